Background: an optimization exercise with open tools, aiming at small area, a short achievable clock period and few clock cycles. Do not read the settings as production practice. Where RTL was checked, it was by simulation tests only, not by an equivalence proof against the original. Order is by start time. A run may have started before the one above it ended, and the first run may already hold edits. Some runs may be left out. An edit can pass the tests and still lose a function that they never use. For run 2, only the layout was checked, not whether the RTL still works. No activity file was given, so power comes from the tool's default toggle rates.

<file path="design.v">
module rfbi_timing_solver (
    input  wire         clk,
    input  wire         rst,
    input  wire         cmd_valid,
    output wire         cmd_ready,
    input  wire         cmd_op,
    input  wire [31:0]  cmd_rate_khz,
    input  wire [319:0] cmd_req,
    output reg          done,
    output reg          res_ok,
    output wire         res_gran,
    output wire [31:0]  res_word_a,
    output wire [31:0]  res_word_b,
    output wire [329:0] res_rounded,
    output wire [31:0]  period_ps
);
    localparam [2:0] S_IDLE   = 3'd0;
    localparam [2:0] S_CLKDIV = 3'd1;
    localparam [2:0] S_LOAD   = 3'd2;
    localparam [2:0] S_DIV    = 3'd3;
    localparam [2:0] S_STORE  = 3'd4;
    localparam [2:0] S_CHECK  = 3'd5;
    localparam [31:0] PS_PER_KHZ = 32'd1000000000;
    localparam F_CS_ON    = 0;
    localparam F_CS_OFF   = 1;
    localparam F_WE_ON    = 2;
    localparam F_WE_OFF   = 3;
    localparam F_WE_CYCLE = 4;
    localparam F_RE_ON    = 5;
    localparam F_RE_OFF   = 6;
    localparam F_RE_CYCLE = 7;
    localparam F_ACCESS   = 8;
    localparam F_CS_PULSE = 9;
    reg  [2:0]  state;
    reg  [31:0] period_q;
    reg  [31:0] req_q [0:9];
    reg         div2;            
    reg  [3:0]  field;
    reg  [5:0]  step;
    reg  [31:0] num;
    reg  [31:0] den;
    reg  [32:0] rem;
    reg  [31:0] quo;
    reg  [32:0] ticks   [0:9];
    reg  [32:0] rounded [0:9];
    wire [31:0] tick = div2 ? {period_q[30:0], 1'b0} : period_q;
    wire [32:0] rem_shift = {rem[31:0], num[31]};
    wire        rem_ge    = rem_shift >= {1'b0, den};
    wire [32:0] rem_next  = rem_ge ? rem_shift - {1'b0, den} : rem_shift;
    integer i;
    reg [32:0] a_cs_on, a_cs_off, a_we_on, a_we_off, a_re_on, a_re_off;
    reg [32:0] a_access, a_we_cycle, a_re_cycle, a_cs_pulse;
    reg        fits;
    always @(*) begin
        a_we_on  = ticks[F_WE_ON];
        a_we_off = ticks[F_WE_OFF];
        if (a_we_off <= a_we_on) a_we_off = a_we_on + 33'd1;
        a_re_on  = ticks[F_RE_ON];
        a_re_off = ticks[F_RE_OFF];
        if (a_re_off <= a_re_on) a_re_off = a_re_on + 33'd1;
        a_cs_on  = ticks[F_CS_ON];
        a_cs_off = ticks[F_CS_OFF];
        if (a_cs_off <= a_cs_on) a_cs_off = a_cs_on + 33'd1;
        if (a_cs_off < a_we_off) a_cs_off = a_we_off;
        if (a_cs_off < a_re_off) a_cs_off = a_re_off;
        a_access = ticks[F_ACCESS];
        if (a_access <= a_re_on) a_access = a_re_on + 33'd1;
        a_we_cycle = ticks[F_WE_CYCLE];
        if (a_we_cycle < a_we_off) a_we_cycle = a_we_off;
        a_re_cycle = ticks[F_RE_CYCLE];
        if (a_re_cycle < a_re_off) a_re_cycle = a_re_off;
        a_cs_pulse = ticks[F_CS_PULSE];
        fits = (a_cs_on    <= 33'd15) && (a_we_on    <= 33'd15) &&
               (a_re_on    <= 33'd15) &&
               (a_cs_off   <= 33'd63) && (a_we_off   <= 33'd63) &&
               (a_re_off   <= 33'd63) && (a_access   <= 33'd63) &&
               (a_we_cycle <= 33'd63) && (a_re_cycle <= 33'd63) &&
               (a_cs_pulse <= 33'd63);
    end
    assign res_word_a = {2'b00, a_re_off[5:0], a_re_on[3:0], a_we_off[5:0],
                         a_we_on[3:0], a_cs_off[5:0], a_cs_on[3:0]};
    assign res_word_b = {4'b0000, a_access[5:0], 4'b0000, a_cs_pulse[5:0],
                         a_re_cycle[5:0], a_we_cycle[5:0]};
    assign res_gran   = div2;
    assign period_ps  = period_q;
    assign cmd_ready  = (state == S_IDLE);
    genvar g;
    generate
        for (g = 0; g < 10; g = g + 1) begin : g_rounded
            assign res_rounded[33*g +: 33] = rounded[g];
        end
    endgenerate
    always @(posedge clk) begin
        if (rst) begin
            state <= S_IDLE;
            done  <= 1'b0;
        end else begin
            done <= 1'b0;
            case (state)
                S_IDLE: begin
                    if (cmd_valid) begin
                        if (cmd_op == 1'b0) begin
                            num   <= PS_PER_KHZ;
                            den   <= cmd_rate_khz;
                            rem   <= 33'd0;
                            quo   <= 32'd0;
                            step  <= 6'd0;
                            state <= S_CLKDIV;
                        end else begin
                            for (i = 0; i < 10; i = i + 1)
                                req_q[i] <= cmd_req[32*i +: 32];
                            div2  <= 1'b0;
                            field <= 4'd0;
                            state <= S_LOAD;
                        end
                    end
                end
                S_CLKDIV: begin
                    rem  <= rem_next;
                    quo  <= {quo[30:0], rem_ge};
                    num  <= {num[30:0], 1'b0};
                    step <= step + 6'd1;
                    if (step == 6'd31) begin
                        period_q <= {quo[30:0], rem_ge};
                        done     <= 1'b1;
                        state    <= S_IDLE;
                    end
                end
                S_LOAD: begin
                    num   <= req_q[field];
                    den   <= tick;
                    rem   <= 33'd0;
                    quo   <= 32'd0;
                    step  <= 6'd0;
                    state <= S_DIV;
                end
                S_DIV: begin
                    rem  <= rem_next;
                    quo  <= {quo[30:0], rem_ge};
                    num  <= {num[30:0], 1'b0};
                    step <= step + 6'd1;
                    if (step == 6'd31)
                        state <= S_STORE;
                end
                S_STORE: begin
                    if (rem == 33'd0) begin
                        ticks[field]   <= {1'b0, quo};
                        rounded[field] <= {1'b0, req_q[field]};
                    end else begin
                        ticks[field]   <= {1'b0, quo} + 33'd1;
                        rounded[field] <= {1'b0, req_q[field]} - rem + {1'b0, tick};
                    end
                    if (field == 4'd9) begin
                        state <= S_CHECK;
                    end else begin
                        field <= field + 4'd1;
                        state <= S_LOAD;
                    end
                end
                S_CHECK: begin
                    if (fits) begin
                        res_ok <= 1'b1;
                        done   <= 1'b1;
                        state  <= S_IDLE;
                    end else if (!div2) begin
                        div2  <= 1'b1;
                        field <= 4'd0;
                        state <= S_LOAD;
                    end else begin
                        res_ok <= 1'b0;
                        done   <= 1'b1;
                        state  <= S_IDLE;
                    end
                end
                default: state <= S_IDLE;
            endcase
        end
    end
endmodule
</file>
<file path="run.sh">
#!/bin/bash
# synth_recipe.tcl (not shown) runs the flow's synth.tcl, then flattens the netlist and writes it again
# the make line also repeats each setting of config.mk as NAME=value (left out here)
make -C /OpenROAD-flow-scripts/flow DESIGN_CONFIG=/design/flow/config.mk WORK_HOME=/design/flow/orfs CLKGATE_MAP_FILE= SYNTH_SCRIPT=/design/flow/synth_recipe.tcl finish
</file>
<file path="config.mk">
export PLATFORM = sky130hd
export DESIGN_NAME = rfbi_timing_solver
export DESIGN_NICKNAME = rfbi_timing_solver
export VERILOG_FILES = /design/flow/design.v
export SDC_FILE = /design/flow/constraint.sdc
export NUM_CORES = 4
export LEC_CHECK = 0
export CAP_MARGIN = 20
export CORE_MARGIN = 2
export CORE_UTILIZATION = 40
export PLACE_DENSITY = 0.6
export SLEW_MARGIN = 20
</file>
<file path="constraint.sdc">
create_clock -name core_clock -period 11.0 [get_ports {clk}]
set_input_delay 2.2000 -clock core_clock [delete_from_list [all_inputs] [get_ports {clk}]]
set_output_delay 2.2000 -clock core_clock [all_outputs]
set_load 0.01 [all_outputs]
</file>
==> flow_metrics.py, run 1 <==
metrics = {
    "routing": {
        "vias_per_cell": 5.72,
        "routedWlPerCell_um": 30.2,
        "drcViolationCount": 0,
        "drtIter0Drc": 4095,
        "ant_nets": 0,
        "vias": 40400,
        "wl_um": 214000,
        "drt_pass1_iterations": 8,
    },
    "final_layout": {
        "fin_util_pct": 51.8,
        "area_growth_pct": 28.7,
        "seqCellArea_um2": 34700,
        "multi_input_area_um2": 19500,
        "final_cell_area_um2": 71200,
        "drive_gt1_share_pct": 10.5,
        "fillers": 11800,
        "nets": 5890,
    },
    "clock_network": {
        "clockBufferDepth": 3,
        "htreeDepth": 4,
        "cts_tree": "done",
        "clkTransAtPathRegs_ns": 0.06,
        "cts_root_buffer": "clkbuf_16",
        "cts.sinks": 1157,
        "clk_latency_ns": 0.80,
        "numCtsBuffers": 131,
        "cts_hold_buffers": 0,
    },
    "floorplanning": {
        "initial_utilization_pct": 40.3,
        "die_h_um": 376,
        "die_x_um": 376,
        "dieArea_um2": 141000,
        "core_area_um2": 137000,
        "rows": 136,
        "num_io_pins": 786,
    },
    "global_routing": {
        "first_global_vias": 39700,
        "overflow": 0,
        "grt_max_degree": 164,
        "grt_use_total_pct": 29.7,
        "grt_first_pass_wirelength_um": 295000,
        "antenna_found_initial": 41,
    },
    "sta": {
        "slew_viol_final": 0,
        "worst-slew-pin-transition_ns": 1.27,
        "finalSetupViolCount": 0,
        "hold_viol": 0,
        "fin_crit_sh_pct": 97.2,
        "max_freq_mhz": 93.5,
        "rsz0062_at_grt": "yes",
        "slew_headroom_pct": 14.8,
        "fin_skew_ns": 0.0523,
        "finalCriticalPeriod_ns": 10.70,
    },
    "synthesis": {
        "syn_area_um2": 55300,
        "synth_seq_area_share_pct": 62.8,
        "async_flop_share_pct": 0,
        "synth_area_leaders": "edfxtp_1 63%, ha_1 7.6%, xnor2_1 2.5%",
        "ys_warn_count": 2,
        "synth_cells": 4198,
        "synth-main-ff-cell": "edfxtp_1",
        "synth_top_area_share_pct": 62.6,
        "synthDistinctLibCells": 97,
        "synth_seq_cells": 1157,
        "synth-edff-count": 1153,
        "avgSynthCellArea_um2": 13.2,
        "synth_top_cell_by_area": "edfxtp_1",
    },
    "status": {
        "status": "timing/DRC/antenna clean",
    },
    "job": {
        "max_cap_violations": 0,
    },
    "setup_path": {
        "startpoint": "ticks[2][12]",
        "path_class": "reg -> out",
        "start_kind": "flip-flop",
        "r2r_start": "ticks[2][12]",
        "cp.arrival_ns": 8.50,
        "rr_worst_depth": 36,
        "r2r-end": "field[2]",
        "reg2reg_slack_ns": 2.65,
        "critPathRequiredTime_ns": 8.80,
        "cpPeakStageDelay_ns": 0.55,
        "endpoint": "res_word_a[5]",
        "cp_max_fo": 33,
        "worst_setup_path_end_kind": "primary output",
        "worst_path_most_repeated_cell": "buf_4",
        "cpMaxStageDelayCell": "edfxtp_1",
    },
    "power": {
        "p_switching_mw": 2.65,
        "cellLeakagePower_nw": 26.0,
        "clkPwrFrac_pct": 41.6,
        "power_density_nw_per_um2": 149,
        "seqPwrFrac_pct": 47.7,
        "p_int_mw": 7.97,
        "p_sw_share_pct": 25.0,
        "pwr-share-comb_pct": 10.7,
        "ir_drop_uv": 140,
    },
    "place": {
        "hpwl_um": 163000,
        "place_area_um2": 66500,
        "gp_congestion": 0.978,
        "portBuffers": 775,
    },
    "hold_path": {
        "hold_path.class": "reg -> reg",
    },
}
## through the flow
stage / hold slack, ns / total power, mW / setup TNS (ns) / cells / worst slack [ns]
floorplan: 0.472 / 5.77 / 0 / 4207 / 0.320
global placement: 0.501 / 6.27 / 0 / 6804 / 0.292
detailed placement: 0.515 / 6.28 / 0 / 6805 / 0.260
CTS: 0.531 / 10.7 / 0 / 7039 / 0.0435
global route: 0.544 / 10.9 / -0.179 / 7064 / -0.0529
finish: 0.525 / 10.6 / 0 / 7072 / 0.303
## cells in the mapped netlist, types with 30 or more instances
| cell type | n |
|---|---|
| a211oi_1 | 50 |
| a21o_1 | 69 |
| a21oi_1 | 230 |
| a222oi_1 | 30 |
| a22o_1 | 30 |
| a22oi_1 | 58 |
| and2_1 | 55 |
| and3_1 | 33 |
| buf_4 | 30 |
| clkbuf_1 | 88 |
| edfxtp_1 | 1153 |
| fa_1 | 33 |
| ha_1 | 334 |
| inv_1 | 261 |
| mux2i_1 | 101 |
| nand2_1 | 240 |
| nand3_1 | 132 |
| nand4_1 | 97 |
| nor2_1 | 242 |
| nor3_1 | 70 |
| nor4_1 | 97 |
| o21ai_0 | 183 |
| xnor2_1 | 156 |
## registers in the layout, indices dropped and copies added, names as in the netlist
name / count
done: 1
quo: 32
period_q: 32
rounded: 330
num: 32
field: 4
den: 32
res_ok: 1
ticks: 330
req_q: 320
state: 3
rem: 33
step: 6
div2: 1
## critical path, delay by kind of cell (launching register included)
kind | cells | cell delay (ns)
AO/OA/AOI/OAI | 13 | 2.45
buffers and inverters | 7 | 1.66
AND/OR/NAND/NOR | 9 | 1.45
adder cells (fa/ha/maj) | 3 | 0.80
multiplexers | 2 | 0.80
flip-flops | 1 | 0.55
## worst min path at each step
stage	start	to	slack (ns)	cells after the start
3_3_place_gp	num[9]	num[10]	0.50	2
3_5_place_dp	num[15]	num[16]	0.51	2
2_1_floorplan	quo[29]	period_q[30]	0.47	0
4_1_cts	num[20]	num[21]	0.53	2
6_report	num[5]	num[6]	0.52	2
5_1_grt	num[20]	num[21]	0.54	2
## layer usage
metal  global-route usage, %  vias to the layer above  share of wire [%]
li1                        -                    18000                  -
met5                       0                        -               0.11
met2                    49.9                     1792                 49
met1                    36.6                    20200                 39
met4                    12.1                       36                4.1
met3                    7.14                      367                8.1
## power groups by stage
| stage | Sequential, mW | Clock (mW) | Combinational, mW |
|---|---|---|---|
| floorplan | 5.14 | 0 | 0.627 |
| detailed placement | 5.16 | 0 | 1.12 |
| CTS | 5.07 | 4.47 | 1.13 |
| global placement | 5.16 | 0 | 1.11 |
| global route | 5.07 | 4.65 | 1.22 |
| finish | 5.07 | 4.42 | 1.13 |
## cells in the final DEF, fill, tap and decap left out, types with 17 or more instances in the layout
cell type / count
xnor2_2: 20
a22o_1: 30
o21ai_0: 182
a31oi_1: 18
a222oi_1: 30
clkbuf_1: 19
clkdlybuf4s50_1: 774
a21oi_1: 216
fa_1: 33
nor4_1: 90
xnor2_1: 135
a22oi_1: 58
a211oi_1: 46
inv_1: 261
nand2b_1: 26
or3_1: 20
or2_2: 17
mux2i_1: 92
and2_1: 54
and4_1: 24
mux2_2: 17
and3_1: 32
clkinv_2: 17
nand4_1: 97
nor2_1: 230
clkinv_1: 26
xor2_1: 17
clkbuf_16: 132
o21a_1: 22
a21o_1: 69
nor3_1: 66
edfxtp_1: 1153
ha_1: 334
nand3_1: 132
nand2_1: 237
buf_4: 195
nor2b_1: 23
## cell type report
class / count / share of cell area [%]
clock inverter: 78 / 1.32
antenna: 15 / 0.0527
sequential: 1157 / 48.8
tap: 1794 / 3.15
clock buffer: 151 / 4.74
inverter: 263 / 1.39
multi-input combinational: 2636 / 27.4
timing repair buffer: 978 / 13.1
## cell families (layout without fill, tap and decap cells)
logic type / count (synthesis) / count (layout) / share of synthesized area (%)
fa+ha+maj: 367 / 367 / 8.75
flops: 1157 / 1157 / 62.8
simple gates: 1124 / 1124 / 10.4
mux: 119 / 119 / 2.20
xor+xnor: 179 / 179 / 2.83
buf+inv: 414 / 1470 / 3.08
compound gates: 837 / 837 / 9.93
other cells: 1 / 25 / 0.00678
## timing repair
item / CTS / global route
resized for setup: 6 / 28
setup buffers: 5 / 18
endpoints found under the hold margin: 0 / 0
pin swaps: 2 / 4
setup endpoints to repair: 6 / 6
Testbench counts, summed over its fixed seeds: cycles 243,500.
==> run 2, diff against run 1 <==
==> design.v (replaced) <==
module rfbi_timing_solver (
    input  wire         clk,
    input  wire         rst,
    input  wire         cmd_valid,
    output wire         cmd_ready,
    input  wire         cmd_op,
    input  wire [31:0]  cmd_rate_khz,
    input  wire [319:0] cmd_req,
    output reg          done,
    output reg          res_ok,
    output reg          res_gran,
    output reg  [31:0]  res_word_a,
    output reg  [31:0]  res_word_b,
    output wire [329:0] res_rounded,
    output wire [31:0]  period_ps
);
    localparam [2:0] S_IDLE  = 3'd0;
    localparam [2:0] S_STEP  = 3'd1;    
    localparam [2:0] S_FIN   = 3'd2;    
    localparam [2:0] S_SINIT = 3'd3;    
    localparam [2:0] S_SSTEP = 3'd4;    
    localparam [29:0] PS_PER_KHZ = 30'd1000000000;
    reg  [2:0]  state;
    reg  [4:0]  cnt;
    reg  [29:0] per;                    
    wire idle  = (state == S_IDLE);
    wire step  = (state == S_STEP);
    wire fin   = (state == S_FIN);
    wire sinit = (state == S_SINIT);
    wire sstep = (state == S_SSTEP);
    wire stepping = step | sstep;
    assign cmd_ready = idle;
    assign period_ps = {2'b00, per};
    reg  [30:0] rem  [0:9];
    reg  [6:0]  lo   [0:9];             
    reg  [32:0] acc  [0:9];
    wire        set_bit = PS_PER_KHZ[cnt];
    reg  [4:0]  blen;
    integer b;
    always @(*) begin
        blen = 5'd0;
        for (b = 0; b < 30; b = b + 1)
            if (per[b]) blen = b[4:0] + 5'd1;
    end
    wire [4:0]  sbits   = 5'd31 - blen;           
    wire [29:0] set_rem = PS_PER_KHZ >> sbits;
    wire [9:0]  nz;
    wire [7:0]  t1 [0:9];
    wire [6:0]  t2 [0:9];
    wire [9:0]  fit1, fit2;
    wire        all1 = &fit1;
    wire        all2 = &fit2;
    wire        div2 = ~all1;
    wire [9:0]  ge;
    wire [31:0] cand [0:9];
    wire [32:0] sum  [0:9];
    genvar g;
    generate
        for (g = 0; g < 10; g = g + 1) begin : g_eng
            wire in_bit = (g == 0 && sstep) ? set_bit : lo[g][6];
            assign cand[g] = {rem[g], in_bit};
            wire [32:0] diff = {1'b0, cand[g]} - {3'b000, per};
            assign ge[g] = ~diff[32];
            assign nz[g] = |rem[g];
            assign t1[g] = {1'b0, lo[g]} + {7'd0, nz[g]};
            assign t2[g] = t1[g][7:1] + {6'd0, t1[g][0]};
            if (g == 0 || g == 2 || g == 5) begin : g_on
                assign fit1[g] = t1[g] <= 8'd15;
                assign fit2[g] = t1[g] <= 8'd30;
            end else begin : g_off
                assign fit1[g] = t1[g] <= 8'd63;
                assign fit2[g] = t1[g] <= 8'd126;
            end
            wire [1:0]  k   = div2 ? {nz[g] & ~lo[g][0], lo[g][0]}
                                   : {1'b0, nz[g]};
            wire [32:0] kp  = k[1] ? {2'b00, per, 1'b0} :
                              k[0] ? {3'b000, per} : 33'd0;
            wire [32:0] opa = fin ? acc[g] : {acc[g][31:0], 1'b0};
            wire [32:0] opb = fin ? kp :
                              (g == 0 && sstep) ? 33'd1 : {3'b000, per};
            assign sum[g] = opa + opb;
            always @(posedge clk) begin
                if (idle) begin
                    rem[g] <= {6'd0, cmd_req[32*g+7 +: 25]};
                    lo[g]  <= cmd_req[32*g +: 7];
                    acc[g] <= 33'd0;
                end else begin
                    if (g == 0 && sinit)
                        rem[g] <= {1'b0, set_rem};
                    else
                        rem[g] <= ge[g] ? diff[30:0] : cand[g][30:0];
                    lo[g]  <= {lo[g][5:0], ge[g]};
                    if (fin | (stepping & ge[g]))
                        acc[g] <= sum[g];
                    else
                        acc[g] <= {acc[g][31:0], 1'b0};
                end
            end
            assign res_rounded[33*g +: 33] = acc[g];
        end
    endgenerate
    reg [5:0] t [0:9];
    reg [5:0] cs_on, cs_off, we_on, we_off, re_on, re_off;
    reg [5:0] access, we_cycle, re_cycle, cs_pulse, mx;
    integer f;
    always @(*) begin
        for (f = 0; f < 10; f = f + 1)
            t[f] = div2 ? t2[f][5:0] : t1[f][5:0];
        we_on  = t[2];
        we_off = t[3]; if (we_off <= we_on) we_off = we_on + 6'd1;
        re_on  = t[5];
        re_off = t[6]; if (re_off <= re_on) re_off = re_on + 6'd1;
        cs_on  = t[0];
        cs_off = t[1]; if (cs_off <= cs_on) cs_off = cs_on + 6'd1;
        mx = (we_off > re_off) ? we_off : re_off;
        if (cs_off < mx) cs_off = mx;
        access   = t[8]; if (access <= re_on) access = re_on + 6'd1;
        we_cycle = t[4]; if (we_cycle < we_off) we_cycle = we_off;
        re_cycle = t[7]; if (re_cycle < re_off) re_cycle = re_off;
        cs_pulse = t[9];
    end
    always @(posedge clk) begin
        if (rst) begin
            state <= S_IDLE;
            done  <= 1'b0;
        end else begin
            done <= 1'b0;
            case (state)
                S_IDLE: begin
                    if (cmd_valid) begin
                        cnt   <= 5'd6;
                        state <= cmd_op ? S_STEP : S_SINIT;
                    end
                end
                S_STEP: begin
                    cnt <= cnt - 5'd1;
                    if (cnt == 5'd0) state <= S_FIN;
                end
                S_FIN: begin
                    done  <= 1'b1;
                    state <= S_IDLE;
                end
                S_SINIT: begin
                    cnt   <= sbits - 5'd1;
                    state <= S_SSTEP;
                end
                S_SSTEP: begin
                    cnt <= cnt - 5'd1;
                    if (cnt == 5'd0) begin
                        done  <= 1'b1;
                        state <= S_IDLE;
                    end
                end
                default: state <= S_IDLE;
            endcase
        end
    end
    always @(posedge clk) begin
        if (idle && cmd_valid && !cmd_op)
            per <= cmd_rate_khz[29:0];
        else if (sstep && cnt == 5'd0)
            per <= {acc[0][28:0], ge[0]};
    end
    always @(posedge clk) begin
        if (fin) begin
            res_ok     <= all1 | all2;
            res_gran   <= div2;
            res_word_a <= {2'b00, re_off, re_on[3:0], we_off, we_on[3:0],
                           cs_off, cs_on[3:0]};
            res_word_b <= {4'b0000, access, 4'b0000, cs_pulse, re_cycle,
                           we_cycle};
        end
    end
endmodule
==> run 2 against run 1 <==
Net effect: area after synthesis up 27%; core utilization decreased by 3.4 points; sequential power decreased by 21%; non-clock buffer count shrank 50; clock-buffer cell count up 8; cell area rose by 18%; global-route usage is 2.9 points higher; critical endpoint is now res_word_a[9]; largest power group is now combinational logic.
==> flow_metrics.py, run 2 <==
metrics = {
    "status": {
        "status": "timing/DRC/antenna clean",
    },
    "routing": {
        "met1_length_um": 122000,
        "drcViolationCount": 0,
        "ant_nets": 0,
        "drt_pass1_iterations": 7,
        "vias": 73700,
        "vias_per_cell": 5.84,
        "wl_met2_um": 135000,
        "routedWlPerCell_um": 24.2,
        "wl_um": 305000,
        "met3WireLength_um": 20800,
        "drtIter0Drc": 6186,
        "top_layer_used": "met5",
    },
    "synthesis": {
        "synth_seq_area_share_pct": 24.2,
        "yosysMostFrequentCell": "nand2_1",
        "async_flop_share_pct": 0,
        "synth-edff-count": 91,
        "avgSynthCellArea_um2": 7.31,
        "synthDistinctLibCells": 97,
        "synth_cells": 9618,
        "synth_seq_cells": 805,
        "synth_area_leaders": "dfxtp_1 20%, ha_1 13%, nand2_1 10%",
        "syn_area_um2": 70300,
        "synth_top_cell_by_area": "dfxtp_1",
        "synth_top_area_share_pct": 20.3,
        "synth-main-ff-cell": "dfxtp_1",
        "ys_warn_count": 5,
        "synth_commonest_cells": "1,924 x nand2_1, 933 x a21oi_1, 926 x nor2_1",
    },
    "final_layout": {
        "mostFrequentLayoutCells": "1,922 x nand2_1, 923 x nor2_1, 923 x a21oi_1",
        "multi_input_area_um2": 50700,
        "drive_gt1_share_pct": 4.86,
        "fin_util_pct": 48.4,
        "largest-register": "acc",
        "layout_commonest_cell": "nand2_1",
        "largest_reg_flops": 330,
        "nets": 11300,
        "seqCellArea_um2": 17000,
        "reg.largest.list": "acc: 330 flops, rem: 310 flops, lo: 70 flops",
        "fillers": 17200,
        "area_growth_pct": 19.9,
        "stdcell_count": 12600,
        "final_cell_area_um2": 84300,
    },
    "sta": {
        "rsz0062_at_grt": "no",
        "finalCriticalPeriod_ns": 9.69,
        "hold_viol": 0,
        "setup_ws_ns": 1.31,
        "slew_viol_final": 0,
        "whs_ns": 0.476,
        "worst-slew-pin-transition_ns": 1.27,
        "finalSetupViolCount": 0,
        "fin_crit_sh_pct": 88.1,
        "slew_headroom_pct": 15.5,
        "max_freq_mhz": 103,
        "setup_tns_ns": 0,
        "fin_skew_ns": 0.0338,
    },
    "place": {
        "hpwl_um": 219000,
        "dp.cells": 12400,
        "place_ws_ns": 1.32,
        "gp_congestion": 0.992,
        "portBuffers": 771,
        "place_area_um2": 80600,
    },
    "setup_path": {
        "worst_path_most_repeated_cell": "ha_1",
        "cpPeakStageDelay_ns": 0.74,
        "start_kind": "flip-flop",
        "rr_worst_depth": 36,
        "cpMaxStageDelayCell": "nor4b_1",
        "cp_max_fo": 46,
        "worst_setup_path_end_kind": "flip-flop",
        "critPathRequiredTime_ns": 11.60,
        "cp.arrival_ns": 10.29,
        "path_class": "reg -> reg",
    },
    "power": {
        "cellLeakagePower_nw": 36.9,
        "seqPwrFrac_pct": 25.6,
        "power_density_nw_per_um2": 185,
        "power_mw": 15.6,
        "clkPwrFrac_pct": 23.4,
        "p_switching_mw": 6.77,
        "p_int_mw": 8.81,
        "ir_drop_uv": 126,
        "p_sw_share_pct": 43.5,
        "pwr-share-comb_pct": 51.0,
    },
    "clock_network": {
        "cts_hold_buffers": 0,
        "cts.sinks": 805,
        "htreeDepth": 3,
        "clkTransAtPathRegs_ns": 0.06,
        "numCtsBuffers": 107,
        "clockBufferDepth": 3,
        "cts_tree": "done",
        "ctsResizeCount": 0,
        "cts_setup_buffers": 0,
        "cts_root_buffer": "clkbuf_16",
        "clk_latency_ns": 0.78,
    },
    "hold_path": {
        "hold_depth": 2,
        "hold_path.class": "reg -> reg",
    },
    "global_routing": {
        "grt_max_degree": 188,
        "overflow": 0,
        "grt_first_pass_wirelength_um": 444000,
        "first_global_vias": 69900,
        "grt_use_total_pct": 32.6,
        "antenna_found_initial": 23,
    },
    "floorplanning": {
        "rows": 153,
        "initial_utilization_pct": 40.4,
        "num_io_pins": 786,
        "die_h_um": 423,
        "core_area_um2": 174000,
        "die_x_um": 423,
        "dieArea_um2": 179000,
    },
    "job": {
        "max_cap_violations": 0,
    },
}
run 2: cell count changes in the layout (fill, tap and decap cells not counted), moves of 219 or more:
| cell | before | now |
|---|---|---|
| dfxtp_1 | 4 | 714 |
| ha_1 | 334 | 715 |
| a22o_1 | 30 | 297 |
| xnor2_1 | 135 | 354 |
| o21ai_0 | 182 | 518 |
| edfxtp_1 | 1153 | 91 |
| nor2_1 | 230 | 923 |
| a21oi_1 | 216 | 923 |
| nand2_1 | 237 | 1922 |
run 2: metal layers:
metal / GRT usage [%] / vias to the layer above
li1: - / 35200
met1: 38.9 / 35000
met2: 51.8 / 2699
met3: 5.60 / 759
met4: 25.4 / 2
met5: 0 / -
run 2: critical path: cells and delay by family, from the launching register on:
kind / cells / cell delay, ns
flip-flops: 1 / 0.33
buffers and inverters: 4 / 0.76
adder cells (fa/ha/maj): 5 / 1.45
multiplexers: 2 / 0.68
AND/OR/NAND/NOR: 12 / 3.20
XOR/XNOR: 2 / 0.58
AO/OA/AOI/OAI: 11 / 2.48
run 2: power groups by stage:
| stage | logic (mW) | clock network [mW] | registers [mW] |
|---|---|---|---|
| global route | 8.78 | 3.82 | 4.05 |
| global placement | 7.72 | 0 | 4.03 |
| detailed placement | 7.80 | 0 | 4.04 |
| floorplan | 5.58 | 0 | 3.92 |
| CTS | 7.86 | 3.70 | 3.98 |
| finish | 7.94 | 3.64 | 3.99 |
run 2: final timing paths:
path,from,to,slack (ns)
hold reg to reg,lo[2][5],lo[2][6],0.48
hold / removal,lo[2][5],lo[2][6],0.48
setup reg to reg,rem[7][9],res_word_a[9],1.31
setup / recovery,rem[7][9],res_word_a[9],1.31
run 2: cells by family (layout without fill, tap and decap cells):
logic type | after synthesis | in the layout | synth area share, %
other cells | 1 | 27 | 0.00533
buf+inv | 770 | 1413 | 4.19
flops | 805 | 805 | 24.2
xor+xnor | 563 | 563 | 7.05
compound gates | 2679 | 2679 | 24.3
fa+ha+maj | 738 | 738 | 13.3
mux | 202 | 202 | 3.02
simple gates | 3860 | 3860 | 23.9
run 2: area by class of cell:
cell class	instances	share of cell area, %
diodes	15	0.0445
clock buffers	159	3.69
clock inverters	39	0.531
inverters	287	1.30
multi-input cells	8054	60.1
flip-flops and latches	805	20.2
well taps	2325	3.45
repair buffers	928	10.7
==> run 3, diff against run 2 <==
==> design.v (replaced) <==
module rfbi_timing_solver (
    input  wire         clk,
    input  wire         rst,
    input  wire         cmd_valid,
    output wire         cmd_ready,
    input  wire         cmd_op,
    input  wire [31:0]  cmd_rate_khz,
    input  wire [319:0] cmd_req,
    output reg          done,
    output reg          res_ok,
    output reg          res_gran,
    output reg  [31:0]  res_word_a,
    output reg  [31:0]  res_word_b,
    output wire [329:0] res_rounded,
    output wire [31:0]  period_ps
);
    localparam integer NSTEP = 1;                   
    localparam integer QB    = (7 + NSTEP - 1) / NSTEP * NSTEP;
    localparam integer NCYC  = QB / NSTEP;          
    localparam integer RW    = 31;                  
    localparam integer RR    = 32 - QB + QB - NSTEP;
    localparam [2:0] S_IDLE  = 3'd0;
    localparam [2:0] S_STEP  = 3'd1;    
    localparam [2:0] S_FIN   = 3'd2;    
    localparam [2:0] S_SINIT = 3'd3;    
    localparam [2:0] S_SSTEP = 3'd4;    
    localparam [31:0] PS_PER_KHZ = 32'd1000000000;
    reg  [2:0]  state;
    reg  [4:0]  cnt;
    reg  [29:0] per;                    
    wire idle  = (state == S_IDLE);
    wire step  = (state == S_STEP);
    wire fin   = (state == S_FIN);
    wire sinit = (state == S_SINIT);
    wire sstep = (state == S_SSTEP);
    assign cmd_ready = idle;
    assign period_ps = {2'b00, per};
    reg  [4:0]  blen;
    integer b;
    always @(*) begin
        blen = 5'd0;
        for (b = 0; b < 30; b = b + 1)
            if (per[b]) blen = b[4:0] + 5'd1;
    end
    wire [5:0]  sbits0  = 6'd31 - {1'b0, blen};
    wire [5:0]  sbits   = (sbits0 + NSTEP - 1) / NSTEP * NSTEP;
    wire [31:0] set_rem = PS_PER_KHZ >> sbits;
    reg  [RR-1:0] rem  [0:9];
    reg  [QB-1:0] lo   [0:9];           
    reg  [32:0]   acc  [0:9];
    wire [9:0]    fit1, fit2;
    wire [5:0]    tc1 [0:9];            
    wire [5:0]    tc2 [0:9];            
    wire          div2 = ~&fit1;
    genvar g;
    generate
        for (g = 0; g < 10; g = g + 1) begin : g_eng
            wire [31:0] req  = cmd_req[32*g +: 32];
            wire        nz   = |rem[g];
            wire [QB-1:0] q  = lo[g];
            wire [8:0]  t1   = {1'b0, q} + {8'd0, nz};
            wire [8:0]  t1p  = t1 + 9'd1;
            assign tc1[g] = t1[5:0];
            assign tc2[g] = t1p[6:1];
            if (g == 0 || g == 2 || g == 5) begin : g_on
                assign fit1[g] = t1 <= 9'd15;
                assign fit2[g] = t1 <= 9'd30;
            end else begin : g_off
                assign fit1[g] = t1 <= 9'd63;
                assign fit2[g] = t1 <= 9'd126;
            end
            wire [1:0]  kk  = div2 ? {nz & ~q[0], q[0]} : {1'b0, nz};
            wire [32:0] kp  = kk[1] ? {2'b00, per, 1'b0} :
                              kk[0] ? {3'b000, per} : 33'd0;
            wire        set0 = (g == 0) && sstep;
            wire [32:0] addp = set0 ? 33'd1 : {3'b000, per};
            reg  [RW-1:0] r;
            reg  [32:0]   a;
            reg  [QB-1:0] l;
            reg  [31:0]   cand;
            reg  [32:0]   diff, opa, sum;
            reg           ge, nb;
            integer       k;
            always @(*) begin
                r = {{(RW-RR){1'b0}}, rem[g]};
                a = acc[g];
                l = lo[g];
                for (k = 0; k < NSTEP; k = k + 1) begin
                    if (set0)
                        nb = PS_PER_KHZ[cnt * NSTEP + NSTEP - 1 - k];
                    else
                        nb = l[QB-1];
                    cand = {r, nb};
                    diff = {1'b0, cand} - {3'b000, per};
                    ge   = ~diff[32];
                    r    = ge ? diff[RW-1:0] : cand[RW-1:0];
                    l    = {l[QB-2:0], ge};
                    if (k == 0) begin
                        opa = fin ? a : {a[31:0], 1'b0};
                        sum = opa + (fin ? kp : addp);
                        a   = (fin | ge) ? sum : opa;
                    end else begin
                        opa = {a[31:0], 1'b0};
                        sum = opa + addp;
                        if (!fin) a = ge ? sum : opa;
                    end
                end
            end
            always @(posedge clk) begin
                if (idle) begin
                    rem[g]  <= req[31:QB];
                    lo[g]   <= req[QB-1:0];
                    acc[g]  <= 33'd0;
                end else begin
                    if (g == 0 && sinit)
                        rem[g] <= set_rem[RR-1:0];
                    else
                        rem[g] <= r[RR-1:0];
                    lo[g]  <= l;
                    acc[g] <= a;
                end
            end
            assign res_rounded[33*g +: 33] = acc[g];
        end
    endgenerate
    function [31:0] pack_a;
        input [59:0] tv;
        reg [5:0] cs_on, cs_off, we_on, we_off, re_on, re_off, mx;
        begin
            we_on  = tv[2*6 +: 6];
            we_off = tv[3*6 +: 6]; if (we_off <= we_on) we_off = we_on + 6'd1;
            re_on  = tv[5*6 +: 6];
            re_off = tv[6*6 +: 6]; if (re_off <= re_on) re_off = re_on + 6'd1;
            cs_on  = tv[0*6 +: 6];
            cs_off = tv[1*6 +: 6]; if (cs_off <= cs_on) cs_off = cs_on + 6'd1;
            mx = (we_off > re_off) ? we_off : re_off;
            if (cs_off < mx) cs_off = mx;
            pack_a = {2'b00, re_off, re_on[3:0], we_off, we_on[3:0],
                      cs_off, cs_on[3:0]};
        end
    endfunction
    function [31:0] pack_b;
        input [59:0] tv;
        reg [5:0] we_on, we_off, re_on, re_off;
        reg [5:0] access, we_cycle, re_cycle, cs_pulse;
        begin
            we_on  = tv[2*6 +: 6];
            we_off = tv[3*6 +: 6]; if (we_off <= we_on) we_off = we_on + 6'd1;
            re_on  = tv[5*6 +: 6];
            re_off = tv[6*6 +: 6]; if (re_off <= re_on) re_off = re_on + 6'd1;
            access   = tv[8*6 +: 6]; if (access <= re_on) access = re_on + 6'd1;
            we_cycle = tv[4*6 +: 6]; if (we_cycle < we_off) we_cycle = we_off;
            re_cycle = tv[7*6 +: 6]; if (re_cycle < re_off) re_cycle = re_off;
            cs_pulse = tv[9*6 +: 6];
            pack_b = {4'b0000, access, 4'b0000, cs_pulse, re_cycle, we_cycle};
        end
    endfunction
    reg [59:0] tv1, tv2;
    integer f;
    always @(*) begin
        for (f = 0; f < 10; f = f + 1) begin
            tv1[6*f +: 6] = tc1[f];
            tv2[6*f +: 6] = tc2[f];
        end
    end
    always @(posedge clk) begin
        if (rst) begin
            state <= S_IDLE;
            done  <= 1'b0;
        end else begin
            done <= 1'b0;
            case (state)
                S_IDLE: begin
                    if (cmd_valid) begin
                        cnt   <= NCYC - 1;
                        state <= cmd_op ? S_STEP : S_SINIT;
                    end
                end
                S_STEP: begin
                    cnt <= cnt - 5'd1;
                    if (cnt == 5'd0) state <= S_FIN;
                end
                S_FIN: begin
                    done  <= 1'b1;
                    state <= S_IDLE;
                end
                S_SINIT: begin
                    cnt   <= sbits / NSTEP - 1;
                    state <= S_SSTEP;
                end
                S_SSTEP: begin
                    cnt <= cnt - 5'd1;
                    if (cnt == 5'd0) begin
                        done  <= 1'b1;
                        state <= S_IDLE;
                    end
                end
                default: state <= S_IDLE;
            endcase
        end
    end
    always @(posedge clk) begin
        if (idle && cmd_valid && !cmd_op)
            per <= cmd_rate_khz[29:0];
        else if (sstep && cnt == 5'd0)
            per <= g_eng[0].a[29:0];
    end
    always @(posedge clk) begin
        res_ok     <= &fit2;
        res_gran   <= div2;
        res_word_a <= div2 ? pack_a(tv2) : pack_a(tv1);
        res_word_b <= div2 ? pack_b(tv2) : pack_b(tv1);
    end
endmodule
==> run 3 against run 2 <==
Net effect: worst setup slack lost 0.65 ns; register-to-register slack lost 0.65 ns; worst hold slack lost 0.0040 ns; power grew 44%; sequential power grew 16%; final cell count grew 4.2%; clock power grew 5.8%; first-iteration DRC count grew 17%; combinational power grew 75%; critical endpoint is now acc[9][31]; largest power group unchanged.
==> flow_metrics.py, run 3 <==
metrics = {
    "global_routing": {
        "antenna_found_initial": 33,
        "grt_max_degree": 159,
        "first_global_vias": 71000,
        "grt_use_total_pct": 33.7,
        "overflow": 0,
        "grt_first_pass_wirelength_um": 461000,
    },
    "power": {
        "p_switching_mw": 10.7,
        "p_sw_share_pct": 48.1,
        "clkPwrFrac_pct": 17.2,
        "p_int_mw": 11.6,
        "cellLeakagePower_nw": 38.0,
        "seqPwrFrac_pct": 20.6,
        "pwr-share-comb_pct": 62.2,
        "ir_drop_uv": 198,
        "power_density_nw_per_um2": 262,
    },
    "synthesis": {
        "synth_seq_cells": 805,
        "synthDistinctLibCells": 97,
        "synth_commonest_cells": "2,207 x nand2_1, 1,046 x a21oi_1, 920 x nor2_1",
        "synth_top_cell_by_area": "dfxtp_1",
        "synth-edff-count": 35,
        "syn_area_um2": 71100,
        "synth_area_leaders": "dfxtp_1 22%, ha_1 13%, nand2_1 12%",
        "avgSynthCellArea_um2": 7.03,
        "async_flop_share_pct": 0,
        "synth_cells": 10100,
        "synth_top_area_share_pct": 21.7,
        "synth-main-ff-cell": "dfxtp_1",
        "ys_warn_count": 4,
        "synth_seq_area_share_pct": 23.2,
        "yosysMostFrequentCell": "nand2_1",
    },
    "sta": {
        "slew_viol_final": 0,
        "max_freq_mhz": 96.7,
        "finalSetupViolCount": 0,
        "hold_viol": 0,
        "fin_crit_sh_pct": 94.0,
        "finalCriticalPeriod_ns": 10.34,
        "rsz0062_at_grt": "no",
        "slew_headroom_pct": 10.7,
        "setup_ws_ns": 0.659,
        "setup_tns_ns": 0,
        "fin_skew_ns": 0.0344,
        "worst-slew-pin-transition_ns": 1.33,
    },
    "setup_path": {
        "cp.arrival_ns": 10.97,
        "worst_setup_path_end_kind": "flip-flop",
        "cpMaxStageDelayCell": "a2111oi_0",
        "start_kind": "flip-flop",
        "path_class": "reg -> reg",
        "cp_max_fo": 30,
        "critPathRequiredTime_ns": 11.63,
        "rr_worst_depth": 33,
        "cpPeakStageDelay_ns": 0.73,
        "worst_path_most_repeated_cell": "a21o_1",
    },
    "place": {
        "gp_congestion": 0.986,
        "portBuffers": 771,
        "hpwl_um": 234000,
        "place_ws_ns": 0.819,
        "dp.cells": 12900,
    },
    "status": {
        "status": "timing/DRC/antenna clean",
    },
    "routing": {
        "vias": 76500,
        "ant_nets": 0,
        "routedWlPerCell_um": 24.4,
        "drtIter0Drc": 7215,
        "drt_pass1_iterations": 5,
        "drcViolationCount": 0,
        "wl_um": 321000,
        "vias_per_cell": 5.82,
    },
    "clock_network": {
        "clockBufferDepth": 3,
        "clkTransAtPathRegs_ns": 0.06,
        "cts_tree": "done",
        "htreeDepth": 3,
        "cts_hold_buffers": 0,
        "numCtsBuffers": 106,
        "cts_setup_buffers": 0,
        "ctsResizeCount": 0,
        "cts_root_buffer": "clkbuf_16",
        "clk_latency_ns": 0.77,
        "cts.sinks": 805,
    },
    "final_layout": {
        "largest_reg_flops": 330,
        "largest-register": "acc",
        "stdcell_count": 13100,
        "mostFrequentLayoutCells": "2,205 x nand2_1, 1,046 x a21oi_1, 911 x nor2_1",
        "layout_commonest_cell": "nand2_1",
        "area_growth_pct": 19.9,
        "drive_gt1_share_pct": 4.34,
        "reg.largest.list": "acc: 330 flops, rem: 310 flops, lo: 70 flops",
        "fin_util_pct": 48.3,
        "nets": 11800,
    },
    "job": {
        "max_cap_violations": 0,
    },
    "hold_path": {
        "hold_depth": 2,
        "hold_path.class": "reg -> reg",
    },
    "floorplanning": {
        "die_x_um": 426,
        "dieArea_um2": 181000,
        "initial_utilization_pct": 40.3,
        "die_h_um": 426,
        "num_io_pins": 786,
        "rows": 154,
        "core_area_um2": 176000,
    },
}
run 3: cell types whose count changed after synthesis, moves of 27 or more:
cell      before   now
nand2_1     1924  2207
o21ai_0      520   799
a22o_1       297    36
a21oi_1      933  1046
dfxtp_1      714   770
edfxtp_1      91    35
inv_1        283   339
ha_1         715   757
nand3_1      194   155
mux2_2        54    20
a21o_1       210   242
xnor2_1      354   383
o21a_1        85   113
and3_1       113    86
run 3: cell type report:
type,instances,area [um2]
inverters,340,1280
multi-input cells,8496,51600
clock buffers,157,3170
well taps,2340,2930
flip-flops and latches,805,16500
repair buffers,944,9110
fillers,17600,91100
diodes,17,42.5
clock inverters,41,587
run 3: worst paths after layout:
kind | start | endpoint | slack [ns]
worst max-delay path | rem[5][10] | acc[9][31] | 0.66
worst max register to register | rem[5][10] | acc[9][31] | 0.66
worst min register to register | lo[0][4] | lo[0][5] | 0.47
worst min-delay path | lo[0][4] | lo[0][5] | 0.47
run 3: through the flow:
stage | total power [mW] | hold WS [ns] | instance area [um2]
2_1_floorplan | 13.8 | 0.443 | 71100
3_3_place_gp | 18.0 | 0.458 | 81400
3_5_place_dp | 18.2 | 0.466 | 81400
4_1_cts | 22.2 | 0.472 | 85100
5_1_grt | 24.0 | 0.488 | 85200
6_report | 22.4 | 0.472 | 85200
run 3: power by group through the flow:
stage	registers [mW]	clock network (mW)	logic, mW
2_1_floorplan	4.51	0	9.28
3_3_place_gp	4.63	0	13.4
3_5_place_dp	4.64	0	13.6
4_1_cts	4.59	3.89	13.7
5_1_grt	4.70	4.01	15.3
6_report	4.61	3.85	13.9
run 3: kinds of logic after synthesis:
family                     share of synthesized area, %
and+or+nand+nor                                    24.6
AOI/OAI and AO/OA                                  24.6
buffers and inverters                              4.47
DFF                                                23.2
adders and majority gates                          13.9
xor gates and xnor gates                           7.23
muxes                                              2.01
other                                           0.00527
run 3: critical path: cells and delay by family, from the launching register on:
family	cells	cell delay (ns)
and+or+nand+nor	11	3.47
DFF	1	0.34
buffers and inverters	3	0.71
adders and majority gates	2	0.55
AOI/OAI and AO/OA	15	4.30
xor gates and xnor gates	2	0.79
run 3: per-layer routing:
metal	vias to the layer above	part of all wire [%]	GRT usage (%)
met1	36000	41	42.3
met4	2	8.3	24.7
met2	3178	43	52.6
met5	-	0.0041	0
met3	757	7.4	4.88
li1	36500	-	-
Testbench counts for the RTL of run 3, summed over its fixed seeds: cycles 5,094.
==> run 4, diff against run 3 <==
==> design.v (replaced) <==
module rfbi_timing_solver (
    input  wire         clk,
    input  wire         rst,
    input  wire         cmd_valid,
    output wire         cmd_ready,
    input  wire         cmd_op,
    input  wire [31:0]  cmd_rate_khz,
    input  wire [319:0] cmd_req,
    output reg          done,
    output reg          res_ok,
    output reg          res_gran,
    output reg  [31:0]  res_word_a,
    output reg  [31:0]  res_word_b,
    output wire [329:0] res_rounded,
    output wire [31:0]  period_ps
);
    localparam [31:0] PS_PER_KHZ = 32'd1000000000;
    reg         idle;                   
    reg         step;                   
    reg         fin;                    
    reg         rnd;                    
    reg         sstep;                  
    reg         ready;                  
    reg  [4:0]  cnt;
    reg  [29:0] per;                    
    assign cmd_ready = ready;
    assign period_ps = {2'b00, per};
    reg  [4:0]  blen;
    integer b;
    always @(*) begin
        blen = 5'd0;
        for (b = 0; b < 30; b = b + 1)
            if (cmd_rate_khz[b]) blen = b[4:0] + 5'd1;
    end
    wire [4:0]  sbits   = 5'd31 - blen;           
    wire [29:0] set_rem = PS_PER_KHZ >> sbits;
    wire        set_bit = PS_PER_KHZ[cnt];
    function [33:0] bk_add;
        input [32:0] x, y;
        input        cin;
        reg   [32:0] p, g, pp, gg;
        integer      i, j;
        begin
            p  = x ^ y;
            g  = x & y;
            pp = p;
            gg = g;
            gg[0] = g[0] | (p[0] & cin);
            for (i = 1; i <= 6; i = i + 1)
                for (j = 2**i - 1; j < 33; j = j + 2**i) begin
                    gg[j] = gg[j] | (pp[j] & gg[j - 2**(i-1)]);
                    pp[j] = pp[j] & pp[j - 2**(i-1)];
                end
            for (i = 6; i > 0; i = i - 1)
                for (j = 2**i + 2**(i-1) - 1; j < 33; j = j + 2**i) begin
                    gg[j] = gg[j] | (pp[j] & gg[j - 2**(i-1)]);
                    pp[j] = pp[j] & pp[j - 2**(i-1)];
                end
            bk_add = {gg[32], p ^ {gg[31:0], cin}};
        end
    endfunction
    reg  [30:0] rem  [0:9];             
    reg  [6:0]  lo   [0:9];             
    reg  [32:0] acc  [0:9];             
    reg  [1:0]  kq   [0:9];             
    wire [9:0]  fit1, fit2;
    wire        div2 = ~&fit1;
    wire        ge0;
    genvar g;
    generate
        for (g = 0; g < 10; g = g + 1) begin : g_eng
            wire [31:0] req  = cmd_req[32*g +: 32];
            wire        set0 = (g == 0) && sstep;
            wire        nz   = |rem[g];
            wire [6:0]  q    = lo[g];
            wire [7:0]  t1   = {1'b0, q} + {7'd0, nz};
            wire [7:0]  t1p  = t1 + 8'd1;
            if (g == 0 || g == 2 || g == 5) begin : g_on
                assign fit1[g] = t1 <= 8'd15;
                assign fit2[g] = t1 <= 8'd30;
            end else begin : g_off
                assign fit1[g] = t1 <= 8'd63;
                assign fit2[g] = t1 <= 8'd126;
            end
            wire [1:0]  kk   = div2 ? {nz & ~q[0], q[0]} : {1'b0, nz};
            wire [5:0]  tsel = div2 ? t1p[6:1] : t1[5:0];
            wire [31:0] cand = idle ? {6'd0, req[31:6]}
                                    : {rem[g], set0 ? set_bit : lo[g][6]};
            wire [32:0] opx  = (fin | rnd) ? acc[g] : {1'b0, cand};
            wire [32:0] opy  = rnd ? (kq[g][1] ? {2'b00, per, 1'b0}
                                    : kq[g][0] ? {3'b000, per} : 33'd0)
                             : fin ? ~{2'b00, rem[g]} : ~{3'b000, per};
            wire [33:0] res  = bk_add(opx, opy, ~rnd);
            wire        ge   = res[33];               
            if (g == 0) begin : g_ge
                assign ge0 = ge;
            end
            always @(posedge clk) begin
                kq[g] <= kk;
                rem[g] <= (g == 0 && idle && !cmd_op) ? {1'b0, set_rem}
                        : ge ? res[30:0] : cand[30:0];
                if (idle)
                    lo[g] <= {req[5:0], ge};
                else if (fin)
                    lo[g] <= {1'b0, tsel};
                else
                    lo[g] <= {lo[g][5:0], ge};
                if (idle)
                    acc[g] <= (g == 0 && !cmd_op) ? 33'd0 : {1'b0, req};
                else if (fin | rnd)
                    acc[g] <= res[32:0];
                else if (set0)
                    acc[g] <= {acc[g][31:0], ge};
            end
            assign res_rounded[33*g +: 33] = acc[g];
        end
    endgenerate
    function [5:0] maxn;
        input [35:0] v;
        input integer n;
        reg   [5:0]  r;
        reg          win;
        integer      i, j;
        begin
            r = 6'd0;
            for (i = 0; i < n; i = i + 1) begin
                win = 1'b1;
                for (j = 0; j < n; j = j + 1)
                    if (j < i)      win = win & (v[6*i +: 6] >  v[6*j +: 6]);
                    else if (j > i) win = win & (v[6*i +: 6] >= v[6*j +: 6]);
                r = r | ({6{win}} & v[6*i +: 6]);
            end
            maxn = r;
        end
    endfunction
    wire [5:0] cs_on  = lo[0][5:0];
    wire [5:0] we_on  = lo[2][5:0];
    wire [5:0] re_on  = lo[5][5:0];
    wire [5:0] cs_on1 = cs_on + 6'd1;
    wire [5:0] we_on1 = we_on + 6'd1;
    wire [5:0] re_on1 = re_on + 6'd1;
    wire [5:0] we_off = maxn({24'd0, lo[3][5:0], we_on1}, 2);
    wire [5:0] re_off = maxn({24'd0, lo[6][5:0], re_on1}, 2);
    wire [5:0] cs_off = maxn({lo[1][5:0], cs_on1, lo[3][5:0], we_on1,
                              lo[6][5:0], re_on1}, 6);
    wire [5:0] access   = maxn({24'd0, lo[8][5:0], re_on1}, 2);
    wire [5:0] we_cycle = maxn({18'd0, lo[4][5:0], lo[3][5:0], we_on1}, 3);
    wire [5:0] re_cycle = maxn({18'd0, lo[7][5:0], lo[6][5:0], re_on1}, 3);
    wire [5:0] cs_pulse = lo[9][5:0];
    wire accept = idle & cmd_valid;
    wire last   = (cnt == 5'd0);
    always @(posedge clk) begin
        if (rst) begin
            idle  <= 1'b1;
            ready <= 1'b1;
            step  <= 1'b0;
            fin   <= 1'b0;
            rnd   <= 1'b0;
            sstep <= 1'b0;
            done  <= 1'b0;
        end else begin
            idle  <= (idle & ~cmd_valid) | rnd | (sstep & last);
            ready <= (idle & ~cmd_valid) | rnd | (sstep & last);
            step  <= (accept & cmd_op) | (step & ~last);
            fin   <= step & last;
            rnd   <= fin;
            sstep <= (accept & ~cmd_op) | (sstep & ~last);
            done  <= rnd | (sstep & last);
        end
    end
    always @(posedge clk) begin
        if (idle)
            cnt <= cmd_op ? 5'd5 : sbits - 5'd1;
        else
            cnt <= cnt - 5'd1;
    end
    always @(posedge clk) begin
        if (accept && !cmd_op)
            per <= cmd_rate_khz[29:0];
        else if (sstep && last)
            per <= {acc[0][28:0], ge0};
    end
    always @(posedge clk) begin
        if (fin) begin
            res_ok   <= &fit2;
            res_gran <= div2;
        end
        res_word_a <= {2'b00, re_off, re_on[3:0], we_off, we_on[3:0],
                       cs_off, cs_on[3:0]};
        res_word_b <= {4'b0000, access, 4'b0000, cs_pulse, re_cycle,
                       we_cycle};
    end
endmodule
--- a/config.mk
+++ b/config.mk
@@ -7,6 +7,7 @@
 export LEC_CHECK = 0
 export CAP_MARGIN = 20
 export CORE_MARGIN = 2
-export CORE_UTILIZATION = 40
-export PLACE_DENSITY = 0.6
+export CORE_UTILIZATION = 55
+export PLACE_DENSITY = 0.65
+export SETUP_SLACK_MARGIN = 5
 export SLEW_MARGIN = 20
==> run 4 against run 3 <==
Net effect: first-iteration DRC count is 52% higher; via count is 9.0% lower; critical path type is now in -> reg; power is 28% lower; final cell count is 23% lower; wire length is 4.0% lower; non-clock buffer count is 63 higher; die area is 33% lower.
==> flow_metrics.py, run 4 <==
metrics = {
    "final_layout": {
        "final_cell_area_um2": 79500,
        "layout_commonest_cell": "nor2_1",
        "mostFrequentLayoutCells": "1,014 x nor2_1, 975 x o21ai_0, 751 x clkdlybuf4s50_1",
        "drive_gt1_share_pct": 9.05,
        "area_growth_pct": 22.7,
        "nets": 9466,
        "reg.largest.list": "acc: 330 flops, rem: 310 flops, lo: 70 flops",
        "largest-register": "acc",
        "stdcell_count": 10200,
        "largest_reg_flops": 330,
    },
    "place": {
        "dp.cells": 9753,
        "place_ws_ns": 2.58,
        "hpwl_um": 204000,
        "gp_congestion": 1.02,
        "portBuffers": 771,
        "place_area_um2": 73400,
    },
    "sta": {
        "fin_skew_ns": 0.0393,
        "slew_viol_final": 0,
        "slew_headroom_pct": 17.9,
        "hold_viol": 0,
        "setup_ws_ns": 4.98,
        "rsz0062_at_grt": "yes",
        "whs_ns": 0.442,
        "finalSetupViolCount": 0,
        "fin_crit_sh_pct": 54.7,
        "setup_tns_ns": 0,
        "max_freq_mhz": 166,
        "finalCriticalPeriod_ns": 6.02,
        "worst-slew-pin-transition_ns": 1.23,
    },
    "synthesis": {
        "syn_area_um2": 64700,
        "synth_top_cell_by_area": "edfxtp_1",
        "yosysMostFrequentCell": "nor2_1",
        "synth_commonest_cells": "1,021 x nor2_1, 996 x o21ai_0, 649 x nand2_1",
        "avgSynthCellArea_um2": 8.20,
        "synth_area_leaders": "edfxtp_1 16%, dfxtp_1 15%, ha_1 9.4%",
        "synth-edff-count": 353,
        "synth-main-ff-cell": "dfxtp_1",
        "synthDistinctLibCells": 81,
        "synth_seq_cells": 827,
        "synth_top_area_share_pct": 16.4,
        "async_flop_share_pct": 0,
        "synth_cells": 7896,
        "synth_seq_area_share_pct": 31.0,
        "ys_warn_count": 5,
    },
    "floorplanning": {
        "initial_utilization_pct": 55.6,
        "rows": 125,
        "num_io_pins": 786,
        "dieArea_um2": 120000,
        "die_x_um": 347,
        "core_area_um2": 117000,
        "die_h_um": 347,
    },
    "clock_network": {
        "clk_latency_ns": 0.73,
        "cts_root_buffer": "clkbuf_16",
        "htreeDepth": 3,
        "clockBufferDepth": 3,
        "clkTransAtPathRegs_ns": 0.07,
        "cts.sinks": 827,
        "cts_tree": "done",
        "cts_hold_buffers": 0,
        "numCtsBuffers": 98,
    },
    "global_routing": {
        "grt_first_pass_wirelength_um": 431000,
        "overflow": 0,
        "grt_use_total_pct": 48.4,
        "first_global_vias": 63800,
        "antenna_found_initial": 35,
        "grt_max_degree": 158,
    },
    "setup_path": {
        "cp.arrival_ns": 6.63,
        "start_kind": "input port",
        "worst_setup_path_end_kind": "flip-flop",
        "critPathRequiredTime_ns": 11.61,
        "cpMaxStageDelayCell": "fa_4",
        "path_class": "in -> reg",
        "crit_path_cell_trace": "clkdlybuf4s50_1, nand2_1, a21boi_0, a21o_1, inv_1, ha_1, nor2b_2, o31a_1, nor4_4, nor3_4, o31ai_4, a21oi_4, o41ai_4, o21ai_2, o41ai_2, fa_4, o21ai_0",
        "cp_max_fo": 3,
        "cpPeakStageDelay_ns": 0.71,
    },
    "job": {
        "max_cap_violations": 0,
    },
    "routing": {
        "drcViolationCount": 0,
        "vias": 69600,
        "wl_um": 308000,
        "drtIter0Drc": 10900,
        "ant_nets": 0,
        "routedWlPerCell_um": 30.3,
        "drt_pass1_iterations": 14,
        "vias_per_cell": 6.86,
    },
    "status": {
        "status": "timing/DRC/antenna clean",
    },
    "hold_path": {
        "hold_path.class": "reg -> reg",
    },
    "power": {
        "cellLeakagePower_nw": 34.4,
        "ir_drop_uv": 147,
        "power_density_nw_per_um2": 204,
    },
}
run 4: cell count changes in the layout (fill, tap and decap cells not counted), moves of 104 or more:
cell | previous run | this run
dfxtp_1 | 770 | 469
edfxtp_1 | 35 | 353
nand2_1 | 2205 | 632
o21ai_0 | 796 | 975
a21oi_1 | 1046 | 395
xnor2_1 | 383 | 54
a22oi_1 | 30 | 211
fa_1 | 20 | 149
a221oi_1 | 13 | 159
a21bo_2 | 3 | 107
ha_1 | 757 | 485
run 4: path summary, 6_finish.rpt:
check	cells past startpoint	end	startpoint	slack [ns]
min reg2reg	0	res_word_b[12]	lo[9][0]	0.44
max	17	acc[1][32]	cmd_req[40]	4.98
max reg2reg	19	rem[6][9]	rnd	5.03
min	0	res_word_b[12]	lo[9][0]	0.44
run 4: cells by family (layout without fill, tap and decap cells):
logic type / Yosys count / count (layout) / synth area share, %
xor+xnor: 236 / 236 / 3.19
other cells: 1 / 110 / 0.00579
simple gates: 2269 / 2270 / 15.2
flops: 827 / 827 / 31.0
compound gates: 2691 / 2691 / 26.6
mux: 190 / 190 / 3.01
buf+inv: 1016 / 1636 / 6.03
fa+ha+maj: 666 / 666 / 15.0
run 4: final cells by class:
class / instances / area, um2
repair buffers: 1007 / 10200
multi-input cells: 6065 / 41900
clock inverters: 45 / 504
inverters: 445 / 1700
well taps: 1524 / 1910
diodes: 98 / 245
flip-flops and latches: 827 / 20100
clock buffers: 139 / 2870
fillers: 9579 / 37100
run 4: power breakdown:
group / switching (mW) / internal (mW)
registers: 1.01 / 4.21
logic: 4.26 / 3.20
clock network: 1.46 / 2.05
total: 6.73 / 9.45
run 4: through the flow:
stage          util, %  total power, mW
5_1_grt           68.0             16.8
3_5_place_dp      63.0             11.7
6_report          68.2             16.2
4_1_cts           66.8             15.5
2_1_floorplan        -             9.08
3_3_place_gp      63.0             11.6
run 4: routing by layer:
metal | up-vias | wire (um) | track usage (%) | share of wire, %
met3 | 1429 | 47700 | 17.1 | 15
met5 | - | 104 | 0.480 | 0.034
li1 | 29500 | - | - | -
met1 | 32600 | 105000 | 59.1 | 34
met2 | 6045 | 124000 | 67.4 | 40
met4 | 12 | 31100 | 41.7 | 10
run 4: repair_timing:
action	CTS	global route
pin swaps	48	93
setup buffers	58	42
setup endpoints to repair	463	371
gates cloned	1	14
hold endpoints to repair	0	0
gates resized for setup	132	169
run 4: critical path: cells and delay by family:
kind / cells / cell delay [ns]
AO/OA/AOI/OAI: 9 / 2.20
adder cells (fa/ha/maj): 2 / 0.93
AND/OR/NAND/NOR: 4 / 0.71
buffers and inverters: 2 / 0.58
Testbench counts for the RTL of run 4, summed over its fixed seeds: cycles 5,046.
==> run 5, diff against run 4 <==
--- a/design.v
+++ b/design.v
@@ -19,6 +19,7 @@
     reg         step;                   
     reg         fin;                    
     reg         rnd;                    
+    reg         s3p;                    
     reg         sstep;                  
     reg         ready;                  
     reg  [4:0]  cnt;
@@ -30,11 +31,13 @@
     always @(*) begin
         blen = 5'd0;
         for (b = 0; b < 30; b = b + 1)
-            if (cmd_rate_khz[b]) blen = b[4:0] + 5'd1;
-    end
-    wire [4:0]  sbits   = 5'd31 - blen;           
+            if (per[b]) blen = b[4:0] + 5'd1;
+    end
+    wire [5:0]  sodd    = 6'd31 - {1'b0, blen};
+    wire [5:0]  sbits   = sodd + {5'd0, sodd[0]};
     wire [29:0] set_rem = PS_PER_KHZ >> sbits;
-    wire        set_bit = PS_PER_KHZ[cnt];
+    wire [1:0]  set_bits = {PS_PER_KHZ[{cnt[3:0], 1'b1}],
+                            PS_PER_KHZ[{cnt[3:0], 1'b0}]};
     function [33:0] bk_add;
         input [32:0] x, y;
         input        cin;
@@ -65,12 +68,14 @@
     reg  [1:0]  kq   [0:9];             
     wire [9:0]  fit1, fit2;
     wire        div2 = ~&fit1;
-    wire        ge0;
+    wire [2:0]  sge;                    
+    wire [31:0] sres [0:2];             
+    wire [31:0] c4   = {rem[0][29:0], set_bits};
+    wire [1:0]  sdig = sge[2] ? 2'd3 : sge[1] ? 2'd2 : sge[0] ? 2'd1 : 2'd0;
     genvar g;
     generate
         for (g = 0; g < 10; g = g + 1) begin : g_eng
             wire [31:0] req  = cmd_req[32*g +: 32];
-            wire        set0 = (g == 0) && sstep;
             wire        nz   = |rem[g];
             wire [6:0]  q    = lo[g];
             wire [7:0]  t1   = {1'b0, q} + {7'd0, nz};
@@ -84,21 +89,34 @@
             end
             wire [1:0]  kk   = div2 ? {nz & ~q[0], q[0]} : {1'b0, nz};
             wire [5:0]  tsel = div2 ? t1p[6:1] : t1[5:0];
+            wire        sg   = (g < 3) && sstep;
             wire [31:0] cand = idle ? {6'd0, req[31:6]}
-                                    : {rem[g], set0 ? set_bit : lo[g][6]};
-            wire [32:0] opx  = (fin | rnd) ? acc[g] : {1'b0, cand};
+                             : sg ? c4 : {rem[g], lo[g][6]};
+            wire [32:0] opx  = (fin | rnd) ? acc[g]
+                             : (g == 3 && s3p) ? {3'b000, per}
+                             : {1'b0, cand};
+            wire [32:0] mulp = (g == 1) ? ~{2'b00, per, 1'b0}
+                             : (g == 2) ? ~acc[3] : ~{3'b000, per};
             wire [32:0] opy  = rnd ? (kq[g][1] ? {2'b00, per, 1'b0}
                                     : kq[g][0] ? {3'b000, per} : 33'd0)
-                             : fin ? ~{2'b00, rem[g]} : ~{3'b000, per};
-            wire [33:0] res  = bk_add(opx, opy, ~rnd);
+                             : (g == 3 && s3p) ? {2'b00, per, 1'b0}
+                             : fin ? ~{2'b00, rem[g]}
+                             : sg ? mulp : ~{3'b000, per};
+            wire [33:0] res  = bk_add(opx, opy, ~(rnd | (g == 3 && s3p)));
             wire        ge   = res[33];               
-            if (g == 0) begin : g_ge
-                assign ge0 = ge;
+            if (g < 3) begin : g_s
+                assign sge[g]  = ge;
+                assign sres[g] = res[31:0];
             end
             always @(posedge clk) begin
                 kq[g] <= kk;
-                rem[g] <= (g == 0 && idle && !cmd_op) ? {1'b0, set_rem}
-                        : ge ? res[30:0] : cand[30:0];
+                if (g == 0 && s3p)
+                    rem[g] <= {1'b0, set_rem};
+                else if (g == 0 && sstep)
+                    rem[g] <= sge[2] ? sres[2][30:0] : sge[1] ? sres[1][30:0]
+                            : sge[0] ? sres[0][30:0] : c4[30:0];
+                else
+                    rem[g] <= ge ? res[30:0] : cand[30:0];
                 if (idle)
                     lo[g] <= {req[5:0], ge};
                 else if (fin)
@@ -106,11 +124,13 @@
                 else
                     lo[g] <= {lo[g][5:0], ge};
                 if (idle)
-                    acc[g] <= (g == 0 && !cmd_op) ? 33'd0 : {1'b0, req};
-                else if (fin | rnd)
+                    acc[g] <= {1'b0, req};
+                else if (g == 0 && s3p)
+                    acc[g] <= 33'd0;
+                else if (fin | rnd | (g == 3 && s3p))
                     acc[g] <= res[32:0];
-                else if (set0)
-                    acc[g] <= {acc[g][31:0], ge};
+                else if (g == 0 && sstep)
+                    acc[g] <= {acc[g][30:0], sdig};
             end
             assign res_rounded[33*g +: 33] = acc[g];
         end
@@ -156,6 +176,7 @@
             step  <= 1'b0;
             fin   <= 1'b0;
             rnd   <= 1'b0;
+            s3p   <= 1'b0;
             sstep <= 1'b0;
             done  <= 1'b0;
         end else begin
@@ -164,13 +185,16 @@
             step  <= (accept & cmd_op) | (step & ~last);
             fin   <= step & last;
             rnd   <= fin;
-            sstep <= (accept & ~cmd_op) | (sstep & ~last);
+            s3p   <= accept & ~cmd_op;
+            sstep <= s3p | (sstep & ~last);
             done  <= rnd | (sstep & last);
         end
     end
     always @(posedge clk) begin
         if (idle)
-            cnt <= cmd_op ? 5'd5 : sbits - 5'd1;
+            cnt <= 5'd5;
+        else if (s3p)
+            cnt <= {1'b0, sbits[4:1]} - 5'd1;
         else
             cnt <= cnt - 5'd1;
     end
@@ -178,7 +202,7 @@
         if (accept && !cmd_op)
             per <= cmd_rate_khz[29:0];
         else if (sstep && last)
-            per <= {acc[0][28:0], ge0};
+            per <= {acc[0][27:0], sdig};
     end
     always @(posedge clk) begin
         if (fin) begin
==> run 5 against run 4 <==
Net effect: still clean; via count grew 7.6%; fmax shrank 0.96%; critical path depth grew 4; clock power shrank 3%; wire length grew 12%; non-clock buffer count grew 66; power grew 6.0%; die area grew 5.0%; combinational power grew 11%; first-iteration DRC count grew 14%; clock-buffer cell count shrank 4; final cell count grew 5.2%; critical path type unchanged.
==> flow_metrics.py, run 5 <==
metrics = {
    "status": {
        "status": "timing/DRC/antenna clean",
    },
    "routing": {
        "routedWlPerCell_um": 32.4,
        "vias_per_cell": 7.02,
        "drtIter0Drc": 12500,
        "drt_pass1_iterations": 11,
        "ant_nets": 0,
        "wl_um": 346000,
        "drcViolationCount": 0,
        "vias": 74900,
    },
    "final_layout": {
        "nets": 9911,
        "fin_util_pct": 67.7,
        "area_growth_pct": 22.6,
        "mostFrequentLayoutCells": "867 x o21ai_0, 850 x nand2_1, 817 x nor2_1",
        "reg.largest.list": "acc: 330 flops, rem: 310 flops, lo: 70 flops",
        "fillers": 9993,
        "largest-register": "acc",
        "multi_input_area_um2": 45000,
        "seqCellArea_um2": 20100,
        "final_cell_area_um2": 83300,
        "drive_gt1_share_pct": 9.91,
        "layout_commonest_cell": "o21ai_0",
        "largest_reg_flops": 330,
    },
    "hold_path": {
        "hold_path.class": "reg -> reg",
    },
    "floorplanning": {
        "dieArea_um2": 126000,
        "die_h_um": 356,
        "core_area_um2": 123000,
        "initial_utilization_pct": 55.2,
        "die_x_um": 356,
        "num_io_pins": 786,
        "rows": 129,
    },
    "sta": {
        "setup_tns_ns": 0,
        "fin_crit_sh_pct": 55.3,
        "slew_headroom_pct": 11.0,
        "finalSetupViolCount": 0,
        "worst-slew-pin-transition_ns": 1.33,
        "slew_viol_final": 0,
        "max_freq_mhz": 165,
        "rsz0062_at_grt": "yes",
        "setup_ws_ns": 4.92,
        "whs_ns": 0.376,
        "hold_viol": 0,
        "fin_skew_ns": 0.0300,
        "finalCriticalPeriod_ns": 6.08,
    },
    "setup_path": {
        "worst_setup_path_end_kind": "flip-flop",
        "cp_max_fo": 5,
        "path_class": "in -> reg",
        "cp.arrival_ns": 6.72,
        "crit_path_cell_trace": "clkdlybuf4s50_1, nand2_2, o21a_1, o21ai_2, ha_1, and3_1, a211oi_2, nand4b_1, o21a_2, a31o_4, a21oi_4, o211ai_1, o211ai_1, fa_2, buf_6, clkinvlp_4, and2_4, o22a_1, o211ai_1, o21ai_1, o22ai_1",
        "cpPeakStageDelay_ns": 0.50,
        "path_buf_inv": 3,
        "worst_path_most_repeated_cell": "o211ai_1",
        "critPathRequiredTime_ns": 11.64,
        "path_delay_family": "compound AO/OA/AOI/OAI gates",
        "start_kind": "input port",
        "cpMaxStageDelayCell": "clkdlybuf4s50_1",
    },
    "synthesis": {
        "synth-main-ff-cell": "dfxtp_1",
        "synth_compound_area_share_pct": 26.7,
        "syn_area_um2": 68000,
        "synthMuxAreaShare_pct": 4.68,
        "synthDistinctLibCells": 92,
        "avgSynthCellArea_um2": 8.16,
        "synthAdderAreaFrac_pct": 14.2,
        "synth_cells": 8329,
        "synth-edff-count": 352,
        "synth_top_area_share_pct": 15.5,
        "synth_top_cell_by_area": "edfxtp_1",
        "yosysMostFrequentCell": "o21ai_0",
        "yosys.area_share.simple_pct": 15.8,
        "synth_xor_xnor_area_share_pct": 3.05,
        "synth_seq_cells": 828,
        "synth_seq_area_share_pct": 29.6,
        "synth_commonest_cells": "910 x o21ai_0, 887 x nand2_1, 828 x nor2_1",
        "synth_comb_area_leader": "compound AO/OA/AOI/OAI gates",
        "async_flop_share_pct": 0,
        "synth_area_leaders": "edfxtp_1 16%, dfxtp_1 14%, ha_1 8.9%",
        "ys_warn_count": 5,
    },
    "power": {
        "ir_drop_uv": 165,
        "power_density_nw_per_um2": 206,
        "cellLeakagePower_nw": 34.9,
    },
    "global_routing": {
        "grt_use_total_pct": 51.7,
        "grt_max_degree": 134,
        "antenna_found_initial": 40,
        "first_global_vias": 69100,
        "grt_first_pass_wirelength_um": 478000,
        "overflow": 0,
    },
    "job": {
        "max_cap_violations": 0,
    },
    "place": {
        "gp_congestion": 1.09,
        "portBuffers": 771,
        "place_area_um2": 76700,
        "place_ws_ns": 2.93,
        "hpwl_um": 238000,
    },
    "clock_network": {
        "clk_latency_ns": 0.73,
        "clkTransAtPathRegs_ns": 0.06,
        "numCtsBuffers": 99,
        "clockBufferDepth": 3,
        "cts_tree": "done",
        "htreeDepth": 3,
        "cts_root_buffer": "clkbuf_16",
        "cts.sinks": 828,
    },
}
[run 5: cell types whose count changed in the layout (fill, tap and decap cells not counted), sizes merged, moves of 79 or more]
cell | before | now
nand2 | 649 | 888
mux2i | 160 | 263
o21a | 79 | 168
a21oi | 416 | 520
o21ai | 1006 | 927
nor2 | 1022 | 828
[run 5: final timing paths]
kind | startpoint | endpoint | slack [ns] | cells after the start
worst max register to register | fin | rem[0][5] | 5.01 | 22
worst min-delay path | lo[9][0] | res_word_b[12] | 0.38 | 0
worst max-delay path | cmd_req[16] | rem[0][5] | 4.92 | 21
worst min register to register | lo[9][0] | res_word_b[12] | 0.38 | 0
[run 5: worst reg2reg max path, delay by kind of cell (launching register included)]
family,cells,cell delay (ns)
and+or+nand+nor,6,1.71
buffers and inverters,3,0.84
adders and majority gates,2,0.67
DFF,1,0.41
AOI/OAI and AO/OA,11,2.27
[run 5: through the flow]
step | cells | total power [mW]
4_1_cts | 10500 | 16.3
3_3_place_gp | 10300 | 12.2
2_1_floorplan | 8340 | 9.33
6_report | 10700 | 17.2
3_5_place_dp | 10300 | 12.4
5_1_grt | 10600 | 17.6
[run 5: cells by family (layout without fill, tap and decap cells)]
group / after synthesis / after routing
fa+ha+maj: 662 / 662
buf+inv: 1061 / 1695
flops: 828 / 828
xor+xnor: 237 / 237
simple gates: 2409 / 2410
other cells: 1 / 76
compound gates: 2819 / 2819
mux: 312 / 312
[run 5: layout make-up]
class,instances,area share [%]
Antenna cell,64,0.192
Clock buffer,135,3.42
Clock inverter,48,0.468
Inverter,434,2.00
Multi-Input combinational cell,6452,54.0
Sequential cell,828,24.1
Tap cell,1637,2.46
Timing Repair Buffer,1073,13.3
Timing Repair inverter,5,0.0450
[run 5: timing repair]
item	CTS	global route
setup buffers	74	69
endpoints found under the setup margin	406	357
hold buffers	0	0
cloned	15	10
pin swaps	46	120
resized for setup	187	203
[run 5: routing by layer]
metal	vias to the layer above	track usage, %	routed length, um
li1	31300	-	-
met1	35100	59.3	114000
met2	6626	73.2	139000
met3	1881	19.7	51500
met4	13	49.8	42200
met5	-	0.604	145
[run 5: where the power goes]
part           internal [mW]  switching (mW)  total [mW]
sequential              4.17            1.26        5.43
combinational           3.49            4.81        8.30
clock                   1.91            1.51        3.42
total                   9.57            7.58        17.2
Testbench counts for the RTL of run 5, summed over its fixed seeds: cycles 4,775.
==> run 6, diff against run 5 <==
--- a/config.mk
+++ b/config.mk
@@ -7,7 +7,9 @@
 export LEC_CHECK = 0
 export CAP_MARGIN = 20
 export CORE_MARGIN = 2
-export CORE_UTILIZATION = 55
-export PLACE_DENSITY = 0.65
+export CORE_UTILIZATION = 40
+export CTS_BUF_LIST = sky130_fd_sc_hd__clkbuf_8
+export PLACE_DENSITY = 0.6
 export SETUP_SLACK_MARGIN = 5
 export SLEW_MARGIN = 20
+export TNS_END_PERCENT = 20
==> run 6 against run 5 <==
Net effect: first-iteration DRC count shrank 28%; sequential cell count unchanged; clock power about the same; wire length up 5.4%; still clean; core utilization shrank 19 points; clock-buffer cell count increased by 61; combinational power decreased by 3.7%; power decreased by 2.3%; register-to-register slack worse by 0.12 ns.
==> flow_metrics.py, run 6 <==
metrics = {
    "status": {
        "status": "timing/DRC/antenna clean",
    },
    "sta": {
        "max_freq_mhz": 164,
        "setup_tns_ns": 0,
        "hold_viol": 0,
        "slew_headroom_pct": 22.4,
        "fin_skew_ns": 0.0629,
        "finalCriticalPeriod_ns": 6.11,
        "slew_viol_final": 0,
        "fin_crit_sh_pct": 55.5,
        "rsz0062_at_grt": "yes",
        "setup_ws_ns": 4.89,
        "finalSetupViolCount": 0,
        "worst-slew-pin-transition_ns": 1.16,
        "whs_ns": 0.435,
    },
    "global_routing": {
        "grt_max_degree": 132,
        "grt_use_met3_pct": 9.88,
        "overflow": 0,
        "antenna_found_initial": 26,
        "grt_first_pass_wirelength_um": 505000,
        "grt_use_total_pct": 40.4,
        "first_global_vias": 68600,
        "met1_usage_pct": 45.4,
        "grt_util_met2_pct": 61.6,
        "gr-max-usage-layer": "met2",
    },
    "floorplanning": {
        "initial_utilization_pct": 40.2,
        "die_h_um": 416,
        "dieArea_um2": 173000,
        "rows": 151,
        "die_x_um": 416,
        "num_io_pins": 786,
        "core_area_um2": 169000,
    },
    "routing": {
        "routedWlPerCell_um": 32.3,
        "vias": 71900,
        "vias_per_cell": 6.37,
        "ant_nets": 0,
        "wl_um": 365000,
        "drtIter0Drc": 9037,
        "drt_pass1_iterations": 8,
        "drcViolationCount": 0,
    },
    "hold_path": {
        "hold_depth": 0,
        "whs_endpoint": "res_word_b[13]",
        "min_from": "lo[9][1]",
        "hold_path.class": "reg -> reg",
    },
    "job": {
        "max_cap_violations": 0,
    },
    "setup_path": {
        "r2r_start": "per[21]",
        "reg2reg_slack_ns": 4.89,
        "rr_worst_depth": 19,
        "worst_setup_path_end_kind": "flip-flop",
        "crit_path_cell_trace": "buf_4, mux2i_1, nor2_1, a21oi_1, nor2_1, a21oi_1, ha_1, o21a_1, a21oi_1, o31ai_4, a21o_1, a2111oi_4, nor3_2, fa_4, buf_4, buf_6, a21oi_4, nand2_1, a32o_1",
        "cpMaxStageDelayCell": "edfxtp_1",
        "r2r-end": "acc[0][0]",
        "worst_path_most_repeated_cell": "a21oi_1",
        "start_kind": "flip-flop",
        "path_class": "reg -> reg",
        "cp_max_fo": 24,
        "critPathRequiredTime_ns": 11.65,
        "cp.arrival_ns": 6.76,
        "cpPeakStageDelay_ns": 0.90,
    },
    "clock_network": {
        "clk_latency_ns": 0.95,
        "numCtsBuffers": 164,
        "htreeDepth": 4,
        "clockBufferDepth": 3,
        "clkTransAtPathRegs_ns": 0.07,
        "cts_tree": "done",
        "cts.sinks": 828,
        "cts_root_buffer": "clkbuf_8",
        "cts_hold_buffers": 0,
    },
    "place": {
        "hpwl_um": 260000,
        "portBuffers": 771,
        "dp.cells": 10900,
        "place_ws_ns": 2.61,
        "gp_congestion": 1.03,
    },
    "synthesis": {
        "synth_commonest_cells": "910 x o21ai_0, 887 x nand2_1, 828 x nor2_1",
        "yosysMostFrequentCell": "o21ai_0",
        "ys_warn_count": 5,
        "synth_seq_cells": 828,
        "async_flop_share_pct": 0,
        "synth_top_cell_by_area": "edfxtp_1",
        "synth_compound_area_share_pct": 26.7,
        "synth_xor_xnor_area_share_pct": 3.05,
        "synthDistinctLibCells": 92,
        "synth_top_area_share_pct": 15.5,
        "synth_cells": 8329,
        "synth_area_leaders": "edfxtp_1 16%, dfxtp_1 14%, ha_1 8.9%",
        "synthAdderAreaFrac_pct": 14.2,
        "synth-edff-count": 352,
        "avgSynthCellArea_um2": 8.16,
        "synthMuxAreaShare_pct": 4.68,
        "yosys.area_share.simple_pct": 15.8,
        "synth_comb_area_leader": "compound AO/OA/AOI/OAI gates",
        "synth_seq_area_share_pct": 29.6,
        "synth-main-ff-cell": "dfxtp_1",
        "syn_area_um2": 68000,
    },
    "final_layout": {
        "largest-register": "acc",
        "area_growth_pct": 22.1,
        "largest_reg_flops": 330,
        "drive_gt1_share_pct": 9.36,
        "fillers": 16400,
        "nets": 9925,
        "reg.largest.list": "acc: 330 flops, rem: 310 flops, lo: 70 flops",
        "stdcell_count": 11300,
        "seqCellArea_um2": 20100,
        "layout_commonest_cell": "o21ai_0",
        "multi_input_area_um2": 44700,
        "mostFrequentLayoutCells": "878 x o21ai_0, 861 x nand2_1, 820 x nor2_1",
    },
    "power": {
        "ir_drop_uv": 136,
        "power_density_nw_per_um2": 202,
        "cellLeakagePower_nw": 34.8,
    },
}
[run 6: cell count changes in the layout (fill, tap and decap cells not counted), sizes merged]
cell / before / now
diode: 64 / 22
buf: 289 / 244
clkbuf: 148 / 206
clkinv: 35 / 40
clkinvlp: 13 / 7
dlygate4sd2: 0 / 1
bufinv: 4 / 7
clkdlybuf4s18: 1 / 0
clkdlybuf4s50: 755 / 762
dlymetal6s2s: 12 / 6
inv: 435 / 490
[run 6: cells by family after synthesis]
| logic type | Yosys count |
|---|---|
| adder cells (fa/ha/maj) | 662 |
| AND/OR/NAND/NOR | 2409 |
| flip-flops | 828 |
| buffers and inverters | 1061 |
| AO/OA/AOI/OAI | 2819 |
| multiplexers | 312 |
| other | 1 |
| XOR/XNOR | 237 |
[run 6: through the flow]
stage	cell area, um2	power, mW	util, %
detailed placement	77500	12.6	45.8
global route	83000	17.5	49.1
CTS	81800	16.2	48.4
floorplan	68100	9.33	-
global placement	77500	12.5	45.8
finish	83000	16.8	49.1
[run 6: worst max-delay path by stage]
stage                 startpoint         end  slack [ns]  cells past startpoint
floorplan           cmd_req[262]  rem[8][27]        4.89                     19
global placement     cmd_req[70]  rem[0][11]        2.65                     20
detailed placement   cmd_req[70]  rem[0][11]        2.61                     20
CTS                       per[0]  rem[0][24]        4.88                     25
global route         cmd_req[80]   rem[0][0]        4.91                     22
finish                   per[21]   acc[0][0]        4.89                     19
[run 6: final cells by class]
class	count	area share, %
Inverter	434	2.01
Antenna cell	22	0.0663
Multi-Input combinational cell	6452	53.8
Tap cell	2218	3.34
Timing Repair inverter	1	0.00904
Timing Repair Buffer	1026	12.5
Clock inverter	109	0.806
Sequential cell	828	24.2
Clock buffer	196	3.25
[run 6: repair_timing]
item | 4_1_cts | 5_1_grt
endpoints found under the setup margin | 381 | 278
resized for setup | 128 | 163
gates cloned | 4 | 8
pin swaps | 21 | 65
setup buffers | 33 | 56
[run 6: per-layer routing]
layer	wire length (um)	up-vias	share of wire [%]
met3	34700	1295	9.5
met5	56	-	0.015
met1	129000	34900	35
met4	43700	10	12
li1	-	31300	-
met2	158000	4467	43
[run 6: worst max-delay path, delay by kind of cell (launching register included)]
kind                     cells  cell delay, ns
adder cells (fa/ha/maj)      2            0.94
AND/OR/NAND/NOR              4            1.21
multiplexers                 1            0.14
AO/OA/AOI/OAI                9            1.65
buffers and inverters        3            0.94
flip-flops                   1            0.90
[run 6: power breakdown]
part / internal (mW) / switching, mW / total [mW]
logic: 3.30 / 4.69 / 7.99
clock network: 1.78 / 1.61 / 3.39
registers: 4.18 / 1.21 / 5.38
total: 9.26 / 7.51 / 16.8
==> run 7, diff against run 6 <==
--- a/config.mk
+++ b/config.mk
@@ -8,7 +8,6 @@
 export CAP_MARGIN = 20
 export CORE_MARGIN = 2
 export CORE_UTILIZATION = 40
-export CTS_BUF_LIST = sky130_fd_sc_hd__clkbuf_8
 export PLACE_DENSITY = 0.6
 export SETUP_SLACK_MARGIN = 5
 export SLEW_MARGIN = 20
==> run 7 against run 6 <==
Net effect: die area unchanged; fmax increased by 0.89%; clock-buffer cell count decreased by 35; critical path depth increased by 3; largest power group unchanged; still clean; clock skew decreased by 0.0077 ns; synthesized cell count unchanged.
==> flow_metrics.py, run 7 <==
metrics = {
    "status": {
        "status": "timing/DRC/antenna clean",
    },
    "place": {
        "portBuffers": 771,
        "hpwl_um": 260000,
        "gp_congestion": 1.03,
    },
    "sta": {
        "finalSetupViolCount": 0,
        "fin_crit_sh_pct": 55.0,
        "rsz0062_at_grt": "yes",
        "fin_skew_ns": 0.0552,
        "finalCriticalPeriod_ns": 6.05,
        "max_freq_mhz": 165,
        "worst-slew-pin-transition_ns": 1.20,
        "hold_viol": 0,
        "whs_ns": 0.441,
        "setup_tns_ns": 0,
        "slew_headroom_pct": 19.2,
        "slew_viol_final": 0,
    },
    "final_layout": {
        "largest_reg_flops": 330,
        "nets": 9950,
        "drive_gt1_share_pct": 10.5,
        "largest-register": "acc",
        "mostFrequentLayoutCells": "856 x o21ai_0, 835 x nand2_1, 818 x nor2_1",
        "reg.largest.list": "acc: 330 flops, rem: 310 flops, lo: 70 flops",
        "area_growth_pct": 24.2,
        "layout_commonest_cell": "o21ai_0",
    },
    "clock_network": {
        "clockBufferDepth": 3,
        "htreeDepth": 3,
        "cts_tree": "done",
        "numCtsBuffers": 108,
        "clk_latency_ns": 0.77,
        "clkTransAtPathRegs_ns": 0.06,
        "cts.sinks": 828,
        "cts_root_buffer": "clkbuf_16",
    },
    "routing": {
        "met3WireLength_um": 34700,
        "drcViolationCount": 0,
        "top_layer_used": "met5",
        "met1_length_um": 128000,
        "ant_nets": 0,
        "wl_met2_um": 157000,
        "vias_per_cell": 6.43,
        "drtIter0Drc": 9193,
        "vias": 72500,
        "drt_pass1_iterations": 9,
        "routedWlPerCell_um": 32.4,
        "wl_um": 366000,
    },
    "global_routing": {
        "grt_use_total_pct": 40.4,
        "grt_max_degree": 132,
        "antenna_found_initial": 31,
        "first_global_vias": 68700,
        "grt_first_pass_wirelength_um": 507000,
        "overflow": 0,
    },
    "floorplanning": {
        "core_area_um2": 169000,
        "die_h_um": 416,
        "num_io_pins": 786,
        "initial_utilization_pct": 40.2,
        "rows": 151,
        "die_x_um": 416,
        "dieArea_um2": 173000,
    },
    "synthesis": {
        "synth-edff-count": 352,
        "synth_area_leaders": "edfxtp_1 16%, dfxtp_1 14%, ha_1 8.9%",
        "yosysMostFrequentCell": "o21ai_0",
        "synth_commonest_cells": "910 x o21ai_0, 887 x nand2_1, 828 x nor2_1",
        "syn_area_um2": 68000,
        "synth_top_cell_by_area": "edfxtp_1",
        "synth-main-ff-cell": "dfxtp_1",
        "synthDistinctLibCells": 92,
        "synth_cells": 8329,
        "ys_warn_count": 5,
        "synth_top_area_share_pct": 15.5,
        "avgSynthCellArea_um2": 8.16,
        "async_flop_share_pct": 0,
        "synth_seq_cells": 828,
        "synth_seq_area_share_pct": 29.6,
    },
    "setup_path": {
        "cp_max_fo": 27,
        "path_delay_family": "compound AO/OA/AOI/OAI gates",
        "worst_path_most_repeated_cell": "o21a_1",
        "cpMaxStageDelayCell": "fa_2",
        "path_buf_inv": 3,
        "path_class": "in -> reg",
        "crit_path_cell_trace": "clkdlybuf4s50_1, nand2_1, o21a_1, o21ai_1, ha_1, o21a_1, nand2_2, a2111oi_4, o21a_1, a31o_4, a21oi_4, o211ai_1, o211ai_1, fa_2, buf_4, buf_12, nor2b_1, a21oi_1, a21oi_1, nand2_1, a31oi_1, o2bb2ai_1",
        "start_kind": "input port",
        "crit_cells": 22,
        "critPathRequiredTime_ns": 11.65,
        "cpPeakStageDelay_ns": 0.43,
        "rr_worst_depth": 23,
        "cp.arrival_ns": 6.71,
        "worst_setup_path_end_kind": "flip-flop",
    },
    "power": {
        "ir_drop_uv": 147,
        "cellLeakagePower_nw": 35.2,
        "power_density_nw_per_um2": 206,
    },
    "hold_path": {
        "hold_path.class": "reg -> reg",
        "hold_depth": 0,
    },
    "job": {
        "max_cap_violations": 0,
    },
}
-- run 7: per-layer routing --
| metal | vias up | track usage, % |
|---|---|---|
| li1 | 31300 | - |
| met1 | 34900 | 45.6 |
| met2 | 4785 | 61.0 |
| met3 | 1461 | 9.41 |
| met4 | 14 | 42.4 |
| met5 | - | 0 |
-- run 7: power by group --
part           switching, mW  total [mW]  internal [mW]
clock network           1.60        3.64           2.04
registers               1.21        5.39           4.18
logic                   4.81        8.33           3.52
total                   7.63        17.4           9.74
-- run 7: cell families (layout without fill, tap and decap cells) --
group	Yosys count	count (layout)	synth area share (%)
fa+ha+maj	662	662	14.2
xor+xnor	237	237	3.05
mux	312	312	4.68
buf+inv	1061	1747	6.02
compound gates	2819	2819	26.7
other cells	1	44	0.00551
simple gates	2409	2410	15.8
flops	828	828	29.6
-- run 7: worst reg2reg max path, stage by stage (launching register included) --
cell	delay, ns
dfxtp_4	0.61
buf_8	0.37
buf_4	0.69
mux2i_1	0.34
o21a_1	0.18
o21ai_0	0.11
ha_2	0.39
o21a_1	0.18
a21oi_4	0.08
a2111oi_4	0.41
o21a_1	0.22
a31o_4	0.19
a21oi_4	0.07
o211ai_1	0.17
o211ai_1	0.16
fa_2	0.43
buf_4	0.16
buf_12	0.16
nor2b_1	0.20
a21oi_1	0.09
a21oi_1	0.28
nand2_1	0.09
a31oi_1	0.17
o2bb2ai_1	0.13
-- run 7: path summary, 6_finish.rpt --
| check | startpoint | to | slack [ns] |
|---|---|---|---|
| worst max register to register | sstep | rem[0][16] | 5.04 |
| worst min register to register | lo[9][1] | res_word_b[13] | 0.44 |
| worst min-delay path | lo[9][1] | res_word_b[13] | 0.44 |
| worst max-delay path | cmd_req[10] | rem[0][16] | 4.95 |
-- run 7: repair_timing --
item	in CTS	in global routing
setup buffers	100	66
gates resized for setup	243	222
cloned	9	7
hold buffers	0	0
pin swaps	76	117
setup endpoints to repair	382	277
-- run 7: final cells by class --
class                   count  area (um2)
flip-flops and latches    828       20100
multi-input cells        6452       45200
clock buffers             161        3130
inverters                 434        1680
diodes                     32        80.1
fillers                 16200       84600
repair buffers           1107       11200
repair inverters            1        7.51
well taps                2218        2780
clock inverters            44         377
-- run 7: stage by stage --
step                      std cells  instance area [um2]  total power, mW  utilization, %  worst slack, ns
final                         11300                84500             17.4            50.0             4.95
after global placement        10900                77500             12.5            45.8             2.65
after CTS                     11200                83000             16.8            49.1             4.93
after detailed placement      10900                77500             12.6            45.8             2.61
after global routing          11200                84400             18.0            49.9             4.90
after floorplan                8340                68100             9.33               -             4.89

==> port drivers added, routing unchanged <==
The results above use ideal ports. As a check the final layouts listed here were re-extracted and re-timed, cells and wires unchanged. Step 1 sets driving cells, clkbuf_16 on the clock port and buf_2 on the other inputs (assumed; they add their load-dependent delay and slew). Step 2 adds t to the input delays and takes it off the output delays; t is the mean of the earliest and latest rising clock arrival at the registers after step 1. Input paths then give back, and output paths get back, about the clock's delay inside the block. a / b / c = no drivers / after step 1 / after step 2; a / b = the first two.
run	shift t [ns]	slack for setup (ns)	worst hold slack (ns)	latest minus earliest clock arrival (ns)	pins driven straight from the clock port
run 1	0.866	0.303 / 0.213 / 1.079	0.525 / 0.525 / 0.525	0.058 / 0.058	1
run 2	0.864	1.306 / 1.306 / 1.306	0.476 / 0.476 / 0.476	0.033 / 0.034	1
run 3	0.853	0.659 / 0.659 / 0.659	0.472 / 0.472 / 0.472	0.034 / 0.034	1
run 4	0.790	4.980 / 5.029 / 4.239	0.442 / 0.442 / 0.442	0.040 / 0.039	1
run 5	0.812	4.921 / 4.979 / 4.167	0.376 / 0.376 / 0.376	0.031 / 0.031	1
run 6	1.010	4.895 / 4.895 / 4.069	0.435 / 0.435 / 0.435	0.069 / 0.069	1
run 7	0.850	4.948 / 5.021 / 4.171	0.441 / 0.441 / 0.441	0.056 / 0.056	1
After both steps every run listed still meets setup and hold. For run 6, which loses most, drivers alone change the setup slack by 0.000 ns; drivers and shift together by -0.826 ns.
